Background: an optimization exercise with open tools, aiming at small area, a short achievable clock period and few clock cycles per item. Do not read the settings as production practice. Function was checked by simulation only, so behaviour that the tests miss may differ from the original. Order is by start time. A run may have started before the one above it ended, and the first run may already hold edits. The series may have gaps, and a smaller design here may also do less where the tests do not look. Power is estimated from default activity; no workload was simulated.

===== design/flow/config.mk =====
export PLATFORM = sky130hd
export DESIGN_NAME = ptce_comp
export DESIGN_NICKNAME = ptce_comp
export VERILOG_FILES = /design/flow/design.v
export SDC_FILE = /design/flow/constraint.sdc
export NUM_CORES = 4
export LEC_CHECK = 0
export CAP_MARGIN = 20
export CORE_MARGIN = 2
export CORE_UTILIZATION = 35
export SLEW_MARGIN = 20

===== design/flow/constraint.sdc =====
create_clock -name core_clock -period 17.0 [get_ports {clk}]
set_input_delay 3.4000 -clock core_clock [delete_from_list [all_inputs] [get_ports {clk}]]
set_output_delay 3.4000 -clock core_clock [all_outputs]
set_load 0.01 [all_outputs]

===== design/flow/design.v =====
module ptce_comp (
    input  wire        clk,
    input  wire        rst,         
    input  wire        start,
    output wire        ready,
    input  wire [1:0]  mode,
    input  wire [15:0] ut,          
    input  wire [18:0] up,          
    input  wire [15:0] ac1,         
    input  wire [15:0] ac2,         
    input  wire [15:0] ac3,         
    input  wire [15:0] ac4,         
    input  wire [15:0] ac5,         
    input  wire [15:0] ac6,         
    input  wire [15:0] b1,          
    input  wire [15:0] b2,          
    input  wire [15:0] mc,          
    input  wire [15:0] md,          
    output reg         done,
    output reg  [1:0]  t_status,    
    output reg  [1:0]  p_status,    
    output reg  [31:0] b5_out,
    output reg  [31:0] t10_out,
    output reg  [31:0] pres_out
);
    localparam ST_OK    = 2'd0;
    localparam ST_DIV0  = 2'd1;
    localparam ST_RANGE = 2'd2;
    localparam ST_SKIP  = 2'd3;
    localparam [5:0]
        S_IDLE  = 6'd0,
        S_T1A   = 6'd1,
        S_T1B   = 6'd2,
        S_T2B   = 6'd3,
        S_T2DIV = 6'd4,
        S_T2Q   = 6'd5,
        S_T3    = 6'd6,
        S_T4    = 6'd7,
        S_P1    = 6'd8,
        S_P2A   = 6'd9,
        S_P2B   = 6'd10,
        S_P3    = 6'd11,
        S_P4    = 6'd12,
        S_P5A   = 6'd13,
        S_P5B   = 6'd14,
        S_P5C   = 6'd15,
        S_P5D   = 6'd16,
        S_P6    = 6'd17,
        S_P7    = 6'd18,
        S_P8A   = 6'd19,
        S_P8B   = 6'd20,
        S_P9A   = 6'd21,
        S_P9B   = 6'd22,
        S_P10A  = 6'd23,
        S_P10B  = 6'd24,
        S_P11   = 6'd25,
        S_P11DIV= 6'd26,
        S_P11Q  = 6'd27,
        S_P11D  = 6'd28,
        S_P12A  = 6'd29,
        S_P12B  = 6'd30,
        S_P13   = 6'd31,
        S_P14A  = 6'd32,
        S_P14B  = 6'd33,
        S_P14C  = 6'd34,
        S_DONE  = 6'd35;
    reg [5:0] state;
    reg [1:0]  r_mode;
    reg [15:0] r_ut, r_ac1, r_ac2, r_ac3, r_ac4, r_ac5, r_ac6, r_b1, r_b2, r_mc, r_md;
    reg [18:0] r_up;
    reg signed [31:0] t, x1, x2, x3, a, q, b3, b5, b6, p, t10;
    reg        [31:0] b4, b7;
    reg [31:0] div_n, div_d, div_q;
    reg [31:0] div_r;
    reg [5:0]  div_cnt;
    reg        div_neg;
    reg [1:0] ts, ps;
    assign ready = (state == S_IDLE);
    localparam OP_ADD = 1'b0;
    localparam OP_MUL = 1'b1;
    localparam CK_S32 = 1'b0;
    localparam CK_U32 = 1'b1;
    reg               op;
    reg               ck;
    reg signed [35:0] add_a, add_b;
    reg signed [32:0] mul_a, mul_b;
    wire signed [65:0] mul_w = mul_a * mul_b;
    wire signed [65:0] add_w = {{30{add_a[35]}}, add_a} + {{30{add_b[35]}}, add_b};
    wire signed [65:0] w     = (op == OP_MUL) ? mul_w : add_w;
    wire s32_ok = (w[65:31] == {35{1'b0}}) || (w[65:31] == {35{1'b1}});
    wire u32_ok = (w[65:32] == {34{1'b0}});
    wire lane_ok = (ck == CK_U32) ? u32_ok : s32_ok;
    wire [31:0] w32 = w[31:0];
    wire signed [35:0] ut_s  = {{20{r_ut[15]}},  r_ut};
    wire signed [35:0] ac1_s = {{20{r_ac1[15]}}, r_ac1};
    wire signed [35:0] ac2_s = {{20{r_ac2[15]}}, r_ac2};
    wire signed [35:0] ac3_s = {{20{r_ac3[15]}}, r_ac3};
    wire signed [35:0] ac4_z = {20'd0, r_ac4};
    wire signed [35:0] ac5_z = {20'd0, r_ac5};
    wire signed [35:0] ac6_z = {20'd0, r_ac6};
    wire signed [35:0] b1_s  = {{20{r_b1[15]}},  r_b1};
    wire signed [35:0] b2_s  = {{20{r_b2[15]}},  r_b2};
    wire signed [35:0] md_s  = {{20{r_md[15]}},  r_md};
    wire signed [35:0] up_z  = {17'd0, r_up};
    function signed [35:0] sx32(input [31:0] v);
        sx32 = {{4{v[31]}}, v};
    endfunction
    function signed [35:0] zx32(input [31:0] v);
        zx32 = {4'b0000, v};
    endfunction
    reg [15:0] kmode;
    always @(*) begin
        case (r_mode)
            2'd0: kmode = 16'd50000;
            2'd1: kmode = 16'd25000;
            2'd2: kmode = 16'd12500;
            default: kmode = 16'd6250;
        endcase
    end
    always @(*) begin
        op    = OP_ADD;
        ck    = CK_S32;
        add_a = 36'sd0;
        add_b = 36'sd0;
        mul_a = 33'sd0;
        mul_b = 33'sd0;
        case (state)
            S_T1A:  begin add_a = ut_s;     add_b = -ac6_z; end
            S_T1B:  begin op = OP_MUL; mul_a = {t[31], t}; mul_b = ac5_z[32:0]; end
            S_T2B:  begin add_a = sx32(x1); add_b = md_s; end
            S_T3:   begin add_a = sx32(x1); add_b = sx32(x2); end
            S_T4:   begin add_a = sx32(b5); add_b = 36'sd8; end
            S_P1:   begin add_a = sx32(b5); add_b = -36'sd4000; end
            S_P2A:  begin op = OP_MUL; mul_a = {b6[31], b6}; mul_b = {b6[31], b6}; end
            S_P2B:  begin op = OP_MUL; mul_a = b2_s[32:0]; mul_b = {q[31], q}; end
            S_P3:   begin op = OP_MUL; mul_a = ac2_s[32:0]; mul_b = {b6[31], b6}; end
            S_P4:   begin add_a = sx32(x1); add_b = sx32(x2); end
            S_P5A:  begin add_a = ac1_s <<< 2; add_b = 36'sd0; end
            S_P5B:  begin add_a = sx32(a); add_b = sx32(x3); end
            S_P5C:  begin add_a = sx32(a) <<< r_mode; add_b = 36'sd0; end
            S_P5D:  begin add_a = sx32(a); add_b = 36'sd2; end
            S_P6:   begin op = OP_MUL; mul_a = ac3_s[32:0]; mul_b = {b6[31], b6}; end
            S_P7:   begin op = OP_MUL; mul_a = b1_s[32:0]; mul_b = {q[31], q}; end
            S_P8A:  begin add_a = sx32(x1); add_b = sx32(x2); end
            S_P8B:  begin add_a = sx32(a); add_b = 36'sd2; end
            S_P9A:  begin ck = CK_U32; add_a = sx32(x3); add_b = 36'sd32768; end
            S_P9B:  begin op = OP_MUL; ck = CK_U32; mul_a = ac4_z[32:0]; mul_b = {1'b0, b4}; end
            S_P10A: begin ck = CK_U32; add_a = up_z; add_b = -sx32(b3); end
            S_P10B: begin op = OP_MUL; ck = CK_U32; mul_a = {1'b0, b7}; mul_b = {17'd0, kmode}; end
            S_P11Q: begin add_a = zx32(div_q); add_b = 36'sd0; end
            S_P11D: begin ck = CK_U32; add_a = zx32(div_q) <<< 1; add_b = 36'sd0; end
            S_P12A: begin op = OP_MUL; mul_a = {9'd0, p[31:8]}; mul_b = {9'd0, p[31:8]}; end
            S_P12B: begin op = OP_MUL; mul_a = {x1[31], x1}; mul_b = 33'sd3038; end
            S_P13:  begin op = OP_MUL; mul_a = {p[31], p}; mul_b = -33'sd7357; end
            S_P14A: begin add_a = sx32(x1); add_b = sx32(x2); end
            S_P14B: begin add_a = sx32(a); add_b = 36'sd3791; end
            S_P14C: begin add_a = sx32(p); add_b = sx32(a); end
            default: ;
        endcase
    end
    function [31:0] tdiv4(input [31:0] v);
        reg [31:0] mag;
        begin
            mag = v[31] ? (~v + 32'd1) : v;
            mag = mag >> 2;
            tdiv4 = v[31] ? (~mag + 32'd1) : mag;
        end
    endfunction
    wire [33:0] div_trial = {1'b0, div_r, div_n[31]} - {2'b00, div_d};
    always @(posedge clk) begin
        if (rst) begin
            state    <= S_IDLE;
            done     <= 1'b0;
            t_status <= ST_OK;
            p_status <= ST_OK;
            b5_out   <= 32'd0;
            t10_out  <= 32'd0;
            pres_out <= 32'd0;
        end else begin
            done <= 1'b0;
            case (state)
                S_IDLE: begin
                    if (start) begin
                        r_mode <= mode;
                        r_ut   <= ut;
                        r_up   <= up;
                        r_ac1  <= ac1;
                        r_ac2  <= ac2;
                        r_ac3  <= ac3;
                        r_ac4  <= ac4;
                        r_ac5  <= ac5;
                        r_ac6  <= ac6;
                        r_b1   <= b1;
                        r_b2   <= b2;
                        r_mc   <= mc;
                        r_md   <= md;
                        ts     <= ST_OK;
                        ps     <= ST_SKIP;
                        state  <= S_T1A;
                    end
                end
                S_T1A: begin
                    if (!lane_ok) begin ts <= ST_RANGE; state <= S_DONE; end
                    else begin t <= w32; state <= S_T1B; end
                end
                S_T1B: begin
                    if (!lane_ok) begin ts <= ST_RANGE; state <= S_DONE; end
                    else begin x1 <= $signed(w32) >>> 15; state <= S_T2B; end
                end
                S_T2B: begin
                    if (!lane_ok) begin ts <= ST_RANGE; state <= S_DONE; end
                    else if (w32 == 32'd0) begin ts <= ST_DIV0; state <= S_DONE; end
                    else begin
                        div_n   <= r_mc[15] ? (~{{5{r_mc[15]}}, r_mc, 11'd0} + 32'd1)
                                            : {5'd0, r_mc, 11'd0};
                        div_d   <= w32[31] ? (~w32 + 32'd1) : w32;
                        div_neg <= r_mc[15] ^ w32[31];
                        div_r   <= 32'd0;
                        div_cnt <= 6'd0;
                        state   <= S_T2DIV;
                    end
                end
                S_T2DIV, S_P11DIV: begin
                    if (div_trial[33]) begin
                        div_r <= {div_r[30:0], div_n[31]};
                        div_q <= {div_q[30:0], 1'b0};
                    end else begin
                        div_r <= div_trial[31:0];
                        div_q <= {div_q[30:0], 1'b1};
                    end
                    div_n   <= {div_n[30:0], 1'b0};
                    div_cnt <= div_cnt + 6'd1;
                    if (div_cnt == 6'd31)
                        state <= (state == S_T2DIV) ? S_T2Q : S_P11Q;
                end
                S_T2Q: begin
                    x2    <= div_neg ? (~div_q + 32'd1) : div_q;
                    state <= S_T3;
                end
                S_T3: begin
                    if (!lane_ok) begin ts <= ST_RANGE; state <= S_DONE; end
                    else begin b5 <= w32; state <= S_T4; end
                end
                S_T4: begin
                    if (!lane_ok) begin ts <= ST_RANGE; state <= S_DONE; end
                    else begin
                        t10   <= $signed(w32) >>> 4;
                        ps    <= ST_OK;
                        state <= S_P1;
                    end
                end
                S_P1: begin
                    if (!lane_ok) begin ps <= ST_RANGE; state <= S_DONE; end
                    else begin b6 <= w32; state <= S_P2A; end
                end
                S_P2A: begin
                    if (!lane_ok) begin ps <= ST_RANGE; state <= S_DONE; end
                    else begin q <= $signed(w32) >>> 12; state <= S_P2B; end
                end
                S_P2B: begin
                    if (!lane_ok) begin ps <= ST_RANGE; state <= S_DONE; end
                    else begin x1 <= $signed(w32) >>> 11; state <= S_P3; end
                end
                S_P3: begin
                    if (!lane_ok) begin ps <= ST_RANGE; state <= S_DONE; end
                    else begin x2 <= $signed(w32) >>> 11; state <= S_P4; end
                end
                S_P4: begin
                    if (!lane_ok) begin ps <= ST_RANGE; state <= S_DONE; end
                    else begin x3 <= w32; state <= S_P5A; end
                end
                S_P5A, S_P5B, S_P5C: begin
                    if (!lane_ok) begin ps <= ST_RANGE; state <= S_DONE; end
                    else begin a <= w32; state <= state + 6'd1; end
                end
                S_P5D: begin
                    if (!lane_ok) begin ps <= ST_RANGE; state <= S_DONE; end
                    else begin b3 <= tdiv4(w32); state <= S_P6; end
                end
                S_P6: begin
                    if (!lane_ok) begin ps <= ST_RANGE; state <= S_DONE; end
                    else begin x1 <= $signed(w32) >>> 13; state <= S_P7; end
                end
                S_P7: begin
                    if (!lane_ok) begin ps <= ST_RANGE; state <= S_DONE; end
                    else begin x2 <= $signed(w32) >>> 16; state <= S_P8A; end
                end
                S_P8A: begin
                    if (!lane_ok) begin ps <= ST_RANGE; state <= S_DONE; end
                    else begin a <= w32; state <= S_P8B; end
                end
                S_P8B: begin
                    if (!lane_ok) begin ps <= ST_RANGE; state <= S_DONE; end
                    else begin x3 <= $signed(w32) >>> 2; state <= S_P9A; end
                end
                S_P9A: begin
                    if (!lane_ok) begin ps <= ST_RANGE; state <= S_DONE; end
                    else begin b4 <= w32; state <= S_P9B; end
                end
                S_P9B: begin
                    if (!lane_ok) begin ps <= ST_RANGE; state <= S_DONE; end
                    else begin b4 <= w32 >> 15; state <= S_P10A; end
                end
                S_P10A: begin
                    if (!lane_ok) begin ps <= ST_RANGE; state <= S_DONE; end
                    else begin b7 <= w32; state <= S_P10B; end
                end
                S_P10B: begin
                    if (!lane_ok) begin ps <= ST_RANGE; state <= S_DONE; end
                    else begin b7 <= w32; state <= S_P11; end
                end
                S_P11: begin
                    if (b4 == 32'd0) begin ps <= ST_DIV0; state <= S_DONE; end
                    else begin
                        div_n   <= b7[31] ? b7 : {b7[30:0], 1'b0};
                        div_d   <= b4;
                        div_r   <= 32'd0;
                        div_cnt <= 6'd0;
                        state   <= S_P11DIV;
                    end
                end
                S_P11Q: begin
                    if (!b7[31]) begin
                        if (!lane_ok) begin ps <= ST_RANGE; state <= S_DONE; end
                        else begin p <= w32; state <= S_P12A; end
                    end else begin
                        state <= S_P11D;
                    end
                end
                S_P11D: begin
                    if (!lane_ok || w32[31]) begin ps <= ST_RANGE; state <= S_DONE; end
                    else begin p <= w32; state <= S_P12A; end
                end
                S_P12A: begin
                    if (!lane_ok) begin ps <= ST_RANGE; state <= S_DONE; end
                    else begin x1 <= w32; state <= S_P12B; end
                end
                S_P12B: begin
                    if (!lane_ok) begin ps <= ST_RANGE; state <= S_DONE; end
                    else begin x1 <= $signed(w32) >>> 16; state <= S_P13; end
                end
                S_P13: begin
                    if (!lane_ok) begin ps <= ST_RANGE; state <= S_DONE; end
                    else begin x2 <= $signed(w32) >>> 16; state <= S_P14A; end
                end
                S_P14A: begin
                    if (!lane_ok) begin ps <= ST_RANGE; state <= S_DONE; end
                    else begin a <= w32; state <= S_P14B; end
                end
                S_P14B: begin
                    if (!lane_ok) begin ps <= ST_RANGE; state <= S_DONE; end
                    else begin a <= $signed(w32) >>> 4; state <= S_P14C; end
                end
                S_P14C: begin
                    if (!lane_ok) begin ps <= ST_RANGE; state <= S_DONE; end
                    else begin p <= w32; state <= S_DONE; end
                end
                S_DONE: begin
                    done     <= 1'b1;
                    t_status <= ts;
                    p_status <= ps;
                    b5_out   <= b5;
                    t10_out  <= t10;
                    pres_out <= p;
                    state    <= S_IDLE;
                end
                default: state <= S_IDLE;
            endcase
        end
    end
endmodule

===== design/flow/run.sh =====
#!/bin/bash
# synth_recipe.tcl (not shown) runs the flow's synth.tcl, then flattens the netlist and writes it again
# the make line also repeats each setting of config.mk as NAME=value (left out here)
make -C /OpenROAD-flow-scripts/flow DESIGN_CONFIG=/design/flow/config.mk WORK_HOME=/design/flow/orfs CLKGATE_MAP_FILE= SYNTH_SCRIPT=/design/flow/synth_recipe.tcl finish

==> results of run 1 <==
-- layout make-up --
cell class                 instances  area, µm²
antenna                           15       37.5
fill                           22980     140000
sequential                       839      24200
timing repair buffer             520       4670
multi-input combinational       5882      52100
clock buffer                     119       2540
tap                             3132       3920
inverter                        1197       4490
clock inverter                    60        676
-- through the flow --
step	utilization, %	cells
5_1_grt	39.7	11750
3_3_place_gp	38.3	11569
6_report	39.8	11764
2_1_floorplan	-	8424
4_1_cts	39.7	11748
3_5_place_dp	38.4	11569
-- cell usage in the layout, fill, tap and decap left out, drive strengths merged, types with 55 or more instances in the layout --
cell,n
clkbuf,119
o21ai,210
nand2,954
buf,220
a221o,67
nand2b,89
dfxtp,103
a21oi,422
inv,1200
fa,1147
nor2,1039
clkdlybuf4s50,300
a22oi,131
xor2,102
nand4,66
mux2i,84
nor3,119
edfxtp,736
xnor2,144
a222oi,55
nand3,103
a21o,63
ha,302
-- routing by layer --
layer  vias up  part of all wire, %  track usage (%)
li1      28295                    -                -
met1     34480                   37             37.3
met2      4189                   44             45.7
met3       966                   11             7.77
met4         4                  7.8             19.4
met5         -               0.0087                0
-- logic make-up (layout without fill, tap and decap cells) --
kind of cell    after synthesis  after routing
simple gates               2681           2681
buf+inv                    1703           1896
fa+ha+maj                  1449           1449
compound gates             1401           1401
flops                       839            839
xor+xnor                    246            246
mux                         105            105
other cells                   0             15
-- worst max-delay path, delay by kind of cell (launching register included) --
family / cells / cell delay (ns)
compound gates: 9 / 3.41
xor+xnor: 1 / 0.21
fa+ha+maj: 9 / 4.40
buf+inv: 9 / 1.76
flops: 1 / 0.88
simple gates: 10 / 3.95
-- worst paths after layout --
check	slack, ns	cells after the start	start	to
setup / recovery	1.99	38	state[3]$_SDFFE_PP0P_	x1[16]$_DFFE_PP_
hold reg to reg	0.46	2	b5_out[20]$_SDFFE_PP0P_	b5_out[20]$_SDFFE_PP0P_
setup reg to reg	1.99	38	state[3]$_SDFFE_PP0P_	x1[16]$_DFFE_PP_
hold / removal	0.46	2	b5_out[20]$_SDFFE_PP0P_	b5_out[20]$_SDFFE_PP0P_
-- where the power goes --
part	internal [µW]	switching, µW
clock	1210	970
combinational	1240	3620
sequential	2720	133
==> results.json, run 1 <==
{
  "first_pass_iters": 9,
  "synth-seq-cells": 839,
  "place_hpwl_mm": 278,
  "root_buffer": "clkbuf_16",
  "cp_slowest_cell": "dfxtp_1",
  "max-cap-violations": 0,
  "syn-cell-area_mm2": 0.0821,
  "hold_viol_final": 0,
  "ios": 302,
  "synth_most_common_cell": "inv_1",
  "slew_headroom_pct": 10.7,
  "drv_slew": 0,
  "tightest_slew_ns": 1.34,
  "setup_viol": 0,
  "cpPeakStageDelay_ns": 0.88,
  "die_area_mm2": 0.238,
  "grt_pass1_vias": 69356,
  "area_delta_synth_final_pct": 12.8,
  "synth_mux_area_share_pct": 1.44,
  "io_buffers": 301,
  "final.setup.worst_slack_ns": 1.99,
  "min_period_ns": 15.01,
  "worst_setup_path_start_kind": "flip-flop",
  "drc": 0,
  "cts_sinks": 839,
  "yosysSeqAreaShare_pct": 29.4,
  "fin_hold_ws_ns": 0.460,
  "syn_area_per_cell_um2": 9.75,
  "synth_comb_area_leader": "adder cells",
  "synth_xor_area_share_pct": 2.63,
  "cts_hold_buf": 0,
  "design_area_mm2": 0.0926,
  "start_util_pct": 35.2,
  "ir_drop_v": 0.000113,
  "place_area_mm2": 0.0893,
  "grt_antenna_before_repair": 24,
  "dp_slack_ns": 2.30,
  "drtAntennaViolNets": 0,
  "setup_tns_ns": 0,
  "grt.overflow.total": 0,
  "clockBufferDepth": 3,
  "cts_resized": 0,
  "routedWlPerCell_um": 30.3,
  "clock_latency_ns": 0.79,
  "hold_path.class": "reg2reg",
  "core_mm2": 0.233,
  "rsz0062_at_grt": "no",
  "synth_commonest_cells": "inv_1 (1185), fa_1 (1147), nor2_1 (1035)",
  "status": "complete, no violations",
  "gp_congestion": 1.02,
  "h-tree-depth": 3,
  "yosysWarnings": 1,
  "numCtsBuffers": 95,
  "grt_pass1_wl_mm": 509,
  "cp-end-kind": "flip-flop",
  "fmax_mhz": 66.6,
  "clock_skew_ns": 0.0959,
  "synth_edf_count": 736,
  "grt_start_max_net_pins": 98,
  "ys_types": 109,
  "p_leak_uw": 0.0338,
  "rows": 177,
  "first_iter_violations": 8807,
  "crit_top_cell": "fa_1",
  "syn-instance-count": 8424,
  "synthFlopType": "edfxtp_1",
  "synth_area_leaders": "fa_1 (28%), edfxtp_1 (27%), inv_1 (5.4%)",
  "p_total_uw": 9900,
  "totalWireLength_mm": 357,
  "track_usage_pct": 29.8,
  "async_flop_share_pct": 0,
  "synth-compound-area-share_pct": 11.7,
  "cts_tree": "done",
  "post-cts-setup-buffers": 0,
  "path_clk_slew_ns": 0.06,
  "vias_per_cell": 5.77,
  "dr_total_vias": 67934,
  "final_nets": 10184,
  "cp_max_fo": 26,
  "drive_gt1_share_pct": 6.78,
  "critical_path_class": "reg2reg",
  "critPathArrivalTime_ns": 15.43,
  "synthAdderAreaFrac_pct": 32.6,
  "yosysTopAreaCellShare_pct": 28.0,
  "synth-simple-area-share_pct": 14.3,
  "required_ns": 17.42,
  "die_x_um": 488,
  "chipHeight_um": 488,
  "yosys.area.top_type": "fa_1",
  "finalCritPeriodShare_pct": 88.3,
  "power_density_mw_per_mm2": 107
}
Testbench counts, summed over its fixed seeds: cycles 217,676, items 2,400.
==> run 2, diff against run 1 <==
==> design/flow/design.v (replaced) <==
module ptce_comp (
    input  wire        clk,
    input  wire        rst,         
    input  wire        start,
    output wire        ready,
    input  wire [1:0]  mode,
    input  wire [15:0] ut,          
    input  wire [18:0] up,          
    input  wire [15:0] ac1,         
    input  wire [15:0] ac2,         
    input  wire [15:0] ac3,         
    input  wire [15:0] ac4,         
    input  wire [15:0] ac5,         
    input  wire [15:0] ac6,         
    input  wire [15:0] b1,          
    input  wire [15:0] b2,          
    input  wire [15:0] mc,          
    input  wire [15:0] md,          
    output reg         done,
    output reg  [1:0]  t_status,    
    output reg  [1:0]  p_status,    
    output wire [31:0] b5_out,
    output wire [31:0] t10_out,
    output wire [31:0] pres_out
);
    localparam [4:0]
        S_IDLE = 5'd0,
        S_C1   = 5'd1,
        S_TD1  = 5'd2,
        S_TD9  = 5'd10,
        S_B5   = 5'd11,
        S_M1   = 5'd12,
        S_M2   = 5'd13,
        S_M3   = 5'd14,
        S_M4   = 5'd15,
        S_M5   = 5'd16,
        S_M6   = 5'd17,
        S_M7   = 5'd18,
        S_PD1  = 5'd19,
        S_PD5  = 5'd23,
        S_PD6  = 5'd24,
        S_FIN  = 5'd25;
    reg [4:0] st;
    reg       rdy;
    assign ready = rdy;
    reg signed [20:0] rt;       
    reg        [15:0] r_ac5;
    reg        [15:0] r_mca;    
    reg               r_mcs;    
    reg signed [15:0] r_md;
    reg signed [15:0] r_ac1, r_ac2, r_ac3, r_b1, r_b2;
    reg        [15:0] r_ac4;
    reg        [18:0] r_up;
    reg        [1:0]  r_mode;
    reg        [17:0] R;        
    reg        [26:0] Q;        
    reg signed [20:0] D;        
    reg signed [27:0] b5r;      
    reg signed [18:0] presr;    
    reg f_trange, f_tdiv0;      
    reg f_prange;               
    reg f_pdiv0;                
    reg f_post;                 
    reg b7_hi;                  
    assign b5_out   = {{4{b5r[27]}}, b5r};
    wire signed [27:0] b5p8 = b5r + 28'sd8;
    assign t10_out  = {{8{b5p8[27]}}, b5p8[27:4]};
    assign pres_out = {{13{presr[18]}}, presr};
    reg signed [16:0] ma;
    reg signed [20:0] mb;
    reg signed [40:0] madd;
    wire signed [40:0] mp = ma * mb + madd;
    reg [15:0] kmode;
    always @(*) begin
        case (r_mode)
            2'd0: kmode = 16'd50000;
            2'd1: kmode = 16'd25000;
            2'd2: kmode = 16'd12500;
            default: kmode = 16'd6250;
        endcase
    end
    wire [9:0]  r_early = Q[11:2];                  
    wire [17:0] p_val   = {Q[17:1], Q[0] & ~b7_hi};
    always @(*) begin
        ma = 17'sd0;
        mb = 21'sd0;
        madd = 41'sd0;
        case (st)
            S_C1: begin
                ma = {1'b0, r_ac5};
                mb = rt;
                madd = {{10{r_md[15]}}, r_md, 15'd0};
            end
            S_M1: begin
                ma = R[16:0];
                mb = {{4{R[16]}}, R[16:0]};
            end
            S_M2: begin
                ma = {r_ac2[15], r_ac2};
                mb = {{4{R[16]}}, R[16:0]};
                madd = {{12{r_ac1[15]}}, r_ac1, 13'd0};
            end
            S_M3: begin
                ma = {r_ac3[15], r_ac3};
                mb = {{4{R[16]}}, R[16:0]};
                madd = 41'sd16384;
            end
            S_M4: begin
                ma = {r_b2[15], r_b2};
                mb = {2'b00, Q[18:0]};
            end
            S_M5: begin
                ma = {r_b1[15], r_b1};
                mb = {2'b00, Q[18:0]};
                madd = {{6{presr[18]}}, presr, 16'd0};
            end
            S_M6: begin
                ma = {1'b0, r_ac4};
                mb = {{2{D[20]}}, D[20:2]};
                madd = {10'd0, r_ac4, 15'd0};
            end
            S_M7: begin
                ma = {1'b0, kmode};
                mb = {1'b0, Q[19:0]};
            end
            S_PD5: begin
                ma = {7'd0, r_early};
                mb = {11'd0, r_early};
            end
            S_PD6: begin
                ma = 17'sd3038;
                mb = {1'b0, rt[19:0]};
                madd = 41'sd248446976;            
            end
            S_FIN: begin
                ma = -17'sd7357;
                mb = {3'b000, p_val};
                madd = {8'd0, rt[16:0], 16'd0} + {3'b000, p_val, 20'd0};
            end
            default: ;
        endcase
    end
    wire [17:0] dm  = D[17] ? D[17:0] : ~D[17:0];
    wire        dci = ~D[17];
    function [18+27-1:0] dstep(input [17:0] r, input [26:0] q);
        reg [17:0] rs;
        reg [18:0] tr;
        begin
            rs = {r[16:0], q[26]};
            tr = {1'b0, rs} + {dm[17], dm} + {18'd0, dci};
            if (!tr[18]) dstep = {tr[17:0], q[25:0], 1'b1};
            else         dstep = {rs,       q[25:0], 1'b0};
        end
    endfunction
    wire [44:0] ds1 = dstep(R, Q);
    wire [44:0] ds2 = dstep(ds1[44:27], ds1[26:0]);
    wire [44:0] ds3 = dstep(ds2[44:27], ds2[26:0]);
    wire signed [20:0] x1_full = D - {{5{r_md[15]}}, r_md};
    wire               qneg = r_mcs ^ D[17];
    wire signed [27:0] x2   = qneg ? -$signed({1'b0, Q}) : $signed({1'b0, Q});
    wire signed [27:0] b5_v = {{10{rt[17]}}, rt[17:0]} + x2;
    wire signed [27:0] b6_v = b5_v - 28'sd4000;
    wire signed [21:0] a0   = {D[20], D} + {rt[20], rt};
    wire signed [24:0] a2   = ($signed({{3{a0[21]}}, a0}) <<< r_mode) + 25'sd2;
    wire signed [24:0] b3   = a2[24] ? -$signed((-a2) >>> 2) : (a2 >>> 2);
    wire signed [24:0] v_v  = $signed({6'd0, r_up}) - b3;
    wire signed [21:0] wchk = {D[20], D} - {{3{presr[18]}}, presr};
    wire mp_s32 = (mp[40:31] == 10'd0) || (mp[40:31] == 10'h3FF);
    always @(posedge clk) begin
        if (rdy) begin
            rt     <= $signed({{5{ut[15]}}, ut}) - $signed({5'd0, ac6});
            r_ac5  <= ac5;
            r_mca  <= mc[15] ? (~mc + 16'd1) : mc;
            r_mcs  <= mc[15];
            r_md   <= md;
            r_ac1  <= ac1;
            r_ac2  <= ac2;
            r_ac3  <= ac3;
            r_ac4  <= ac4;
            r_b1   <= b1;
            r_b2   <= b2;
            r_up   <= up;
            r_mode <= mode;
        end
        case (st)
            S_C1: begin
                D <= mp[35:15];
                R <= 18'd0;
                Q <= {r_mca, 11'd0};
            end
            S_B5: begin
                b5r <= b5_v;
                R   <= b6_v[17:0];
                f_prange <= (b6_v < -28'sd46340) || (b6_v > 28'sd46340);
            end
            S_M1: Q <= {8'd0, mp[30:12]};
            S_M2: D <= mp[31:11];
            S_M3: presr <= mp[31:13];
            S_M4: begin
                rt <= mp[31:11];
                if (!mp_s32) f_prange <= 1'b1;
            end
            S_M5: begin
                D <= mp[36:16];
                Q <= {7'd0, v_v[19:0]};
                if (v_v[24] || (v_v[23:20] != 4'd0)) f_prange <= 1'b1;
            end
            S_M6: begin
                D <= {4'd0, mp[31:15]};
                if ((mp[40:32] != 9'd0) ||
                    (wchk < -22'sd32768) || (wchk > 22'sd32767) ||
                    (D < -21'sd131072))
                    f_prange <= 1'b1;
            end
            S_M7: begin
                R     <= {3'd0, mp[31:17]};
                Q     <= {mp[16:0], 10'd0};
                b7_hi <= mp[31];
                if (mp[40:32] != 9'd0) f_prange <= 1'b1;
                f_pdiv0 <= (D[16:0] == 17'd0);
            end
            S_PD5: begin
                R  <= ds3[44:27];
                Q  <= ds3[26:0];
                rt <= {1'b0, mp[19:0]};
            end
            S_PD6: begin
                R  <= ds3[44:27];
                Q  <= ds3[26:0];
                rt <= {4'd0, mp[32:16]};
            end
            S_FIN: begin
                presr    <= mp[38:20];
                t_status <= f_trange ? 2'd2 : (f_tdiv0 ? 2'd1 : 2'd0);
                p_status <= (f_trange || f_tdiv0) ? 2'd3 :
                            f_prange ? 2'd2 :
                            f_pdiv0  ? 2'd1 :
                            (f_post || (Q[17:8] > 10'd840)) ? 2'd2 : 2'd0;
            end
            default: begin
                if ((st >= S_TD1 && st <= S_TD9) || (st >= S_PD1 && st < S_PD5)) begin
                    R <= ds3[44:27];
                    Q <= ds3[26:0];
                end
            end
        endcase
        if (st == S_TD1) begin
            rt       <= x1_full;
            f_trange <= (x1_full < -21'sd65536) || (x1_full > 21'sd65535);
            f_tdiv0  <= (D == 21'sd0);
        end
        if (st == S_PD1)
            f_post <= ({2'b00, R[14:0]} >= D[16:0]);
        if (rst) begin
            st   <= S_IDLE;
            rdy  <= 1'b1;
            done <= 1'b0;
        end else begin
            done <= (st == S_FIN);
            case (st)
                S_IDLE: begin
                    if (start) begin st <= S_C1; rdy <= 1'b0; end
                end
                S_FIN: begin
                    if (start) begin st <= S_C1; rdy <= 1'b0; end
                    else       begin st <= S_IDLE; rdy <= 1'b1; end
                end
                default: begin
                    st  <= st + 5'd1;
                    rdy <= (st == S_PD6);
                end
            endcase
        end
    end
endmodule
==> results.json, run 2 <==
{
  "place_area_mm2": 0.0484,
  "required_ns": 17.36,
  "numCtsBuffers": 43,
  "io_buffers": 301,
  "post-cts-setup-buffers": 0,
  "final_nets": 6128,
  "start_util_pct": 35.2,
  "cts_tree": "done",
  "synth_most_common_cell": "inv_1",
  "area_delta_synth_final_pct": 14.9,
  "drtAntennaViolNets": 0,
  "first_pass_iters": 10,
  "yosysWarnings": 1,
  "syn-cell-area_mm2": 0.0434,
  "synth_commonest_cells": "inv_1 (783), nand2_1 (492), fa_1 (421)",
  "yosys.area.top_type": "edfxtp_1",
  "use_met2_pct": 39.5,
  "cts_resized": 0,
  "root_buffer": "clkbuf_16",
  "gp_congestion": 1.01,
  "fill_cells": 12355,
  "critical_path_class": "reg2reg",
  "max-cap-violations": 0,
  "syn_area_per_cell_um2": 8.80,
  "min_period_ns": 12.42,
  "synth-seq-cells": 316,
  "fin_hold_ws_ns": 0.604,
  "core_mm2": 0.123,
  "grt_antenna_before_repair": 8,
  "rsz0062_at_grt": "no",
  "h-tree-depth": 2,
  "synthFlopType": "edfxtp_1",
  "ios": 302,
  "cpPeakStageDelay_ns": 0.81,
  "largest-register": "b5r",
  "finalCritPeriodShare_pct": 73.1,
  "ys_types": 109,
  "cp_max_fo": 37,
  "async_flop_share_pct": 0,
  "fmax_mhz": 80.5,
  "mostFrequentLayoutCells": "inv_1 (783), nand2_1 (491), fa_1 (421), nor2_1 (418), ha_1 (343)",
  "die_area_mm2": 0.127,
  "synth_area_leaders": "edfxtp_1 (21%), fa_1 (19%), ha_1 (9.9%)",
  "hold_viol_final": 0,
  "die_x_um": 356,
  "first_iter_violations": 4346,
  "setup_tns_ns": 0,
  "yosysSeqAreaShare_pct": 21.7,
  "place_hpwl_mm": 141,
  "yosysTopAreaCellShare_pct": 21.4,
  "final_common_cell": "inv_1",
  "reg_top3": "b5r: 28 flops, Q: 27 flops",
  "clock_skew_ns": 0.0313,
  "track_usage_pct": 27.1,
  "syn-instance-count": 4933,
  "totalWireLength_mm": 175,
  "grt.met3_usage_pct": 7.46,
  "setup_viol": 0,
  "synth_edf_count": 309,
  "crit_top_cell": "fa_1",
  "drv_slew": 0,
  "vias_per_cell": 5.71,
  "routedWlPerCell_um": 25.7,
  "use_met1_pct": 37.0,
  "drive_gt1_share_pct": 5.58,
  "grt_start_max_net_pins": 63,
  "rrSetupSlack_ns": 4.58,
  "path_clk_slew_ns": 0.06,
  "chipHeight_um": 356,
  "busiest_layer": "met2",
  "grt_pass1_wl_mm": 253,
  "rows": 129,
  "cp-end-kind": "flip-flop",
  "cp_slowest_cell": "nand3_1",
  "clockBufferDepth": 3,
  "critPathArrivalTime_ns": 12.78,
  "largest_reg_flops": 28,
  "slew_headroom_pct": 14.2,
  "design_area_mm2": 0.0499,
  "hold_path.class": "reg2reg",
  "dr_total_vias": 39043,
  "worst_setup_path_start_kind": "flip-flop",
  "drc": 0,
  "cts_hold_buf": 0,
  "status": "complete, no violations",
  "cts_sinks": 316,
  "clock_latency_ns": 0.64,
  "grt.overflow.total": 0,
  "tightest_slew_ns": 1.28,
  "grt_pass1_vias": 37530
}
run 2: worst paths after layout:
| path | depth (start not counted) | end | startpoint |
|---|---|---|---|
| worst min-delay path | 2 | p_status[0]$_SDFFCE_PP1N_ | f_tdiv0$_DFFE_PP_ |
| worst min register to register | 2 | p_status[0]$_SDFFCE_PP1N_ | f_tdiv0$_DFFE_PP_ |
| worst max register to register | 37 | f_prange$_SDFFCE_PP1P_ | st[0]$_SDFFE_PP0P_ |
| worst max-delay path | 37 | f_prange$_SDFFCE_PP1P_ | st[0]$_SDFFE_PP0P_ |
run 2: metal layers:
metal	share of wire (%)	vias to the layer above
met5	0.0068	-
met4	5.7	2
met3	12	462
met2	42	2205
met1	41	18959
li1	-	17415
run 2: worst max-delay path: cells and delay by family (launching register included):
kind	cells	cell delay (ns)
adders and majority gates	8	3.87
buffers and inverters	7	0.90
AOI/OAI and AO/OA	11	2.86
DFF	1	0.47
and+or+nand+nor	11	4.00
run 2: stage by stage:
| stage | instances | worst slack, ns | util [%] |
|---|---|---|---|
| 2_1_floorplan | 4933 | 6.02 | - |
| 3_3_place_gp | 6753 | 5.11 | 39.2 |
| 3_5_place_dp | 6754 | 4.94 | 39.2 |
| 4_1_cts | 6832 | 4.88 | 40.4 |
| 5_1_grt | 6833 | 3.49 | 40.4 |
| 6_report | 6837 | 4.58 | 40.4 |
run 2: area by class of cell:
type / count / area, µm² / share of cell area (%)
Multi-Input combinational cell: 3616 / 30300 / 60.7
Sequential cell: 316 / 9420 / 18.9
Timing Repair Buffer: 400 / 3760 / 7.53
Inverter: 786 / 2950 / 5.91
Tap cell: 1637 / 2050 / 4.10
Clock buffer: 48 / 1090 / 2.19
Clock inverter: 30 / 332 / 0.664
Antenna cell: 4 / 10.0 / 0.0201
run 2: logic make-up after synthesis:
logic type | count (synthesis) | share of synthesized area, %
simple gates | 1408 | 15.0
compound gates | 1089 | 17.6
buf+inv | 1001 | 8.94
fa+ha+maj | 766 | 29.3
flops | 316 | 21.7
xor+xnor | 304 | 6.15
mux | 49 | 1.20
Testbench counts for the RTL of run 2, summed over its fixed seeds: cycles 60,016, items 2,400.
Power of run 2 is not shown: the default activity estimate is doubtful for this run.
==> run 3, diff against run 2 <==
==> design/flow/design.v (replaced) <==
module ptce_add #(parameter W = 19) (
    input  wire [W-1:0] a,
    input  wire [W-1:0] b,
    input  wire         cin,
    output wire [W-1:0] s
);
    localparam L = (W + 1 <= 2) ? 1 : (W + 1 <= 4) ? 2 : (W + 1 <= 8) ? 3 :
                   (W + 1 <= 16) ? 4 : (W + 1 <= 32) ? 5 : 6;
    localparam N = W + 1;
    wire [N*(L+1)-1:0] g;
    wire [N*(L+1)-1:0] p;
    assign g[N-1:0] = {a & b, cin};
    assign p[N-1:0] = {a ^ b, 1'b0};
    genvar k, i;
    generate
        for (k = 0; k < L; k = k + 1) begin : lv
            for (i = 0; i < N; i = i + 1) begin : bt
                if (i >= (1 << k)) begin : op
                    assign g[(k+1)*N + i] = g[k*N + i] | (p[k*N + i] & g[k*N + i - (1 << k)]);
                    assign p[(k+1)*N + i] = p[k*N + i] & p[k*N + i - (1 << k)];
                end else begin : pass
                    assign g[(k+1)*N + i] = g[k*N + i];
                    assign p[(k+1)*N + i] = p[k*N + i];
                end
            end
        end
    endgenerate
    assign s = (a ^ b) ^ g[L*N + W - 1 : L*N];
endmodule
module ptce_dstep (
    input  wire [16:0] r,
    input  wire        qin,
    input  wire [17:0] dm,
    input  wire        dci,
    output wire [17:0] rn,
    output wire        qb
);
    wire [17:0] rs = {r, qin};
    wire [18:0] tr;
    ptce_add #(.W(19)) u_add (.a({1'b0, rs}), .b({dm[17], dm}), .cin(dci), .s(tr));
    assign qb = ~tr[18];
    assign rn = qb ? tr[17:0] : rs;
endmodule
module ptce_mul (
    input  wire [16:0] a,
    input  wire [20:0] b,
    input  wire [40:0] c,
    output wire [40:0] p
);
    wire [17:0] x = {a[16], a};
    wire [21:0] b1 = {b[20], b};           
    wire [21:0] b2 = {b, 1'b0};            
    wire [40:0] rows [0:8];
    wire [8:0]  neg;
    genvar i;
    generate
        for (i = 0; i < 9; i = i + 1) begin : pp
            wire x0 = (i == 0) ? 1'b0 : x[2*i-1];
            wire x1 = x[2*i];
            wire x2 = x[2*i+1];
            wire one = x1 ^ x0;
            wire two = (x2 & ~x1 & ~x0) | (~x2 & x1 & x0);
            wire ng  = x2 & ~(x1 & x0);
            wire [21:0] sel = ({22{one}} & b1) | ({22{two}} & b2);
            wire [21:0] pv  = sel ^ {22{ng}};
            assign neg[i] = ng;
            wire [21:0] r = {~pv[21], pv[20:0]};
            if (i == 0) begin : r0
                assign rows[i] = {19'd0, r};
            end else begin : rn
                assign rows[i] = ({19'd0, r} << (2*i)) | ({40'd0, neg[i-1]} << (2*i-2));
            end
        end
    endgenerate
    localparam [40:0] K = -(41'h1 << 21) - (41'h1 << 23) - (41'h1 << 25) - (41'h1 << 27)
                         - (41'h1 << 29) - (41'h1 << 31) - (41'h1 << 33) - (41'h1 << 35)
                         - (41'h1 << 37);
    wire [40:0] k0 = K;
    wire [40:0] n8 = {40'd0, neg[8]} << 16;
    wire [40:0] l1s0 = rows[0] ^ rows[1] ^ rows[2];
    wire [40:0] l1c0 = {((rows[0] & rows[1]) | (rows[0] & rows[2]) | (rows[1] & rows[2])), 1'b0};
    wire [40:0] l1s1 = rows[3] ^ rows[4] ^ rows[5];
    wire [40:0] l1c1 = {((rows[3] & rows[4]) | (rows[3] & rows[5]) | (rows[4] & rows[5])), 1'b0};
    wire [40:0] l1s2 = rows[6] ^ rows[7] ^ rows[8];
    wire [40:0] l1c2 = {((rows[6] & rows[7]) | (rows[6] & rows[8]) | (rows[7] & rows[8])), 1'b0};
    wire [40:0] l1s3 = n8 ^ k0 ^ c;
    wire [40:0] l1c3 = {((n8 & k0) | (n8 & c) | (k0 & c)), 1'b0};
    wire [40:0] l2s0 = l1s0 ^ l1c0 ^ l1s1;
    wire [40:0] l2c0 = {((l1s0 & l1c0) | (l1s0 & l1s1) | (l1c0 & l1s1)), 1'b0};
    wire [40:0] l2s1 = l1c1 ^ l1s2 ^ l1c2;
    wire [40:0] l2c1 = {((l1c1 & l1s2) | (l1c1 & l1c2) | (l1s2 & l1c2)), 1'b0};
    wire [40:0] l3s0 = l2s0 ^ l2c0 ^ l2s1;
    wire [40:0] l3c0 = {((l2s0 & l2c0) | (l2s0 & l2s1) | (l2c0 & l2s1)), 1'b0};
    wire [40:0] l3s1 = l2c1 ^ l1s3 ^ l1c3;
    wire [40:0] l3c1 = {((l2c1 & l1s3) | (l2c1 & l1c3) | (l1s3 & l1c3)), 1'b0};
    wire [40:0] l4s0 = l3s0 ^ l3c0 ^ l3s1;
    wire [40:0] l4c0 = {((l3s0 & l3c0) | (l3s0 & l3s1) | (l3c0 & l3s1)), 1'b0};
    wire [40:0] l5s0 = l4s0 ^ l4c0 ^ l3c1;
    wire [40:0] l5c0 = {((l4s0 & l4c0) | (l4s0 & l3c1) | (l4c0 & l3c1)), 1'b0};
    assign p = l5s0 + l5c0;
endmodule
module ptce_comp (
    input  wire        clk,
    input  wire        rst,         
    input  wire        start,
    output wire        ready,
    input  wire [1:0]  mode,
    input  wire [15:0] ut,          
    input  wire [18:0] up,          
    input  wire [15:0] ac1,         
    input  wire [15:0] ac2,         
    input  wire [15:0] ac3,         
    input  wire [15:0] ac4,         
    input  wire [15:0] ac5,         
    input  wire [15:0] ac6,         
    input  wire [15:0] b1,          
    input  wire [15:0] b2,          
    input  wire [15:0] mc,          
    input  wire [15:0] md,          
    output reg         done,
    output reg  [1:0]  t_status,    
    output reg  [1:0]  p_status,    
    output wire [31:0] b5_out,
    output wire [31:0] t10_out,
    output wire [31:0] pres_out
);
    reg        a_idle, a_c1, a_norm, a_td, a_b5;
    reg [7:1]  a_m;             
    reg [3:0]  tdc;             
    reg        cap_en;          
    localparam B_PD1 = 1, B_PD5 = 5, B_PD6 = 6, B_FIN = 7;
    reg [7:1]  b;
    reg        b_pd;            
    wire a_free = a_idle | a_m[7];
    wire b_mul_next = b[4] | b[5] | b[6];
    assign ready = a_free & ~b_mul_next;
    wire acc = ready & start;
    wire b5_go = a_b5 & ~b_pd;
    reg signed [20:0] rt;       
    reg        [15:0] r_ac5;
    reg        [15:0] r_mca;    
    reg               r_mcs;    
    reg signed [15:0] r_md;
    reg signed [15:0] r_ac1, r_ac2, r_ac3, r_b1, r_b2;
    reg        [15:0] r_ac4;
    reg        [18:0] r_up;
    reg        [1:0]  r_mode;
    reg        [17:0] R;        
    reg        [26:0] Q;        
    reg signed [20:0] D;        
    reg        [17:0] R2;
    reg        [17:0] Q2;
    reg        [16:0] D2;       
    reg        [19:0] T2;       
    reg signed [27:0] b5r;      
    reg signed [27:0] b5o;      
    reg signed [18:0] presr;    
    reg f_trange, f_tdiv0;      
    reg f_prange;               
    reg [1:0] g_ts;             
    reg g_prange, g_pdiv0;
    reg g_post;                 
    reg b7_hi;                  
    assign b5_out   = {{4{b5o[27]}}, b5o};
    wire signed [27:0] b5p8 = b5o + 28'sd8;
    assign t10_out  = {{8{b5p8[27]}}, b5p8[27:4]};
    assign pres_out = {{13{presr[18]}}, presr};
    reg signed [16:0] ma;
    reg signed [20:0] mb;
    reg signed [40:0] madd;
    wire        [40:0] mpu;
    ptce_mul u_mul (.a(ma), .b(mb), .c(madd), .p(mpu));
    wire signed [40:0] mp = mpu;
    reg [15:0] kmode;
    always @(*) begin
        case (r_mode)
            2'd0: kmode = 16'd50000;
            2'd1: kmode = 16'd25000;
            2'd2: kmode = 16'd12500;
            default: kmode = 16'd6250;
        endcase
    end
    wire [9:0]  r_early = Q2[11:2];                  
    wire [17:0] p_val   = {Q2[17:1], Q2[0] & ~b7_hi};
    always @(*) begin
        ma = ({17{b[B_PD5]}} & {7'd0, r_early})
           | ({17{b[B_PD6]}} & 17'sd3038)
           | ({17{b[B_FIN]}} & -17'sd7357)
           | ({17{a_c1}}  & {1'b0, r_ac5})
           | ({17{a_m[1]}}  & R[16:0])
           | ({17{a_m[2]}}  & {r_ac2[15], r_ac2})
           | ({17{a_m[3]}}  & {r_ac3[15], r_ac3})
           | ({17{a_m[4]}}  & {r_b2[15], r_b2})
           | ({17{a_m[5]}}  & {r_b1[15], r_b1})
           | ({17{a_m[6]}}  & {1'b0, r_ac4})
           | ({17{a_m[7]}}  & {1'b0, kmode});
        mb = ({21{b[B_PD5]}} & {11'd0, r_early})
           | ({21{b[B_PD6]}} & {1'b0, T2})
           | ({21{b[B_FIN]}} & {3'b000, p_val})
           | ({21{a_c1}}  & rt)
           | ({21{a_m[1] | a_m[2] | a_m[3]}} & {{4{R[16]}}, R[16:0]})
           | ({21{a_m[4] | a_m[5]}} & {2'b00, Q[18:0]})
           | ({21{a_m[6]}}  & {{2{D[20]}}, D[20:2]})
           | ({21{a_m[7]}}  & {1'b0, Q[19:0]});
        madd = ({41{b[B_PD6]}} & 41'sd248446976)            
             | ({41{b[B_FIN]}} & ({8'd0, T2[16:0], 16'd0} + {3'b000, p_val, 20'd0}))
             | ({41{a_c1}}  & {{10{r_md[15]}}, r_md, 15'd0})
             | ({41{a_m[2]}}  & {{12{r_ac1[15]}}, r_ac1, 13'd0})
             | ({41{a_m[3]}}  & 41'sd16384)
             | ({41{a_m[5]}}  & {{6{presr[18]}}, presr, 16'd0})
             | ({41{a_m[6]}}  & {10'd0, r_ac4, 15'd0});
    end
    reg  [17:0] dm;             
    reg         dci;
    wire [17:0] ra1, ra2, ra3;
    wire        qa1, qa2, qa3;
    ptce_dstep u_a1 (.r(R[16:0]),   .qin(Q[26]), .dm(dm), .dci(dci), .rn(ra1), .qb(qa1));
    ptce_dstep u_a2 (.r(ra1[16:0]), .qin(Q[25]), .dm(dm), .dci(dci), .rn(ra2), .qb(qa2));
    ptce_dstep u_a3 (.r(ra2[16:0]), .qin(Q[24]), .dm(dm), .dci(dci), .rn(ra3), .qb(qa3));
    function [4:0] bitlen16(input [15:0] v);
        integer i;
        begin
            bitlen16 = 5'd0;
            for (i = 0; i < 16; i = i + 1)
                if (v[i]) bitlen16 = i + 1;
        end
    endfunction
    function [4:0] bitlen17(input [16:0] v);
        integer i;
        begin
            bitlen17 = 5'd0;
            for (i = 0; i < 17; i = i + 1)
                if (v[i]) bitlen17 = i + 1;
        end
    endfunction
    wire [4:0] n_lm = bitlen16(r_mca);
    wire [4:0] n_ld = bitlen17(D[16:0] ^ {17{D[17]}});
    wire signed [6:0] n_diff = $signed({2'b00, n_lm}) + 7'sd12 - $signed({2'b00, n_ld});
    reg [3:0] n_j;
    always @(*) begin
        if      (n_diff <= 7'sd3)  n_j = 4'd1;
        else if (n_diff <= 7'sd6)  n_j = 4'd2;
        else if (n_diff <= 7'sd9)  n_j = 4'd3;
        else if (n_diff <= 7'sd12) n_j = 4'd4;
        else if (n_diff <= 7'sd15) n_j = 4'd5;
        else if (n_diff <= 7'sd18) n_j = 4'd6;
        else if (n_diff <= 7'sd21) n_j = 4'd7;
        else if (n_diff <= 7'sd24) n_j = 4'd8;
        else                       n_j = 4'd9;
    end
    reg [43:0] n_rq;
    always @(*) begin
        case (n_j)
            4'd1:    n_rq = {28'd0, r_mca} << 35;
            4'd2:    n_rq = {28'd0, r_mca} << 32;
            4'd3:    n_rq = {28'd0, r_mca} << 29;
            4'd4:    n_rq = {28'd0, r_mca} << 26;
            4'd5:    n_rq = {28'd0, r_mca} << 23;
            4'd6:    n_rq = {28'd0, r_mca} << 20;
            4'd7:    n_rq = {28'd0, r_mca} << 17;
            4'd8:    n_rq = {28'd0, r_mca} << 14;
            default: n_rq = {28'd0, r_mca} << 11;
        endcase
    end
    wire [17:0] dm2 = ~{1'b0, D2};
    wire [17:0] rb1, rb2, rb3;
    wire        qb1, qb2, qb3;
    ptce_dstep u_b1 (.r(R2[16:0]),  .qin(Q2[17]), .dm(dm2), .dci(1'b1), .rn(rb1), .qb(qb1));
    ptce_dstep u_b2 (.r(rb1[16:0]), .qin(Q2[16]), .dm(dm2), .dci(1'b1), .rn(rb2), .qb(qb2));
    ptce_dstep u_b3 (.r(rb2[16:0]), .qin(Q2[15]), .dm(dm2), .dci(1'b1), .rn(rb3), .qb(qb3));
    wire [20:0] x1_full;
    ptce_add #(.W(21)) u_x1 (.a(D), .b(~{{5{r_md[15]}}, r_md}), .cin(1'b1), .s(x1_full));
    wire x1_bad = (x1_full[20:16] != 5'b00000) && (x1_full[20:16] != 5'b11111);
    wire        qneg = r_mcs ^ D[17];
    wire [27:0] qx   = {1'b0, Q} ^ {28{qneg}};
    wire [27:0] b5_v;
    ptce_add #(.W(28)) u_b5 (.a({{10{rt[17]}}, rt[17:0]}), .b(qx), .cin(qneg), .s(b5_v));
    wire [27:0] b6_x = {{10{rt[17]}}, rt[17:0]};
    wire [27:0] b6_k = -28'sd4000;
    wire [27:0] b6_s = b6_x ^ b6_k ^ qx;
    wire [27:0] b6_c = {(b6_x & b6_k) | (b6_x & qx) | (b6_k & qx), 1'b0};
    wire [27:0] b6_v;
    ptce_add #(.W(28)) u_b6 (.a(b6_s), .b(b6_c), .cin(qneg), .s(b6_v));
    wire [27:0] b6o_k = 28'd42340;
    wire [27:0] b6o_s = b6_x ^ b6o_k ^ qx;
    wire [27:0] b6o_c = {(b6_x & b6o_k) | (b6_x & qx) | (b6o_k & qx), 1'b0};
    wire [27:0] b6_o;
    ptce_add #(.W(28)) u_b6o (.a(b6o_s), .b(b6o_c), .cin(qneg), .s(b6_o));
    wire b6_bad = (b6_o[27:17] != 11'd0) || (b6_o[16:0] > 17'd92680);
    wire [21:0] a0_v;
    ptce_add #(.W(22)) u_a0 (.a({D[20], D}), .b({rt[20], rt}), .cin(1'b0), .s(a0_v));
    wire [21:0] a0   = Q[21:0];
    wire        a2nn = !a0[21] || ((a0 == 22'h3FFFFF) && !r_mode[1]);
    wire [25:0] a0s  = {{4{a0[21]}}, a0} << r_mode;
    wire [25:0] vq;
    ptce_add #(.W(26)) u_v (.a({5'd0, r_up, 2'b00}), .b(~a0s),
                            .cin(1'b1), .s(vq));
    wire [25:0] vc = vq + (a2nn ? 26'd1 : -26'd2);
    wire [22:0] v_v = vc[24:2];
    wire v_bad = vc[25] || (vc[24:22] != 3'b000);
    wire [21:0] wchk;
    ptce_add #(.W(22)) u_w (.a({D[20], D}), .b(~{{3{presr[18]}}, presr}), .cin(1'b1), .s(wchk));
    wire w_bad = ((wchk[21:15] != 7'd0) && (wchk[21:15] != 7'h7F)) ||
                 (D[20] && (D[19:17] != 3'b111));
    wire mp_s32 = (mp[40:31] == 10'd0) || (mp[40:31] == 10'h3FF);
    always @(posedge clk) begin
        if (cap_en) begin
            rt     <= $signed({{5{ut[15]}}, ut}) - $signed({5'd0, ac6});
            r_ac5  <= ac5;
            r_mca  <= mc[15] ? (~mc + 16'd1) : mc;
            r_mcs  <= mc[15];
            r_md   <= md;
            r_ac1  <= ac1;
            r_ac2  <= ac2;
            r_ac3  <= ac3;
            r_ac4  <= ac4;
            r_b1   <= b1;
            r_b2   <= b2;
            r_up   <= up;
            r_mode <= mode;
        end
        if (a_c1) begin
            D   <= mp[35:15];
            dm  <= mp[32] ? mp[32:15] : ~mp[32:15];
            dci <= ~mp[32];
        end
        if (a_norm) begin
            R        <= {1'b0, n_rq[43:27]};
            Q        <= n_rq[26:0];
            tdc      <= n_j;
            rt       <= x1_full;
            f_trange <= x1_bad;
            f_tdiv0  <= (D == 21'sd0);
        end
        if (a_td) begin
            R   <= ra3;
            Q   <= {Q[23:0], qa1, qa2, qa3};
            tdc <= tdc - 4'd1;
        end
        if (a_b5) begin
            b5r <= b5_v;
            R   <= b6_v[17:0];
            f_prange <= b6_bad;
        end
        if (a_m[1]) Q <= {8'd0, mp[30:12]};
        if (a_m[2]) D <= mp[31:11];
        if (a_m[3]) presr <= mp[31:13];
        if (a_m[4]) begin
            rt <= mp[31:11];
            if (!mp_s32) f_prange <= 1'b1;
        end
        if (a_m[5]) begin
            D <= mp[36:16];
            Q <= {5'd0, a0_v};
        end
        if (a_m[6]) begin
            D2 <= mp[31:15];
            Q  <= {4'd0, v_v};
            if ((mp[40:32] != 9'd0) || w_bad || v_bad)
                f_prange <= 1'b1;
        end
        if (a_m[7]) begin
            R2       <= {3'd0, mp[31:17]};
            Q2       <= {mp[16:0], 1'b0};
            b7_hi    <= mp[31];
            b5o      <= b5r;
            g_ts     <= f_trange ? 2'd2 : (f_tdiv0 ? 2'd1 : 2'd0);
            g_prange <= f_prange || (mp[40:32] != 9'd0);
            g_pdiv0  <= (D2 == 17'd0);
        end
        if (b_pd) begin
            R2 <= rb3;
            Q2 <= {Q2[14:0], qb1, qb2, qb3};
        end
        if (b[B_PD1])
            g_post <= ({2'b00, R2[14:0]} >= D2);
        if (b[B_PD5])
            T2 <= mp[19:0];
        if (b[B_PD6])
            T2 <= {3'd0, mp[32:16]};
        if (b[B_FIN]) begin
            presr    <= mp[38:20];
            t_status <= g_ts;
            p_status <= (g_ts != 2'd0) ? 2'd3 :
                        g_prange ? 2'd2 :
                        g_pdiv0  ? 2'd1 :
                        (g_post || (Q2[17:8] > 10'd840)) ? 2'd2 : 2'd0;
        end
        if (rst) begin
            a_idle <= 1'b1;
            cap_en <= 1'b1;
            a_c1   <= 1'b0;
            a_norm <= 1'b0;
            a_td   <= 1'b0;
            a_b5   <= 1'b0;
            a_m    <= 7'd0;
            b      <= 7'd0;
            b_pd   <= 1'b0;
            done   <= 1'b0;
        end else begin
            done   <= b[B_FIN];
            a_idle <= (a_idle | a_m[7]) & ~acc;
            cap_en <= ((a_idle | a_m[7]) & ~acc) | a_m[6];
            a_c1   <= acc;
            a_norm <= a_c1;
            a_td   <= a_norm | (a_td & (tdc != 4'd1));
            a_b5   <= (a_td & (tdc == 4'd1)) | (a_b5 & ~b5_go);
            a_m    <= {a_m[6:1], b5_go};
            b      <= {b[6:1], a_m[7]};
            b_pd   <= a_m[7] | (b_pd & ~b[B_PD6]);
        end
    end
endmodule
==> results.json, run 3 <==
{
  "seqCellArea_mm2": 0.0134,
  "chipHeight_um": 377,
  "place_hpwl_mm": 144,
  "max-cap-violations": 0,
  "track_usage_pct": 25.6,
  "async_flop_share_pct": 0,
  "hold_start": "b5r[19]$_DFFE_PP_",
  "worst_setup_path_start_kind": "flip-flop",
  "worstRegToRegCells": 30,
  "holdPathStages": 0,
  "cp_max_fo": 22,
  "critical_path_class": "reg2reg",
  "drive_gt1_share_pct": 5.94,
  "grt_antenna_before_repair": 6,
  "yosysSeqAreaShare_pct": 27.5,
  "tightest_slew_ns": 1.23,
  "h-tree-depth": 2,
  "yosys.area.top_type": "edfxtp_1",
  "timing.rr.start": "r_ac4[1]$_DFFE_PP_",
  "grt_pass1_wl_mm": 271,
  "setup_tns_ns": 0,
  "synth_commonest_cells": "inv_1 (533), ha_1 (471), edfxtp_1 (427)",
  "area_delta_synth_final_pct": 13.8,
  "setup_viol": 0,
  "ios": 302,
  "first_pass_iters": 7,
  "rsz0062_at_grt": "no",
  "slew_headroom_pct": 18.0,
  "cts_sinks": 457,
  "synth_most_common_cell": "inv_1",
  "syn_area_per_cell_um2": 9.11,
  "hold_path.class": "reg2reg",
  "cp-end-kind": "flip-flop",
  "start_util_pct": 35.4,
  "grt_start_max_net_pins": 87,
  "die_area_mm2": 0.142,
  "io_buffers": 301,
  "cts_resized": 0,
  "clock_latency_ns": 0.69,
  "critPathArrivalTime_ns": 11.10,
  "post-cts-setup-buffers": 0,
  "drtAntennaViolNets": 0,
  "clock_skew_ns": 0.0244,
  "die_x_um": 377,
  "drv_slew": 0,
  "yosysWarnings": 2,
  "grt.overflow.total": 0,
  "dr_total_vias": 43086,
  "cp-startpoint": "r_ac4[1]$_DFFE_PP_",
  "ys_types": 99,
  "final_nets": 6372,
  "min_period_ns": 10.49,
  "multi_input_area_mm2": 0.0322,
  "gp_congestion": 0.988,
  "syn-cell-area_mm2": 0.0488,
  "clockBufferDepth": 3,
  "final_common_cell": "inv_1",
  "synth_area_leaders": "edfxtp_1 (26%), ha_1 (12%), fa_1 (8.0%)",
  "first_iter_violations": 4703,
  "fmax_mhz": 95.3,
  "cts_tree": "done",
  "drc": 0,
  "status": "complete, no violations",
  "cts_hold_buf": 0,
  "hold_viol_final": 0,
  "yosysTopAreaCellShare_pct": 26.3,
  "grt_pass1_vias": 40926,
  "cpPeakStageDelay_ns": 1.08,
  "syn-instance-count": 5353,
  "rows": 136,
  "required_ns": 17.60,
  "finalCritPeriodShare_pct": 61.7,
  "final.setup.worst_slack_ns": 6.51,
  "synth_edf_count": 427,
  "synth-seq-cells": 457,
  "crit_top_cell": "fa_1",
  "core_mm2": 0.138,
  "cp_slowest_cell": "ha_1",
  "routedWlPerCell_um": 25.5,
  "root_buffer": "clkbuf_16",
  "fill_cells": 13755,
  "dp_slack_ns": 6.68,
  "path_clk_slew_ns": 0.07,
  "synthFlopType": "edfxtp_1",
  "reg_top3": "b5o: 28 flops, b5r: 28 flops, Q: 27 flops",
  "totalWireLength_mm": 188,
  "mostFrequentLayoutCells": "inv_1 (533), ha_1 (470), edfxtp_1 (427), nand2_1 (368), xnor2_1 (324)",
  "vias_per_cell": 5.86,
  "numCtsBuffers": 56
}
-- run 3: worst paths after layout --
path | endpoint | slack (ns)
setup / recovery | f_prange$_DFF_P_ | 6.51
hold / removal | b5o[19]$_DFFE_PP_ | 0.42
setup reg to reg | f_prange$_DFF_P_ | 6.51
hold reg to reg | b5o[19]$_DFFE_PP_ | 0.42
-- run 3: metrics by stage --
step,instances,hold WS [ns],utilization [%],area [µm²]
after floorplan,5353,0.400,-,48800
after global placement,7240,0.401,38.9,53600
after detailed placement,7240,0.405,38.9,53600
after CTS,7346,0.419,40.2,55500
after global routing,7347,0.421,40.3,55500
final,7351,0.417,40.3,55500
-- run 3: cells by family (layout without fill, tap and decap cells) --
group                    after synthesis  in the layout  share of synthesized area [%]
AO/OA/AOI/OAI                       1475           1475                           20.7
AND/OR/NAND/NOR                     1272           1272                           12.5
buffers and inverters                836           1036                           6.72
adder cells (fa/ha/maj)              667            667                           20.1
XOR/XNOR                             504            504                           9.05
flip-flops                           457            457                           27.5
multiplexers                         141            141                           3.37
other                                  1              5                        0.00769
-- run 3: critical path: cells and delay by family (launching register included) --
family	cells	cell delay, ns
adder cells (fa/ha/maj)	8	4.14
AND/OR/NAND/NOR	7	0.99
flip-flops	1	0.38
XOR/XNOR	2	0.76
buffers and inverters	4	1.11
AO/OA/AOI/OAI	9	2.98
-- run 3: layout make-up --
type	count	area share (%)
flip-flops and latches	457	24.2
well taps	1794	4.04
diodes	4	0.0180
inverters	538	3.64
clock inverters	43	0.857
multi-input cells	4060	57.9
clock buffers	63	2.59
repair buffers	392	6.68
-- run 3: metal layers --
layer / vias to the layer above / GRT usage, % / share of wire, %
met1: 20733 / 32.7 / 40
met4: 2 / 14.0 / 6.5
li1: 19685 / - / -
met3: 470 / 5.47 / 9.2
met2: 2196 / 40.3 / 44
met5: - / 0 / 0.0069
Testbench counts for the RTL of run 3, summed over its fixed seeds: cycles 36,601, items 2,400.
Power of run 3 is not shown: the default activity estimate is doubtful for this run.
==> run 4, diff against run 3 <==
--- a/design/flow/design.v
+++ b/design/flow/design.v
@@ -125,16 +125,22 @@
     output wire [31:0] pres_out
 );
-    reg        a_idle, a_c1, a_norm, a_td, a_b5;
-    reg [7:1]  a_m;             
-    reg [3:0]  tdc;             
-    reg        cap_en;          
-    localparam B_PD1 = 1, B_PD5 = 5, B_PD6 = 6, B_FIN = 7;
-    reg [7:1]  b;
+    reg        a1_idle, a1_c1, a1_norm, a1_td, a1_b5;
+    reg [3:0]  tdc;
+    reg [7:1]  a2_m;
+    localparam B_PD1 = 1, B_RR = 6, B_RK = 7, B_PD9 = 9, B_FIN = 10;
+    reg [10:1] b;
     reg        b_pd;            
-    wire a_free = a_idle | a_m[7];
-    wire b_mul_next = b[4] | b[5] | b[6];
-    assign ready = a_free & ~b_mul_next;
+    wire b_idle  = ~b_pd & ~b[B_FIN];
+    wire b_mul   = b[B_RR] | b[B_RK] | b[B_FIN];
+    wire a2_go   = ~b_mul & ~a1_c1;                     
+    wire a2_step = a2_go & (~a2_m[7] | b_idle);         
+    wire a2_idle = ~|a2_m;
+    wire a2_take = a2_idle | (a2_m[7] & a2_step);       
+    wire a1_b5_go = a1_b5 & a2_take;
+    wire a1_free = a1_idle | a1_b5_go;
+    wire b_mul_nx = b[B_RR-1] | b[B_RK-1] | b[B_FIN-1];
+    assign ready = a1_free & ~b_mul_nx;
     wire acc = ready & start;
-    wire b5_go = a_b5 & ~b_pd;
+    wire [7:1] a2_m_nx = (a2_step ? {a2_m[6:1], 1'b0} : a2_m) | {6'd0, a1_b5_go};
     reg signed [20:0] rt;       
     reg        [15:0] r_ac5;
@@ -146,20 +152,31 @@
     reg        [18:0] r_up;
     reg        [1:0]  r_mode;
-    reg        [17:0] R;        
-    reg        [26:0] Q;        
+    reg        [17:0] R;
+    reg        [27:0] Q;
     reg signed [20:0] D;        
+    reg        [17:0] dm;       
+    reg               dci;
+    reg f_trange, f_tdiv0;      
+    reg signed [15:0] p_ac1, p_ac2, p_ac3, p_b1, p_b2;
+    reg        [15:0] p_ac4;
+    reg        [18:0] p_up;
+    reg        [1:0]  p_mode;
+    reg signed [20:0] p_r1;     
+    reg        [22:0] p_r2;     
+    reg signed [21:0] p_r3;     
+    reg signed [18:0] p_r4;     
+    reg signed [27:0] a2_b5;
+    reg        [1:0]  a2_ts;
+    reg               a2_prange;
     reg        [17:0] R2;
     reg        [17:0] Q2;
     reg        [16:0] D2;       
     reg        [19:0] T2;       
-    reg signed [27:0] b5r;      
-    reg signed [27:0] b5o;      
-    reg signed [18:0] presr;    
-    reg f_trange, f_tdiv0;      
-    reg f_prange;               
-    reg [1:0] g_ts;             
+    reg        [1:0]  g_ts;
     reg g_prange, g_pdiv0;
     reg g_post;                 
     reg b7_hi;                  
+    reg signed [27:0] b5o;      
+    reg signed [18:0] presr;    
     assign b5_out   = {{4{b5o[27]}}, b5o};
     wire signed [27:0] b5p8 = b5o + 28'sd8;
@@ -174,5 +191,5 @@
     reg [15:0] kmode;
     always @(*) begin
-        case (r_mode)
+        case (p_mode)
             2'd0: kmode = 16'd50000;
             2'd1: kmode = 16'd25000;
@@ -181,41 +198,39 @@
         endcase
     end
-    wire [9:0]  r_early = Q2[11:2];                  
+    wire [9:0]  r_early = Q2[9:0];                   
     wire [17:0] p_val   = {Q2[17:1], Q2[0] & ~b7_hi};
+    reg  [7:1]  sm;             
     always @(*) begin
-        ma = ({17{b[B_PD5]}} & {7'd0, r_early})
-           | ({17{b[B_PD6]}} & 17'sd3038)
+        ma = ({17{b[B_RR]}} & {7'd0, r_early})
+           | ({17{b[B_RK]}} & 17'sd3038)
            | ({17{b[B_FIN]}} & -17'sd7357)
-           | ({17{a_c1}}  & {1'b0, r_ac5})
-           | ({17{a_m[1]}}  & R[16:0])
-           | ({17{a_m[2]}}  & {r_ac2[15], r_ac2})
-           | ({17{a_m[3]}}  & {r_ac3[15], r_ac3})
-           | ({17{a_m[4]}}  & {r_b2[15], r_b2})
-           | ({17{a_m[5]}}  & {r_b1[15], r_b1})
-           | ({17{a_m[6]}}  & {1'b0, r_ac4})
-           | ({17{a_m[7]}}  & {1'b0, kmode});
-        mb = ({21{b[B_PD5]}} & {11'd0, r_early})
-           | ({21{b[B_PD6]}} & {1'b0, T2})
+           | ({17{a1_c1}}    & {1'b0, r_ac5})
+           | ({17{sm[1]}}    & p_r1[16:0])
+           | ({17{sm[2]}}    & {p_ac2[15], p_ac2})
+           | ({17{sm[3]}}    & {p_ac3[15], p_ac3})
+           | ({17{sm[4]}}    & {p_b2[15], p_b2})
+           | ({17{sm[5]}}    & {p_b1[15], p_b1})
+           | ({17{sm[6]}}    & {1'b0, p_ac4})
+           | ({17{sm[7]}}    & {1'b0, kmode});
+        mb = ({21{b[B_RR]}} & {11'd0, r_early})
+           | ({21{b[B_RK]}} & {1'b0, T2})
            | ({21{b[B_FIN]}} & {3'b000, p_val})
-           | ({21{a_c1}}  & rt)
-           | ({21{a_m[1] | a_m[2] | a_m[3]}} & {{4{R[16]}}, R[16:0]})
-           | ({21{a_m[4] | a_m[5]}} & {2'b00, Q[18:0]})
-           | ({21{a_m[6]}}  & {{2{D[20]}}, D[20:2]})
-           | ({21{a_m[7]}}  & {1'b0, Q[19:0]});
-        madd = ({41{b[B_PD6]}} & 41'sd248446976)            
+           | ({21{a1_c1}}    & rt)
+           | ({21{sm[1] | sm[2] | sm[3]}} & {{4{p_r1[16]}}, p_r1[16:0]})
+           | ({21{sm[4] | sm[5]}} & {2'b00, p_r2[18:0]})
+           | ({21{sm[6]}}    & {{2{p_r1[20]}}, p_r1[20:2]})
+           | ({21{sm[7]}}    & {1'b0, p_r2[19:0]});
+        madd = ({41{b[B_RK]}} & 41'sd248446976)            
              | ({41{b[B_FIN]}} & ({8'd0, T2[16:0], 16'd0} + {3'b000, p_val, 20'd0}))
-             | ({41{a_c1}}  & {{10{r_md[15]}}, r_md, 15'd0})
-             | ({41{a_m[2]}}  & {{12{r_ac1[15]}}, r_ac1, 13'd0})
-             | ({41{a_m[3]}}  & 41'sd16384)
-             | ({41{a_m[5]}}  & {{6{presr[18]}}, presr, 16'd0})
-             | ({41{a_m[6]}}  & {10'd0, r_ac4, 15'd0});
+             | ({41{a1_c1}}    & {{10{r_md[15]}}, r_md, 15'd0})
+             | ({41{sm[2]}}    & {{12{p_ac1[15]}}, p_ac1, 13'd0})
+             | ({41{sm[3]}}    & 41'sd16384)
+             | ({41{sm[5]}}    & {{6{p_r4[18]}}, p_r4, 16'd0})
+             | ({41{sm[6]}}    & {10'd0, p_ac4, 15'd0});
     end
-    reg  [17:0] dm;             
-    reg         dci;
-    wire [17:0] ra1, ra2, ra3;
-    wire        qa1, qa2, qa3;
-    ptce_dstep u_a1 (.r(R[16:0]),   .qin(Q[26]), .dm(dm), .dci(dci), .rn(ra1), .qb(qa1));
-    ptce_dstep u_a2 (.r(ra1[16:0]), .qin(Q[25]), .dm(dm), .dci(dci), .rn(ra2), .qb(qa2));
-    ptce_dstep u_a3 (.r(ra2[16:0]), .qin(Q[24]), .dm(dm), .dci(dci), .rn(ra3), .qb(qa3));
+    wire [17:0] ra1, ra2;
+    wire        qa1, qa2;
+    ptce_dstep u_a1 (.r(R[16:0]),   .qin(Q[27]), .dm(dm), .dci(dci), .rn(ra1), .qb(qa1));
+    ptce_dstep u_a2 (.r(ra1[16:0]), .qin(Q[26]), .dm(dm), .dci(dci), .rn(ra2), .qb(qa2));
     function [4:0] bitlen16(input [15:0] v);
         integer i;
@@ -239,39 +254,19 @@
     reg [3:0] n_j;
     always @(*) begin
-        if      (n_diff <= 7'sd3)  n_j = 4'd1;
-        else if (n_diff <= 7'sd6)  n_j = 4'd2;
-        else if (n_diff <= 7'sd9)  n_j = 4'd3;
-        else if (n_diff <= 7'sd12) n_j = 4'd4;
-        else if (n_diff <= 7'sd15) n_j = 4'd5;
-        else if (n_diff <= 7'sd18) n_j = 4'd6;
-        else if (n_diff <= 7'sd21) n_j = 4'd7;
-        else if (n_diff <= 7'sd24) n_j = 4'd8;
-        else                       n_j = 4'd9;
-    end
-    reg [43:0] n_rq;
-    always @(*) begin
-        case (n_j)
-            4'd1:    n_rq = {28'd0, r_mca} << 35;
-            4'd2:    n_rq = {28'd0, r_mca} << 32;
-            4'd3:    n_rq = {28'd0, r_mca} << 29;
-            4'd4:    n_rq = {28'd0, r_mca} << 26;
-            4'd5:    n_rq = {28'd0, r_mca} << 23;
-            4'd6:    n_rq = {28'd0, r_mca} << 20;
-            4'd7:    n_rq = {28'd0, r_mca} << 17;
-            4'd8:    n_rq = {28'd0, r_mca} << 14;
-            default: n_rq = {28'd0, r_mca} << 11;
-        endcase
+        if      (n_diff <= 7'sd2)  n_j = 4'd1;
+        else if (n_diff >= 7'sd27) n_j = 4'd14;
+        else                       n_j = n_diff[4:1] + {3'd0, n_diff[0]};
     end
+    wire [44:0] n_rq = {29'd0, r_mca} << (6'd39 - {1'b0, n_j, 1'b0});
     wire [17:0] dm2 = ~{1'b0, D2};
-    wire [17:0] rb1, rb2, rb3;
-    wire        qb1, qb2, qb3;
+    wire [17:0] rb1, rb2;
+    wire        qb1, qb2;
     ptce_dstep u_b1 (.r(R2[16:0]),  .qin(Q2[17]), .dm(dm2), .dci(1'b1), .rn(rb1), .qb(qb1));
     ptce_dstep u_b2 (.r(rb1[16:0]), .qin(Q2[16]), .dm(dm2), .dci(1'b1), .rn(rb2), .qb(qb2));
-    ptce_dstep u_b3 (.r(rb2[16:0]), .qin(Q2[15]), .dm(dm2), .dci(1'b1), .rn(rb3), .qb(qb3));
     wire [20:0] x1_full;
     ptce_add #(.W(21)) u_x1 (.a(D), .b(~{{5{r_md[15]}}, r_md}), .cin(1'b1), .s(x1_full));
     wire x1_bad = (x1_full[20:16] != 5'b00000) && (x1_full[20:16] != 5'b11111);
     wire        qneg = r_mcs ^ D[17];
-    wire [27:0] qx   = {1'b0, Q} ^ {28{qneg}};
+    wire [27:0] qx   = {1'b0, Q[26:0]} ^ {28{qneg}};
     wire [27:0] b5_v;
     ptce_add #(.W(28)) u_b5 (.a({{10{rt[17]}}, rt[17:0]}), .b(qx), .cin(qneg), .s(b5_v));
@@ -289,10 +284,10 @@
     wire b6_bad = (b6_o[27:17] != 11'd0) || (b6_o[16:0] > 17'd92680);
     wire [21:0] a0_v;
-    ptce_add #(.W(22)) u_a0 (.a({D[20], D}), .b({rt[20], rt}), .cin(1'b0), .s(a0_v));
-    wire [21:0] a0   = Q[21:0];
-    wire        a2nn = !a0[21] || ((a0 == 22'h3FFFFF) && !r_mode[1]);
-    wire [25:0] a0s  = {{4{a0[21]}}, a0} << r_mode;
+    ptce_add #(.W(22)) u_a0 (.a(p_r3), .b({p_r1[20], p_r1}), .cin(1'b0), .s(a0_v));
+    wire [21:0] a0   = p_r3;
+    wire        a2nn = !a0[21] || ((a0 == 22'h3FFFFF) && !p_mode[1]);
+    wire [25:0] a0s  = {{4{a0[21]}}, a0} << p_mode;
     wire [25:0] vq;
-    ptce_add #(.W(26)) u_v (.a({5'd0, r_up, 2'b00}), .b(~a0s),
+    ptce_add #(.W(26)) u_v (.a({5'd0, p_up, 2'b00}), .b(~a0s),
                             .cin(1'b1), .s(vq));
     wire [25:0] vc = vq + (a2nn ? 26'd1 : -26'd2);
@@ -300,10 +295,14 @@
     wire v_bad = vc[25] || (vc[24:22] != 3'b000);
     wire [21:0] wchk;
-    ptce_add #(.W(22)) u_w (.a({D[20], D}), .b(~{{3{presr[18]}}, presr}), .cin(1'b1), .s(wchk));
+    ptce_add #(.W(22)) u_w (.a({p_r1[20], p_r1}), .b(~{{3{p_r4[18]}}, p_r4}), .cin(1'b1), .s(wchk));
     wire w_bad = ((wchk[21:15] != 7'd0) && (wchk[21:15] != 7'h7F)) ||
-                 (D[20] && (D[19:17] != 3'b111));
-    wire mp_s32 = (mp[40:31] == 10'd0) || (mp[40:31] == 10'h3FF);
+                 (p_r1[20] && (p_r1[19:17] != 3'b111));
+    reg  [9:0] hi_r;
+    reg        hi_s32, hi_u32;
+    reg  [8:0] g_hi7;           
+    wire bad_hi = (hi_s32 & (hi_r != 10'd0) & (hi_r != 10'h3FF)) |
+                  (hi_u32 & (hi_r[9:1] != 9'd0));
     always @(posedge clk) begin
-        if (cap_en) begin
+        if (a1_free) begin
             rt     <= $signed({{5{ut[15]}}, ut}) - $signed({5'd0, ac6});
             r_ac5  <= ac5;
@@ -320,12 +319,12 @@
             r_mode <= mode;
         end
-        if (a_c1) begin
+        if (a1_c1) begin
             D   <= mp[35:15];
             dm  <= mp[32] ? mp[32:15] : ~mp[32:15];
             dci <= ~mp[32];
         end
-        if (a_norm) begin
-            R        <= {1'b0, n_rq[43:27]};
-            Q        <= n_rq[26:0];
+        if (a1_norm) begin
+            R        <= {1'b0, n_rq[44:28]};
+            Q        <= n_rq[27:0];
             tdc      <= n_j;
             rt       <= x1_full;
@@ -333,49 +332,64 @@
             f_tdiv0  <= (D == 21'sd0);
         end
-        if (a_td) begin
-            R   <= ra3;
-            Q   <= {Q[23:0], qa1, qa2, qa3};
+        if (a1_td) begin
+            R   <= ra2;
+            Q   <= {Q[25:0], qa1, qa2};
             tdc <= tdc - 4'd1;
         end
-        if (a_b5) begin
-            b5r <= b5_v;
-            R   <= b6_v[17:0];
-            f_prange <= b6_bad;
-        end
-        if (a_m[1]) Q <= {8'd0, mp[30:12]};
-        if (a_m[2]) D <= mp[31:11];
-        if (a_m[3]) presr <= mp[31:13];
-        if (a_m[4]) begin
-            rt <= mp[31:11];
-            if (!mp_s32) f_prange <= 1'b1;
-        end
-        if (a_m[5]) begin
-            D <= mp[36:16];
-            Q <= {5'd0, a0_v};
-        end
-        if (a_m[6]) begin
-            D2 <= mp[31:15];
-            Q  <= {4'd0, v_v};
-            if ((mp[40:32] != 9'd0) || w_bad || v_bad)
-                f_prange <= 1'b1;
+        if (a1_b5_go) begin
+            p_ac1     <= r_ac1;
+            p_ac2     <= r_ac2;
+            p_ac3     <= r_ac3;
+            p_ac4     <= r_ac4;
+            p_b1      <= r_b1;
+            p_b2      <= r_b2;
+            p_up      <= r_up;
+            p_mode    <= r_mode;
+            p_r1      <= {{3{b6_v[17]}}, b6_v[17:0]};
+            a2_b5     <= b5_v;
+            a2_ts     <= f_trange ? 2'd2 : (f_tdiv0 ? 2'd1 : 2'd0);
+        end
+        if (a1_b5_go)
+            a2_prange <= b6_bad;
+        else if (bad_hi || (sm[6] && (w_bad || v_bad)))
+            a2_prange <= 1'b1;
+        hi_s32 <= sm[4];
+        hi_u32 <= sm[6];
+        if (sm[4] | sm[6])
+            hi_r <= mp[40:31];
+        if (sm[1]) p_r2 <= {4'd0, mp[30:12]};
+        if (sm[2]) p_r3 <= mp[32:11];
+        if (sm[3]) p_r4 <= mp[31:13];
+        if (sm[4]) p_r1 <= mp[31:11];
+        if (sm[5]) begin
+            p_r1 <= mp[36:16];
+            p_r3 <= a0_v;
+        end
+        if (sm[6]) begin
+            p_r1 <= {4'd0, mp[31:15]};
+            p_r2 <= v_v;
         end
-        if (a_m[7]) begin
+        if (sm[7] & a2_step) begin
             R2       <= {3'd0, mp[31:17]};
             Q2       <= {mp[16:0], 1'b0};
+            D2       <= p_r1[16:0];
             b7_hi    <= mp[31];
-            b5o      <= b5r;
-            g_ts     <= f_trange ? 2'd2 : (f_tdiv0 ? 2'd1 : 2'd0);
-            g_prange <= f_prange || (mp[40:32] != 9'd0);
-            g_pdiv0  <= (D2 == 17'd0);
+            b5o      <= a2_b5;
+            g_ts     <= a2_ts;
+            g_prange <= a2_prange || bad_hi;
+            g_hi7    <= mp[40:32];
+            g_pdiv0  <= (p_r1[16:0] == 17'd0);
         end
         if (b_pd) begin
-            R2 <= rb3;
-            Q2 <= {Q2[14:0], qb1, qb2, qb3};
+            R2 <= rb2;
+            Q2 <= {Q2[15:0], qb1, qb2};
         end
-        if (b[B_PD1])
+        if (b[B_PD1]) begin
             g_post <= ({2'b00, R2[14:0]} >= D2);
-        if (b[B_PD5])
+            if (g_hi7 != 9'd0) g_prange <= 1'b1;
+        end
+        if (b[B_RR])
             T2 <= mp[19:0];
-        if (b[B_PD6])
+        if (b[B_RK])
             T2 <= {3'd0, mp[32:16]};
         if (b[B_FIN]) begin
@@ -388,25 +402,25 @@
         end
         if (rst) begin
-            a_idle <= 1'b1;
-            cap_en <= 1'b1;
-            a_c1   <= 1'b0;
-            a_norm <= 1'b0;
-            a_td   <= 1'b0;
-            a_b5   <= 1'b0;
-            a_m    <= 7'd0;
-            b      <= 7'd0;
-            b_pd   <= 1'b0;
-            done   <= 1'b0;
+            sm      <= 7'd0;
+            a1_idle <= 1'b1;
+            a1_c1   <= 1'b0;
+            a1_norm <= 1'b0;
+            a1_td   <= 1'b0;
+            a1_b5   <= 1'b0;
+            a2_m    <= 7'd0;
+            b       <= 10'd0;
+            b_pd    <= 1'b0;
+            done    <= 1'b0;
         end else begin
-            done   <= b[B_FIN];
-            a_idle <= (a_idle | a_m[7]) & ~acc;
-            cap_en <= ((a_idle | a_m[7]) & ~acc) | a_m[6];
-            a_c1   <= acc;
-            a_norm <= a_c1;
-            a_td   <= a_norm | (a_td & (tdc != 4'd1));
-            a_b5   <= (a_td & (tdc == 4'd1)) | (a_b5 & ~b5_go);
-            a_m    <= {a_m[6:1], b5_go};
-            b      <= {b[6:1], a_m[7]};
-            b_pd   <= a_m[7] | (b_pd & ~b[B_PD6]);
+            done    <= b[B_FIN];
+            a1_idle <= a1_free & ~acc;
+            a1_c1   <= acc;
+            a1_norm <= a1_c1;
+            a1_td   <= a1_norm | (a1_td & (tdc != 4'd1));
+            a1_b5   <= (a1_td & (tdc == 4'd1)) | (a1_b5 & ~a1_b5_go);
+            a2_m    <= a2_m_nx;
+            sm      <= a2_m_nx & {7{~b_mul_nx & ~acc}};
+            b       <= {b[9:1], sm[7] & a2_step};
+            b_pd    <= (sm[7] & a2_step) | (b_pd & ~b[B_PD9]);
         end
     end
--- a/design/flow/config.mk
+++ b/design/flow/config.mk
@@ -8,4 +8,4 @@
 export CAP_MARGIN = 20
 export CORE_MARGIN = 2
-export CORE_UTILIZATION = 35
+export CORE_UTILIZATION = 55
 export SLEW_MARGIN = 20
==> results.json, run 4 <==
{
  "setup_viol": 0,
  "critPathArrivalTime_ns": 10.28,
  "place_area_mm2": 0.0571,
  "first_iter_violations": 5290,
  "place_hpwl_mm": 132,
  "grt_pass1_vias": 39521,
  "synthFlopType": "edfxtp_1",
  "vias_per_cell": 6.27,
  "cp.depth": 28,
  "syn-instance-count": 5145,
  "multi_input_area_mm2": 0.0296,
  "path_delay_family": "adder cells",
  "cp_slowest_cell": "ha_1",
  "hold_path.class": "reg2reg",
  "track_usage_pct": 34.7,
  "status": "complete, no violations",
  "worstRegToRegCells": 28,
  "totalWireLength_mm": 173,
  "die_x_um": 314,
  "h-tree-depth": 3,
  "grt_start_max_net_pins": 78,
  "root_buffer": "clkbuf_16",
  "dr_total_vias": 42015,
  "design_area_mm2": 0.0597,
  "grt_antenna_before_repair": 10,
  "min_period_ns": 9.86,
  "area_delta_synth_final_pct": 13.2,
  "use_met2_pct": 50.8,
  "clockBufferDepth": 3,
  "holdPathStages": 0,
  "use_met1_pct": 50.1,
  "final_common_cell": "edfxtp_1",
  "post-cts-setup-buffers": 0,
  "cp-end-kind": "flip-flop",
  "synth_commonest_cells": "edfxtp_1 (648), inv_1 (535), ha_1 (440)",
  "ios": 302,
  "gp_congestion": 0.974,
  "path_clk_slew_ns": 0.06,
  "rsz0062_at_grt": "no",
  "numCtsBuffers": 78,
  "fmax_mhz": 101,
  "io_buffers": 301,
  "synth_area_leaders": "edfxtp_1 (37%), ha_1 (10%), fa_1 (7.4%)",
  "routedWlPerCell_um": 25.9,
  "first_pass_iters": 10,
  "max-cap-violations": 0,
  "tightest_slew_ns": 1.18,
  "yosys.area.top_type": "edfxtp_1",
  "grt.overflow.total": 0,
  "syn_area_per_cell_um2": 10.3,
  "post-route-util_pct": 62.9,
  "cp_max_fo": 38,
  "mostFrequentLayoutCells": "edfxtp_1 (648), inv_1 (533), ha_1 (440), nand2_1 (338), xnor2_1 (331)",
  "clock_skew_ns": 0.0472,
  "synth_most_common_cell": "edfxtp_1",
  "worst_setup_path_start_kind": "flip-flop",
  "synth-seq-cells": 689,
  "drive_gt1_share_pct": 6.39,
  "slew_headroom_pct": 21.4,
  "synth_edf_count": 648,
  "required_ns": 17.42,
  "async_flop_share_pct": 0,
  "hold_viol_final": 0,
  "finalCritPeriodShare_pct": 58.0,
  "cts_resized": 0,
  "drtAntennaViolNets": 0,
  "rows": 113,
  "fill_cells": 7977,
  "critical_path_class": "reg2reg",
  "drc": 0,
  "final_nets": 6204,
  "fin_hold_ws_ns": 0.409,
  "chipHeight_um": 314,
  "cpPeakStageDelay_ns": 1.09,
  "core_mm2": 0.0950,
  "cts_sinks": 689,
  "grt.met3_usage_pct": 6.99,
  "grt_pass1_wl_mm": 254,
  "crit_buf_inv": 6,
  "yosysWarnings": 2,
  "drv_slew": 0,
  "yosysSeqAreaShare_pct": 38.4,
  "setup_tns_ns": 0,
  "busiest_layer": "met2",
  "syn-cell-area_mm2": 0.0528,
  "die_area_mm2": 0.0984,
  "seqCellArea_mm2": 0.0203,
  "cts_hold_buf": 0,
  "start_util_pct": 55.5,
  "clock_latency_ns": 0.67,
  "ys_types": 86,
  "cts_tree": "done",
  "reg_top3": "Q: 28 flops, a2_b5: 28 flops, b5o: 28 flops",
  "yosysTopAreaCellShare_pct": 36.9
}
-- run 4: cell count changes in the layout (fill, tap and decap cells not counted), moves of 24 or more --
cell	change
nor2_1	-39
ha_1	-30
a22oi_1	-24
edfxtp_1	+221
a21oi_1	-39
nand2_1	-30
nand4_1	-29
-- run 4: layout make-up --
class,instances,share of cell area [%]
clock inverters,44,0.869
well taps,1265,2.65
repair buffers,381,6.06
inverters,536,3.38
clock buffers,97,3.47
multi-input cells,3683,49.6
flip-flops and latches,689,34.0
diodes,3,0.0126
-- run 4: cells by family (layout without fill, tap and decap cells) --
family | count (synthesis) | after routing | synth area share (%)
AO/OA/AOI/OAI | 1305 | 1305 | 16.8
AND/OR/NAND/NOR | 1104 | 1104 | 9.89
buffers and inverters | 773 | 1058 | 5.71
flip-flops | 689 | 689 | 38.4
adder cells (fa/ha/maj) | 635 | 635 | 17.8
XOR/XNOR | 498 | 498 | 8.28
multiplexers | 140 | 140 | 3.02
other | 1 | 4 | 0.00711
-- run 4: layer usage --
metal / up-vias / share of wire (%)
li1: 19023 / -
met1: 20334 / 42
met2: 2292 / 43
met3: 362 / 11
met4: 4 / 4.5
met5: - / 0.013
-- run 4: stage by stage --
stage	cells	setup slack, ns
finish	6698	7.14
global route	6695	6.79
CTS	6693	6.78
detailed placement	6552	6.84
global placement	6552	7.04
floorplan	5145	6.89
-- run 4: path summary, 6_finish.rpt --
check / start / to / slack [ns]
worst max-delay path: p_mode[0]$_DFFE_PP_ / T2[4]$_DFFE_PP_ / 7.14
worst min-delay path: r_ac4[4]$_DFFE_PP_ / p_ac4[4]$_DFFE_PP_ / 0.41
worst max register to register: p_mode[0]$_DFFE_PP_ / T2[4]$_DFFE_PP_ / 7.14
worst min register to register: r_ac4[4]$_DFFE_PP_ / p_ac4[4]$_DFFE_PP_ / 0.41
Testbench counts for the RTL of run 4, summed over its fixed seeds: cycles 26,906, items 2,400.
Power of run 4 is not shown: the default activity estimate is doubtful for this run.
==> run 5, diff against run 4 <==
--- a/design/flow/design.v
+++ b/design/flow/design.v
@@ -42,11 +42,32 @@
     assign rn = qb ? tr[17:0] : rs;
 endmodule
-module ptce_mul (
+module ptce_benc (
     input  wire [16:0] a,
+    output wire [8:0]  one,
+    output wire [8:0]  two,
+    output wire [8:0]  neg
+);
+    wire [17:0] x = {a[16], a};
+    genvar i;
+    generate
+        for (i = 0; i < 9; i = i + 1) begin : dg
+            wire x0 = (i == 0) ? 1'b0 : x[2*i-1];
+            wire x1 = x[2*i];
+            wire x2 = x[2*i+1];
+            assign one[i] = x1 ^ x0;
+            assign two[i] = (x2 & ~x1 & ~x0) | (~x2 & x1 & x0);
+            assign neg[i] = x2 & ~(x1 & x0);
+        end
+    endgenerate
+endmodule
+module ptce_mul (
+    input  wire [8:0]  d_one,
+    input  wire [8:0]  d_two,
+    input  wire [8:0]  d_neg,
     input  wire [20:0] b,
     input  wire [40:0] c,
+    input  wire [17:0] c2,          
     output wire [40:0] p
 );
-    wire [17:0] x = {a[16], a};
     wire [21:0] b1 = {b[20], b};           
     wire [21:0] b2 = {b, 1'b0};            
@@ -56,10 +77,7 @@
     generate
         for (i = 0; i < 9; i = i + 1) begin : pp
-            wire x0 = (i == 0) ? 1'b0 : x[2*i-1];
-            wire x1 = x[2*i];
-            wire x2 = x[2*i+1];
-            wire one = x1 ^ x0;
-            wire two = (x2 & ~x1 & ~x0) | (~x2 & x1 & x0);
-            wire ng  = x2 & ~(x1 & x0);
+            wire one = d_one[i];
+            wire two = d_two[i];
+            wire ng  = d_neg[i];
             wire [21:0] sel = ({22{one}} & b1) | ({22{two}} & b2);
             wire [21:0] pv  = sel ^ {22{ng}};
@@ -86,12 +104,15 @@
     wire [40:0] l1s3 = n8 ^ k0 ^ c;
     wire [40:0] l1c3 = {((n8 & k0) | (n8 & c) | (k0 & c)), 1'b0};
+    wire [40:0] e2   = {3'd0, c2, 20'd0};
     wire [40:0] l2s0 = l1s0 ^ l1c0 ^ l1s1;
     wire [40:0] l2c0 = {((l1s0 & l1c0) | (l1s0 & l1s1) | (l1c0 & l1s1)), 1'b0};
     wire [40:0] l2s1 = l1c1 ^ l1s2 ^ l1c2;
     wire [40:0] l2c1 = {((l1c1 & l1s2) | (l1c1 & l1c2) | (l1s2 & l1c2)), 1'b0};
+    wire [40:0] l2s2 = l1s3 ^ l1c3 ^ e2;
+    wire [40:0] l2c2 = {((l1s3 & l1c3) | (l1s3 & e2) | (l1c3 & e2)), 1'b0};
     wire [40:0] l3s0 = l2s0 ^ l2c0 ^ l2s1;
     wire [40:0] l3c0 = {((l2s0 & l2c0) | (l2s0 & l2s1) | (l2c0 & l2s1)), 1'b0};
-    wire [40:0] l3s1 = l2c1 ^ l1s3 ^ l1c3;
-    wire [40:0] l3c1 = {((l2c1 & l1s3) | (l2c1 & l1c3) | (l1s3 & l1c3)), 1'b0};
+    wire [40:0] l3s1 = l2c1 ^ l2s2 ^ l2c2;
+    wire [40:0] l3c1 = {((l2c1 & l2s2) | (l2c1 & l2c2) | (l2s2 & l2c2)), 1'b0};
     wire [40:0] l4s0 = l3s0 ^ l3c0 ^ l3s1;
     wire [40:0] l4c0 = {((l3s0 & l3c0) | (l3s0 & l3s1) | (l3c0 & l3s1)), 1'b0};
@@ -127,22 +148,20 @@
     reg        a1_idle, a1_c1, a1_norm, a1_td, a1_b5;
     reg [3:0]  tdc;
-    reg [7:1]  a2_m;
-    localparam B_PD1 = 1, B_RR = 6, B_RK = 7, B_PD9 = 9, B_FIN = 10;
-    reg [10:1] b;
+    reg [7:1]  a2_m;            
+    reg [7:1]  sm;              
+    localparam B_PD1 = 1, B_RR = 6, B_RK = 8, B_FIN = 10;
+    reg [10:1] b;               
     reg        b_pd;            
-    wire b_idle  = ~b_pd & ~b[B_FIN];
-    wire b_mul   = b[B_RR] | b[B_RK] | b[B_FIN];
-    wire a2_go   = ~b_mul & ~a1_c1;                     
-    wire a2_step = a2_go & (~a2_m[7] | b_idle);         
-    wire a2_idle = ~|a2_m;
-    wire a2_take = a2_idle | (a2_m[7] & a2_step);       
+    wire a2_idle  = ~|a2_m;
+    wire a2_take  = a2_idle | sm[7];                    
     wire a1_b5_go = a1_b5 & a2_take;
-    wire a1_free = a1_idle | a1_b5_go;
-    wire b_mul_nx = b[B_RR-1] | b[B_RK-1] | b[B_FIN-1];
-    assign ready = a1_free & ~b_mul_nx;
+    wire a1_free  = a1_idle | a1_b5_go;
+    wire b_own_nx = b[B_RR-1] | b[B_RK-1] | b[B_FIN-1];
+    assign ready  = a1_free & ~b_own_nx;
     wire acc = ready & start;
-    wire [7:1] a2_m_nx = (a2_step ? {a2_m[6:1], 1'b0} : a2_m) | {6'd0, a1_b5_go};
-    reg signed [20:0] rt;       
-    reg        [15:0] r_ac5;
+    wire [7:1] a2_m_nx = (|sm ? {a2_m[6:1], 1'b0} : a2_m) | {6'd0, a1_b5_go};
+    wire b_free_nx = ~|b[9:1];
+    wire [7:1] sm_nx = a2_m_nx & {7{~b_own_nx & ~acc}} & {b_free_nx, 6'h3F};
+    reg signed [17:0] rt;       
     reg        [15:0] r_mca;    
     reg               r_mcs;    
@@ -164,6 +183,6 @@
     reg signed [20:0] p_r1;     
     reg        [22:0] p_r2;     
-    reg signed [21:0] p_r3;     
-    reg signed [18:0] p_r4;     
+    reg signed [20:0] p_r3;     
+    reg signed [21:0] p_r4;     
     reg signed [27:0] a2_b5;
     reg        [1:0]  a2_ts;
@@ -183,9 +202,13 @@
     assign t10_out  = {{8{b5p8[27]}}, b5p8[27:4]};
     assign pres_out = {{13{presr[18]}}, presr};
-    reg signed [16:0] ma;
-    reg signed [20:0] mb;
-    reg signed [40:0] madd;
-    wire        [40:0] mpu;
-    ptce_mul u_mul (.a(ma), .b(mb), .c(madd), .p(mpu));
+    reg  [16:0] oa_nx;          
+    reg  [8:0]  od_one, od_two, od_neg;
+    wire [8:0]  en_one, en_two, en_neg;
+    ptce_benc u_benc (.a(oa_nx), .one(en_one), .two(en_two), .neg(en_neg));
+    reg  [20:0] ob;
+    reg  [40:13] oc;
+    wire [40:0] mpu;
+    reg  [17:0] oc2;            
+    ptce_mul u_mul (.d_one(od_one), .d_two(od_two), .d_neg(od_neg), .b(ob), .c({oc, 13'd0}), .c2(oc2), .p(mpu));
     wire signed [40:0] mp = mpu;
     reg [15:0] kmode;
@@ -198,34 +221,49 @@
         endcase
     end
-    wire [9:0]  r_early = Q2[9:0];                   
-    wire [17:0] p_val   = {Q2[17:1], Q2[0] & ~b7_hi};
-    reg  [7:1]  sm;             
+    wire [20:0] t_in  = $signed({{5{ut[15]}}, ut}) - $signed({5'd0, ac6});
+    wire [17:0] b6_v;           
+    wire [22:0] v_v;            
+    wire ld_rr  = b[B_RR-1];
+    wire ld_rk  = b[B_RK-1];
+    wire ld_fin = b[B_FIN-1];
+    wire ld_c1  = acc;
+    wire [7:1] ld_m = sm_nx;
+    wire b6_byp = a1_b5_go;                             
+    wire v_byp  = sm[6];                                
+    wire [20:0] b6_src = b6_byp ? {{3{b6_v[17]}}, b6_v} : p_r1;
+    wire [22:0] v_src  = v_byp ? v_v : p_r2;
     always @(*) begin
-        ma = ({17{b[B_RR]}} & {7'd0, r_early})
-           | ({17{b[B_RK]}} & 17'sd3038)
-           | ({17{b[B_FIN]}} & -17'sd7357)
-           | ({17{a1_c1}}    & {1'b0, r_ac5})
-           | ({17{sm[1]}}    & p_r1[16:0])
-           | ({17{sm[2]}}    & {p_ac2[15], p_ac2})
-           | ({17{sm[3]}}    & {p_ac3[15], p_ac3})
-           | ({17{sm[4]}}    & {p_b2[15], p_b2})
-           | ({17{sm[5]}}    & {p_b1[15], p_b1})
-           | ({17{sm[6]}}    & {1'b0, p_ac4})
-           | ({17{sm[7]}}    & {1'b0, kmode});
-        mb = ({21{b[B_RR]}} & {11'd0, r_early})
-           | ({21{b[B_RK]}} & {1'b0, T2})
-           | ({21{b[B_FIN]}} & {3'b000, p_val})
-           | ({21{a1_c1}}    & rt)
-           | ({21{sm[1] | sm[2] | sm[3]}} & {{4{p_r1[16]}}, p_r1[16:0]})
-           | ({21{sm[4] | sm[5]}} & {2'b00, p_r2[18:0]})
-           | ({21{sm[6]}}    & {{2{p_r1[20]}}, p_r1[20:2]})
-           | ({21{sm[7]}}    & {1'b0, p_r2[19:0]});
-        madd = ({41{b[B_RK]}} & 41'sd248446976)            
-             | ({41{b[B_FIN]}} & ({8'd0, T2[16:0], 16'd0} + {3'b000, p_val, 20'd0}))
-             | ({41{a1_c1}}    & {{10{r_md[15]}}, r_md, 15'd0})
-             | ({41{sm[2]}}    & {{12{p_ac1[15]}}, p_ac1, 13'd0})
-             | ({41{sm[3]}}    & 41'sd16384)
-             | ({41{sm[5]}}    & {{6{p_r4[18]}}, p_r4, 16'd0})
-             | ({41{sm[6]}}    & {10'd0, p_ac4, 15'd0});
+        oa_nx = ({17{ld_rr}}   & {7'd0, r_nx})
+              | ({17{ld_rk}}   & 17'd3038)
+              | ({17{ld_fin}}  & 17'h1E343)               
+              | ({17{ld_c1}}   & {1'b0, ac5})
+              | ({17{ld_m[1]}} & b6_src[16:0])
+              | ({17{ld_m[2]}} & {p_ac3[15], p_ac3})
+              | ({17{ld_m[3]}} & {p_ac2[15], p_ac2})
+              | ({17{ld_m[4]}} & {p_b1[15], p_b1})
+              | ({17{ld_m[5]}} & {p_b2[15], p_b2})
+              | ({17{ld_m[6]}} & {1'b0, p_ac4})
+              | ({17{ld_m[7]}} & {1'b0, kmode});
+    end
+    always @(posedge clk) begin
+        od_one <= en_one;
+        od_two <= en_two;
+        od_neg <= en_neg;
+        ob <= ({21{ld_rr}}   & {11'd0, r_nx})
+            | ({21{ld_rk}}   & {1'b0, T2})
+            | ({21{ld_fin}}  & {3'b000, p_nx})
+            | ({21{ld_c1}}   & t_in)
+            | ({21{ld_m[1] | ld_m[2] | ld_m[3]}} & {{4{b6_src[16]}}, b6_src[16:0]})
+            | ({21{ld_m[4] | ld_m[5]}} & {2'b00, p_r2[18:0]})
+            | ({21{ld_m[6]}} & {{2{p_r1[20]}}, p_r1[20:2]})
+            | ({21{ld_m[7]}} & {1'b0, v_src[19:0]});
+        oc2 <= {18{ld_fin}} & p_nx;
+        oc <= ({28{ld_rk}}   & 28'd30328)                
+            | ({28{ld_fin}}  & {8'd0, T2[16:0], 3'd0})
+            | ({28{ld_c1}}   & {{10{md[15]}}, md, 2'd0})
+            | ({28{ld_m[2]}} & 28'd2)                    
+            | ({28{ld_m[3]}} & {{12{p_ac1[15]}}, p_ac1})
+            | ({28{ld_m[4]}} & {{6{p_r3[18]}}, p_r3[18:0], 3'd0})
+            | ({28{ld_m[6]}} & {10'd0, p_ac4, 2'd0});
     end
     wire [17:0] ra1, ra2;
@@ -264,4 +302,6 @@
     ptce_dstep u_b1 (.r(R2[16:0]),  .qin(Q2[17]), .dm(dm2), .dci(1'b1), .rn(rb1), .qb(qb1));
     ptce_dstep u_b2 (.r(rb1[16:0]), .qin(Q2[16]), .dm(dm2), .dci(1'b1), .rn(rb2), .qb(qb2));
+    wire [17:0] p_nx  = {Q2[15:0], qb1, qb2 & ~b7_hi};
+    wire [9:0]  r_nx  = {Q2[7:0], qb1, qb2};
     wire [20:0] x1_full;
     ptce_add #(.W(21)) u_x1 (.a(D), .b(~{{5{r_md[15]}}, r_md}), .cin(1'b1), .s(x1_full));
@@ -269,31 +309,30 @@
     wire        qneg = r_mcs ^ D[17];
     wire [27:0] qx   = {1'b0, Q[26:0]} ^ {28{qneg}};
+    wire [27:0] b6_x = {{10{rt[17]}}, rt};
     wire [27:0] b5_v;
-    ptce_add #(.W(28)) u_b5 (.a({{10{rt[17]}}, rt[17:0]}), .b(qx), .cin(qneg), .s(b5_v));
-    wire [27:0] b6_x = {{10{rt[17]}}, rt[17:0]};
+    ptce_add #(.W(28)) u_b5 (.a(b6_x), .b(qx), .cin(qneg), .s(b5_v));
     wire [27:0] b6_k = -28'sd4000;
     wire [27:0] b6_s = b6_x ^ b6_k ^ qx;
-    wire [27:0] b6_c = {(b6_x & b6_k) | (b6_x & qx) | (b6_k & qx), 1'b0};
-    wire [27:0] b6_v;
-    ptce_add #(.W(28)) u_b6 (.a(b6_s), .b(b6_c), .cin(qneg), .s(b6_v));
+    wire [27:0] b6_c = {(b6_x[26:0] & b6_k[26:0]) | (b6_x[26:0] & qx[26:0]) | (b6_k[26:0] & qx[26:0]), 1'b0};
+    wire [27:0] b6_w;
+    ptce_add #(.W(28)) u_b6 (.a(b6_s), .b(b6_c), .cin(qneg), .s(b6_w));
+    assign b6_v = b6_w[17:0];
     wire [27:0] b6o_k = 28'd42340;
     wire [27:0] b6o_s = b6_x ^ b6o_k ^ qx;
-    wire [27:0] b6o_c = {(b6_x & b6o_k) | (b6_x & qx) | (b6o_k & qx), 1'b0};
+    wire [27:0] b6o_c = {(b6_x[26:0] & b6o_k[26:0]) | (b6_x[26:0] & qx[26:0]) | (b6o_k[26:0] & qx[26:0]), 1'b0};
     wire [27:0] b6_o;
     ptce_add #(.W(28)) u_b6o (.a(b6o_s), .b(b6o_c), .cin(qneg), .s(b6_o));
     wire b6_bad = (b6_o[27:17] != 11'd0) || (b6_o[16:0] > 17'd92680);
-    wire [21:0] a0_v;
-    ptce_add #(.W(22)) u_a0 (.a(p_r3), .b({p_r1[20], p_r1}), .cin(1'b0), .s(a0_v));
-    wire [21:0] a0   = p_r3;
+    wire [21:0] a0;
+    ptce_add #(.W(22)) u_a0 (.a(p_r4), .b({p_r3[20], p_r3}), .cin(1'b0), .s(a0));
     wire        a2nn = !a0[21] || ((a0 == 22'h3FFFFF) && !p_mode[1]);
     wire [25:0] a0s  = {{4{a0[21]}}, a0} << p_mode;
     wire [25:0] vq;
-    ptce_add #(.W(26)) u_v (.a({5'd0, p_up, 2'b00}), .b(~a0s),
-                            .cin(1'b1), .s(vq));
+    ptce_add #(.W(26)) u_v (.a({5'd0, p_up, 2'b00}), .b(~a0s), .cin(1'b1), .s(vq));
     wire [25:0] vc = vq + (a2nn ? 26'd1 : -26'd2);
-    wire [22:0] v_v = vc[24:2];
+    assign v_v = vc[24:2];
     wire v_bad = vc[25] || (vc[24:22] != 3'b000);
     wire [21:0] wchk;
-    ptce_add #(.W(22)) u_w (.a({p_r1[20], p_r1}), .b(~{{3{p_r4[18]}}, p_r4}), .cin(1'b1), .s(wchk));
+    ptce_add #(.W(22)) u_w (.a({p_r1[20], p_r1}), .b(~{{3{p_r3[18]}}, p_r3[18:0]}), .cin(1'b1), .s(wchk));
     wire w_bad = ((wchk[21:15] != 7'd0) && (wchk[21:15] != 7'h7F)) ||
                  (p_r1[20] && (p_r1[19:17] != 3'b111));
@@ -305,6 +344,4 @@
     always @(posedge clk) begin
         if (a1_free) begin
-            rt     <= $signed({{5{ut[15]}}, ut}) - $signed({5'd0, ac6});
-            r_ac5  <= ac5;
             r_mca  <= mc[15] ? (~mc + 16'd1) : mc;
             r_mcs  <= mc[15];
@@ -328,5 +365,5 @@
             Q        <= n_rq[27:0];
             tdc      <= n_j;
-            rt       <= x1_full;
+            rt       <= x1_full[17:0];
             f_trange <= x1_bad;
             f_tdiv0  <= (D == 21'sd0);
@@ -346,5 +383,5 @@
             p_up      <= r_up;
             p_mode    <= r_mode;
-            p_r1      <= {{3{b6_v[17]}}, b6_v[17:0]};
+            p_r1      <= {{3{b6_v[17]}}, b6_v};
             a2_b5     <= b5_v;
             a2_ts     <= f_trange ? 2'd2 : (f_tdiv0 ? 2'd1 : 2'd0);
@@ -352,23 +389,20 @@
         if (a1_b5_go)
             a2_prange <= b6_bad;
-        else if (bad_hi || (sm[6] && (w_bad || v_bad)))
+        else if (bad_hi || (sm[5] && w_bad) || (sm[6] && v_bad))
             a2_prange <= 1'b1;
-        hi_s32 <= sm[4];
+        hi_s32 <= sm[5];
         hi_u32 <= sm[6];
-        if (sm[4] | sm[6])
+        if (sm[5] | sm[6])
             hi_r <= mp[40:31];
         if (sm[1]) p_r2 <= {4'd0, mp[30:12]};
-        if (sm[2]) p_r3 <= mp[32:11];
-        if (sm[3]) p_r4 <= mp[31:13];
-        if (sm[4]) p_r1 <= mp[31:11];
-        if (sm[5]) begin
-            p_r1 <= mp[36:16];
-            p_r3 <= a0_v;
-        end
+        if (sm[2]) p_r3 <= {{2{mp[31]}}, mp[31:13]};
+        if (sm[3]) p_r4 <= mp[32:11];
+        if (sm[4]) p_r1 <= mp[36:16];
+        if (sm[5]) p_r3 <= mp[31:11];
         if (sm[6]) begin
             p_r1 <= {4'd0, mp[31:15]};
             p_r2 <= v_v;
         end
-        if (sm[7] & a2_step) begin
+        if (sm[7]) begin
             R2       <= {3'd0, mp[31:17]};
             Q2       <= {mp[16:0], 1'b0};
@@ -402,5 +436,4 @@
         end
         if (rst) begin
-            sm      <= 7'd0;
             a1_idle <= 1'b1;
             a1_c1   <= 1'b0;
@@ -409,4 +442,5 @@
             a1_b5   <= 1'b0;
             a2_m    <= 7'd0;
+            sm      <= 7'd0;
             b       <= 10'd0;
             b_pd    <= 1'b0;
@@ -420,7 +454,7 @@
             a1_b5   <= (a1_td & (tdc == 4'd1)) | (a1_b5 & ~a1_b5_go);
             a2_m    <= a2_m_nx;
-            sm      <= a2_m_nx & {7{~b_mul_nx & ~acc}};
-            b       <= {b[9:1], sm[7] & a2_step};
-            b_pd    <= (sm[7] & a2_step) | (b_pd & ~b[B_PD9]);
+            sm      <= sm_nx;
+            b       <= {b[9:1], sm[7]};
+            b_pd    <= sm[7] | (b_pd & ~b[9]);
         end
     end
==> results.json, run 5 <==
{
  "status": "complete, no violations",
  "track_usage_pct": 33.9,
  "cts_sinks": 759,
  "first_pass_iters": 9,
  "start_util_pct": 55.6,
  "final.setup.worst_slack_ns": 9.20,
  "async_flop_share_pct": 0,
  "core_mm2": 0.0967,
  "drtAntennaViolNets": 0,
  "die_area_mm2": 0.100,
  "gp_congestion": 0.997,
  "die_x_um": 317,
  "setup_viol": 0,
  "critical_path_class": "reg2reg",
  "path_clk_slew_ns": 0.07,
  "final_nets": 6293,
  "synthAdderAreaFrac_pct": 17.8,
  "syn_area_per_cell_um2": 10.2,
  "cpPeakStageDelay_ns": 1.06,
  "drc": 0,
  "clock_skew_ns": 0.0244,
  "crit_top_cell": "fa_1",
  "syn-instance-count": 5245,
  "tightest_slew_ns": 1.29,
  "worst_setup_path_start_kind": "flip-flop",
  "io_buffers": 301,
  "hold_start": "r_ac4[14]$_DFFE_PN_",
  "final_common_cell": "edfxtp_1",
  "rsz0062_at_grt": "no",
  "mostFrequentLayoutCells": "edfxtp_1 (614), inv_1 (523), ha_1 (430), nand2_1 (376), nor2_1 (315)",
  "dr_total_vias": 41841,
  "fmax_mhz": 128,
  "min_period_ns": 7.80,
  "cts_resized": 0,
  "clockBufferDepth": 3,
  "reg_top3": "Q: 28 flops, a2_b5: 28 flops, b5o: 28 flops",
  "yosys.area.top_type": "edfxtp_1",
  "clock_latency_ns": 0.70,
  "yosysWarnings": 2,
  "area_delta_synth_final_pct": 13.2,
  "post-cts-setup-buffers": 0,
  "grt_pass1_vias": 39366,
  "cp_max_fo": 22,
  "ys_types": 98,
  "grt_pass1_wl_mm": 251,
  "setup_tns_ns": 0,
  "hold_viol_final": 0,
  "drive_gt1_share_pct": 6.26,
  "synth_xor_area_share_pct": 8.17,
  "root_buffer": "clkbuf_16",
  "first_iter_violations": 4720,
  "grt_antenna_before_repair": 13,
  "dp_slack_ns": 9.43,
  "hold_path.class": "reg2reg",
  "synth_edf_count": 614,
  "synth_area_leaders": "edfxtp_1 (34%), ha_1 (10%), fa_1 (7.7%)",
  "path_delay_family": "adder cells",
  "cts_hold_buf": 0,
  "place_hpwl_mm": 131,
  "yosysTopAreaCellShare_pct": 34.3,
  "slew_headroom_pct": 13.3,
  "critPathArrivalTime_ns": 8.25,
  "totalWireLength_mm": 171,
  "cts_tree": "done",
  "synth-seq-cells": 759,
  "synth_commonest_cells": "edfxtp_1 (614), inv_1 (524), ha_1 (430)",
  "synth_most_common_cell": "edfxtp_1",
  "drv_slew": 0,
  "crit_buf_inv": 3,
  "vias_per_cell": 6.15,
  "grt_start_max_net_pins": 78,
  "grt.overflow.total": 0,
  "timing.rr.start": "od_one[3]$_DFF_P_",
  "chipHeight_um": 317,
  "numCtsBuffers": 83,
  "max-cap-violations": 0,
  "routedWlPerCell_um": 25.1,
  "required_ns": 17.45,
  "cp-end-kind": "flip-flop",
  "syn-cell-area_mm2": 0.0538,
  "cp-startpoint": "od_one[3]$_DFF_P_",
  "h-tree-depth": 3,
  "cp_slowest_cell": "dfxtp_1",
  "yosysSeqAreaShare_pct": 39.7,
  "finalCritPeriodShare_pct": 45.9,
  "synthFlopType": "edfxtp_1",
  "synth-simple-area-share_pct": 10.3,
  "rows": 114,
  "critical_path.cell_chain": "a22oi_1, xnor2_1, fa_1, inv_1, fa_1, fa_1, fa_1, inv_1, fa_1, ha_1, a21o_1, a21o_1, a21oi_1, o21ai_0, nand2b_1, a21oi_1, o31ai_1, o21a_1, nor2_1, xor2_1, inv_1, a211o_1",
  "synth_mux_area_share_pct": 2.83,
  "synth_comb_area_leader": "adder cells",
  "ios": 302,
  "synth-compound-area-share_pct": 15.5
}
run 5: changes by cell type after synthesis, moves of 22 or more:
cell	change
a21o_1	-39
xnor2_1	-27
xor2_1	+28
dfxtp_1	+104
nor2_1	+48
edfxtp_1	-34
a22o_1	-24
a21oi_1	-24
a221oi_1	+28
a22oi_1	-22
o21ai_0	+26
nand2_1	+37
run 5: cells by family after synthesis:
family	after synthesis
xor gates and xnor gates	499
DFF	759
other	1
adders and majority gates	638
muxes	145
AOI/OAI and AO/OA	1233
and+or+nand+nor	1190
buffers and inverters	780
run 5: metrics by stage:
stage          std cells  hold WS, ns  cell area, µm²  util [%]
2_1_floorplan       5247        0.329           53800         -
3_3_place_gp        6646        0.401           58000      60.0
3_5_place_dp        6646        0.405           58000      60.0
4_1_cts             6802        0.411           60800      62.9
5_1_grt             6802        0.416           60900      62.9
6_report            6805        0.410           60900      62.9
run 5: metal layers:
metal,vias up,track usage [%],part of all wire [%]
li1,19132,-,-
met1,20189,47.0,42
met2,2102,50.1,43
met3,412,8.86,11
met4,6,15.0,4.9
met5,-,0,0.023
run 5: final timing paths:
| path | to | slack, ns | cells past startpoint |
|---|---|---|---|
| max | R2[13]$_DFFE_PP_ | 9.20 | 22 |
| min | p_ac4[14]$_DFFE_PP_ | 0.41 | 0 |
| min reg2reg | p_ac4[14]$_DFFE_PP_ | 0.41 | 0 |
| max reg2reg | R2[13]$_DFFE_PP_ | 9.20 | 22 |
run 5: layout make-up:
class | count | area [µm²]
fillers | 8156 | 35800
multi-input cells | 3708 | 29500
flip-flops and latches | 759 | 21300
repair buffers | 375 | 3570
clock buffers | 95 | 2150
inverters | 528 | 1990
well taps | 1276 | 1600
clock inverters | 61 | 692
diodes | 3 | 7.51
Testbench counts for the RTL of run 5, summed over its fixed seeds: cycles 26,906, items 2,400.
Power of run 5 is left out: the tool's default activity adds up to more than one toggle a clock period on the data nets, which glitch-free logic cannot reach.
==> run 6, diff against run 5 <==
--- a/design/flow/design.v
+++ b/design/flow/design.v
@@ -65,4 +65,7 @@
     input  wire [8:0]  d_two,
     input  wire [8:0]  d_neg,
+    input  wire [8:0]  d_one_n,
+    input  wire [8:0]  d_two_n,
+    input  wire [8:0]  d_neg_n,
     input  wire [20:0] b,
     input  wire [40:0] c,
@@ -80,6 +83,10 @@
             wire two = d_two[i];
             wire ng  = d_neg[i];
-            wire [21:0] sel = ({22{one}} & b1) | ({22{two}} & b2);
-            wire [21:0] pv  = sel ^ {22{ng}};
+            wire one_h = ~d_one_n[i];
+            wire two_h = ~d_two_n[i];
+            wire ng_h  = ~d_neg_n[i];
+            wire [21:0] sel = {({11{one_h}} & b1[21:11]) | ({11{two_h}} & b2[21:11]),
+                               ({11{one}}   & b1[10:0])  | ({11{two}}   & b2[10:0])};
+            wire [21:0] pv  = sel ^ {{11{ng_h}}, {11{ng}}};
             assign neg[i] = ng;
             wire [21:0] r = {~pv[21], pv[20:0]};
@@ -204,4 +211,5 @@
     reg  [16:0] oa_nx;          
     reg  [8:0]  od_one, od_two, od_neg;
+    reg  [8:0]  od_one_n, od_two_n, od_neg_n;   
     wire [8:0]  en_one, en_two, en_neg;
     ptce_benc u_benc (.a(oa_nx), .one(en_one), .two(en_two), .neg(en_neg));
@@ -210,5 +218,6 @@
     wire [40:0] mpu;
     reg  [17:0] oc2;            
-    ptce_mul u_mul (.d_one(od_one), .d_two(od_two), .d_neg(od_neg), .b(ob), .c({oc, 13'd0}), .c2(oc2), .p(mpu));
+    ptce_mul u_mul (.d_one(od_one), .d_two(od_two), .d_neg(od_neg),
+                    .d_one_n(od_one_n), .d_two_n(od_two_n), .d_neg_n(od_neg_n), .b(ob), .c({oc, 13'd0}), .c2(oc2), .p(mpu));
     wire signed [40:0] mp = mpu;
     reg [15:0] kmode;
@@ -250,4 +259,7 @@
         od_two <= en_two;
         od_neg <= en_neg;
+        od_one_n <= ~en_one;
+        od_two_n <= ~en_two;
+        od_neg_n <= ~en_neg;
         ob <= ({21{ld_rr}}   & {11'd0, r_nx})
             | ({21{ld_rk}}   & {1'b0, T2})
==> results.json, run 6 <==
{
  "io_buffers": 301,
  "required_ns": 17.40,
  "root_buffer": "clkbuf_16",
  "worst_setup_path_start_kind": "flip-flop",
  "rsz0062_at_grt": "no",
  "dp.cells": 6770,
  "cp_max_fo": 10,
  "synth_edf_count": 614,
  "area_delta_synth_final_pct": 13.7,
  "crit_buf_inv": 4,
  "totalWireLength_mm": 176,
  "cts_resized": 0,
  "post-route-util_pct": 63.2,
  "numCtsBuffers": 89,
  "cp_slowest_cell": "xor2_1",
  "dr_total_vias": 42862,
  "min_period_ns": 8.01,
  "cts_hold_buf": 0,
  "reg_top3": "Q: 28 flops, a2_b5: 28 flops, b5o: 28 flops",
  "synth_commonest_cells": "edfxtp_1 (614), inv_1 (542), ha_1 (426)",
  "first_pass_iters": 10,
  "path_clk_slew_ns": 0.06,
  "ys_types": 95,
  "h-tree-depth": 3,
  "grt_pass1_wl_mm": 258,
  "cts_tree": "done",
  "syn-cell-area_mm2": 0.0547,
  "yosysWarnings": 2,
  "synth-seq-cells": 785,
  "critical_path_class": "reg2reg",
  "first_iter_violations": 4910,
  "drv_slew": 0,
  "gp_congestion": 1.03,
  "synth_most_common_cell": "edfxtp_1",
  "mostFrequentLayoutCells": "edfxtp_1 (614), inv_1 (540), ha_1 (426), nand2_1 (405), clkdlybuf4s50_1 (301)",
  "die_area_mm2": 0.102,
  "die_x_um": 319,
  "synth_area_leaders": "edfxtp_1 (34%), ha_1 (9.7%), fa_1 (7.6%)",
  "hold_path.class": "reg2reg",
  "tightest_slew_ns": 1.30,
  "hold_viol_final": 0,
  "grt_pass1_vias": 40107,
  "syn_area_per_cell_um2": 10.2,
  "fin_hold_ws_ns": 0.408,
  "slew_headroom_pct": 12.6,
  "yosysSeqAreaShare_pct": 40.0,
  "yosys.area.top_type": "edfxtp_1",
  "final_nets": 6408,
  "chipHeight_um": 319,
  "grt_start_max_net_pins": 93,
  "post-cts-setup-buffers": 0,
  "critPathArrivalTime_ns": 8.40,
  "setup_tns_ns": 0,
  "fmax_mhz": 125,
  "stdcell_count": 6943,
  "core_mm2": 0.0984,
  "drtAntennaViolNets": 0,
  "routedWlPerCell_um": 25.4,
  "rows": 115,
  "async_flop_share_pct": 0,
  "grt_antenna_before_repair": 14,
  "max-cap-violations": 0,
  "setup_viol": 0,
  "yosysTopAreaCellShare_pct": 33.7,
  "place_hpwl_mm": 138,
  "status": "complete, no violations",
  "ios": 302,
  "clock_skew_ns": 0.0296,
  "cpPeakStageDelay_ns": 0.69,
  "clockBufferDepth": 3,
  "syn-instance-count": 5343,
  "finalCritPeriodShare_pct": 47.1,
  "vias_per_cell": 6.17,
  "clock_latency_ns": 0.69,
  "start_util_pct": 55.6,
  "final_common_cell": "edfxtp_1",
  "path_delay_family": "adder cells",
  "synthFlopType": "edfxtp_1",
  "grt.overflow.total": 0,
  "drive_gt1_share_pct": 6.44,
  "cts_sinks": 785,
  "cp-end-kind": "flip-flop",
  "track_usage_pct": 34.0,
  "drc": 0
}
run 6: metrics by stage:
step                setup slack, ns  cell area (µm²)
floorplan                      9.38            54700
global placement               9.22            59000
detailed placement             9.07            59000
CTS                            9.01            62100
global route                   8.47            62100
finish                         8.99            62200
run 6: per-layer routing:
layer / track usage [%] / up-vias / wire (µm)
met1: 47.8 / 20604 / 73800
met4: 14.7 / 14 / 8390
met3: 7.43 / 383 / 18300
li1: - / 19568 / -
met2: 50.7 / 2293 / 75800
met5: 0.804 / - / 272
run 6: kinds of logic (layout without fill, tap and decap cells):
kind of cell	count (synthesis)	after routing	synth area share (%)
AO/OA/AOI/OAI	1294	1294	15.9
buffers and inverters	784	1090	5.57
XOR/XNOR	502	502	8.05
multiplexers	143	143	2.82
AND/OR/NAND/NOR	1200	1200	10.3
other	1	8	0.00686
adder cells (fa/ha/maj)	634	634	17.4
flip-flops	785	785	40.0
run 6: worst paths after layout:
path | from | to | slack (ns) | cells past startpoint
worst min-delay path | r_b2[14]$_DFFE_PP_ | p_b2[14]$_DFFE_PP_ | 0.41 | 0
worst max register to register | ob[10]$_DFF_P_ | T2[14]$_DFFE_PP_ | 8.99 | 25
worst max-delay path | ob[10]$_DFF_P_ | T2[14]$_DFFE_PP_ | 8.99 | 25
worst min register to register | r_b2[14]$_DFFE_PP_ | p_b2[14]$_DFFE_PP_ | 0.41 | 0
run 6: cell type report:
| cell class | count | area, µm² |
|---|---|---|
| multi-input combinational | 3776 | 29900 |
| fill | 8152 | 36300 |
| clock inverter | 64 | 781 |
| antenna | 5 | 12.5 |
| inverter | 549 | 2070 |
| clock buffer | 104 | 2360 |
| sequential | 785 | 21900 |
| timing repair buffer | 373 | 3550 |
| tap | 1287 | 1610 |
run 6: worst reg2reg max path: cells and delay by family, from the launching register on:
kind | cells | cell delay (ns)
XOR/XNOR | 2 | 0.92
AND/OR/NAND/NOR | 2 | 0.64
flip-flops | 1 | 0.60
adder cells (fa/ha/maj) | 6 | 2.59
AO/OA/AOI/OAI | 11 | 2.16
buffers and inverters | 4 | 0.79
Testbench counts for the RTL of run 6, summed over its fixed seeds: cycles 26,906, items 2,400.
Power of run 6 is left out for the same reason.
==> run 7, diff against run 6 <==
--- a/design/flow/design.v
+++ b/design/flow/design.v
@@ -65,7 +65,4 @@
     input  wire [8:0]  d_two,
     input  wire [8:0]  d_neg,
-    input  wire [8:0]  d_one_n,
-    input  wire [8:0]  d_two_n,
-    input  wire [8:0]  d_neg_n,
     input  wire [20:0] b,
     input  wire [40:0] c,
@@ -83,10 +80,6 @@
             wire two = d_two[i];
             wire ng  = d_neg[i];
-            wire one_h = ~d_one_n[i];
-            wire two_h = ~d_two_n[i];
-            wire ng_h  = ~d_neg_n[i];
-            wire [21:0] sel = {({11{one_h}} & b1[21:11]) | ({11{two_h}} & b2[21:11]),
-                               ({11{one}}   & b1[10:0])  | ({11{two}}   & b2[10:0])};
-            wire [21:0] pv  = sel ^ {{11{ng_h}}, {11{ng}}};
+            wire [21:0] sel = ({22{one}} & b1) | ({22{two}} & b2);
+            wire [21:0] pv  = sel ^ {22{ng}};
             assign neg[i] = ng;
             wire [21:0] r = {~pv[21], pv[20:0]};
@@ -211,5 +204,4 @@
     reg  [16:0] oa_nx;          
     reg  [8:0]  od_one, od_two, od_neg;
-    reg  [8:0]  od_one_n, od_two_n, od_neg_n;   
     wire [8:0]  en_one, en_two, en_neg;
     ptce_benc u_benc (.a(oa_nx), .one(en_one), .two(en_two), .neg(en_neg));
@@ -218,6 +210,5 @@
     wire [40:0] mpu;
     reg  [17:0] oc2;            
-    ptce_mul u_mul (.d_one(od_one), .d_two(od_two), .d_neg(od_neg),
-                    .d_one_n(od_one_n), .d_two_n(od_two_n), .d_neg_n(od_neg_n), .b(ob), .c({oc, 13'd0}), .c2(oc2), .p(mpu));
+    ptce_mul u_mul (.d_one(od_one), .d_two(od_two), .d_neg(od_neg), .b(ob), .c({oc, 13'd0}), .c2(oc2), .p(mpu));
     wire signed [40:0] mp = mpu;
     reg [15:0] kmode;
@@ -259,7 +250,4 @@
         od_two <= en_two;
         od_neg <= en_neg;
-        od_one_n <= ~en_one;
-        od_two_n <= ~en_two;
-        od_neg_n <= ~en_neg;
         ob <= ({21{ld_rr}}   & {11'd0, r_nx})
             | ({21{ld_rk}}   & {1'b0, T2})
--- a/design/flow/config.mk
+++ b/design/flow/config.mk
@@ -9,3 +9,5 @@
 export CORE_MARGIN = 2
 export CORE_UTILIZATION = 55
+export CTS_CLUSTER_DIAMETER = 75
+export CTS_CLUSTER_SIZE = 30
 export SLEW_MARGIN = 20
==> results.json, run 7 <==
{
  "status": "complete, no violations",
  "first_pass_iters": 8,
  "drive_gt1_share_pct": 5.44,
  "syn-cell-area_mm2": 0.0538,
  "dp.cells": 6646,
  "synth_area_leaders": "edfxtp_1 (34%), ha_1 (10%), fa_1 (7.7%)",
  "yosysWarnings": 2,
  "finalCritPeriodShare_pct": 46.3,
  "dr_total_vias": 41655,
  "synth-seq-cells": 759,
  "cts_sinks": 759,
  "synth_edf_count": 614,
  "rsz0062_at_grt": "no",
  "critical_path_class": "reg2reg",
  "yosysTopAreaCellShare_pct": 34.3,
  "use_met2_pct": 50.2,
  "path_clk_slew_ns": 0.12,
  "post-cts-setup-buffers": 0,
  "grt_pass1_vias": 38824,
  "h-tree-depth": 2,
  "routedWlPerCell_um": 25.2,
  "cp_slowest_cell": "dfxtp_1",
  "drtAntennaViolNets": 0,
  "vias_per_cell": 6.18,
  "hold_viol_final": 0,
  "worst_setup_path_start_kind": "flip-flop",
  "totalWireLength_mm": 170,
  "required_ns": 17.43,
  "critical_path.cell_chain": "a22oi_1, xnor2_1, fa_1, inv_1, fa_1, fa_1, fa_1, inv_1, fa_1, ha_1, a21o_1, a21o_1, a21oi_1, o21ai_0, nand2b_1, a21oi_1, o31ai_1, o21a_1, nor2_1, xor2_1, inv_1, a211o_1",
  "ys_types": 98,
  "min_period_ns": 7.87,
  "fill_cells": 8258,
  "final.setup.worst_slack_ns": 9.13,
  "area_delta_synth_final_pct": 11.4,
  "critPathArrivalTime_ns": 8.30,
  "mostFrequentLayoutCells": "edfxtp_1 (614), inv_1 (523), ha_1 (430), nand2_1 (376), nor2_1 (315)",
  "cts_hold_buf": 0,
  "drv_slew": 0,
  "cp_max_fo": 22,
  "clock_latency_ns": 0.70,
  "path_delay_family": "adder cells",
  "start_util_pct": 55.6,
  "synth_commonest_cells": "edfxtp_1 (614), inv_1 (524), ha_1 (430)",
  "slew_headroom_pct": 14.2,
  "cts_resized": 0,
  "stdcell_count": 6738,
  "drc": 0,
  "grt_pass1_wl_mm": 249,
  "cts_tree": "done",
  "max-cap-violations": 0,
  "hold_path.class": "reg2reg",
  "busiest_layer": "met2",
  "reg_top3": "Q: 28 flops, a2_b5: 28 flops, b5o: 28 flops",
  "chipHeight_um": 317,
  "syn_area_per_cell_um2": 10.2,
  "root_buffer": "clkbuf_16",
  "grt_antenna_before_repair": 13,
  "setup_tns_ns": 0,
  "crit_buf_inv": 3,
  "yosysSeqAreaShare_pct": 39.7,
  "syn-instance-count": 5245,
  "cp-end-kind": "flip-flop",
  "dp_slack_ns": 9.43,
  "core_mm2": 0.0967,
  "grt.met3_usage_pct": 6.90,
  "setup_viol": 0,
  "cpPeakStageDelay_ns": 1.07,
  "grt.overflow.total": 0,
  "crit_top_cell": "fa_1",
  "first_iter_violations": 5057,
  "track_usage_pct": 33.6,
  "clock_skew_ns": 0.0502,
  "die_x_um": 317,
  "tightest_slew_ns": 1.28,
  "io_buffers": 301,
  "yosys.area.top_type": "edfxtp_1",
  "place_hpwl_mm": 131,
  "clockBufferDepth": 3,
  "gp_congestion": 0.997,
  "grt_start_max_net_pins": 78,
  "use_met1_pct": 47.5,
  "synthFlopType": "edfxtp_1",
  "die_area_mm2": 0.100,
  "fmax_mhz": 127,
  "synth_most_common_cell": "edfxtp_1",
  "async_flop_share_pct": 0,
  "final_nets": 6257,
  "numCtsBuffers": 47,
  "rows": 114,
  "final_common_cell": "edfxtp_1",
  "ios": 302
}
==> run 7: changes by cell type after synthesis, sizes merged, moves of 11 or more <==
cell,before,now
a21o,95,66
o21bai,41,30
nand3,102,89
o22ai,91,8
a22oi,112,190
nand2,406,377
a21oi,274,252
dfxtp,171,145
inv,543,526
nor2,279,321
o21ai,250,279
xor2,203,191
==> run 7: path summary, 6_finish.rpt <==
check,startpoint,to,slack [ns],depth (start not counted)
worst max-delay path,od_one[3]$_DFF_P_,R2[13]$_DFFE_PP_,9.13,22
worst min-delay path,r_ac4[7]$_DFFE_PN_,p_ac4[7]$_DFFE_PP_,0.41,0
worst max register to register,od_one[3]$_DFF_P_,R2[13]$_DFFE_PP_,9.13,22
worst min register to register,r_ac4[7]$_DFFE_PN_,p_ac4[7]$_DFFE_PP_,0.41,0
==> run 7: logic make-up (layout without fill, tap and decap cells) <==
kind of cell               after synthesis  after routing  synth area share (%)
AOI/OAI and AO/OA                     1233           1233                  15.5
other                                    1              7               0.00698
DFF                                    759            759                  39.7
adders and majority gates              638            638                  17.8
and+or+nand+nor                       1190           1190                  10.3
buffers and inverters                  780            991                  5.69
xor gates and xnor gates               499            499                  8.17
muxes                                  145            145                  2.83
==> run 7: final cells by class <==
type	count	area [µm²]	area share [%]
flip-flops and latches	759	21300	35.6
well taps	1276	1600	2.67
clock buffers	54	1250	2.10
repair buffers	375	3570	5.96
clock inverters	34	603	1.01
diodes	4	10.0	0.0167
inverters	528	1990	3.33
multi-input cells	3708	29500	49.3
==> run 7: metrics by stage <==
step / hold slack [ns] / util, % / area (µm²)
final: 0.414 / 61.9 / 59900
after global routing: 0.428 / 61.9 / 59900
after CTS: 0.422 / 61.9 / 59900
after detailed placement: 0.405 / 60.0 / 58000
after global placement: 0.401 / 60.0 / 58000
after floorplan: 0.329 / - / 53800
==> run 7: worst reg2reg max path, stage by stage (launching register included) <==
cell	delay, ns
dfxtp_1	1.07
a22oi_1	0.27
xnor2_1	0.21
fa_1	0.50
inv_1	0.06
fa_1	0.57
fa_1	0.46
fa_1	0.52
inv_1	0.07
fa_1	0.44
ha_1	0.37
a21o_1	0.20
a21o_1	0.19
a21oi_1	0.28
o21ai_0	0.17
nand2b_1	0.17
a21oi_1	0.20
o31ai_1	0.18
o21a_1	0.20
nor2_1	0.11
xor2_1	0.43
inv_1	0.53
a211o_1	0.42
==> run 7: metal layers <==
metal,share of wire (%),up-vias
li1,-,19008
met1,42,20201
met2,43,2050
met3,9.8,388
met4,4.8,8
met5,0.038,-
Testbench counts for the RTL of run 7, summed over its fixed seeds: cycles 26,906, items 2,400.
Power of run 7 is left out for the same reason.

## afterwards: timing with drivers on the ports
The results above use ideal ports. As a check the final layouts listed here were re-extracted and re-timed, cells and wires unchanged. Step 1, drivers: a clkbuf_16 drives clk and a buf_2 each remaining input, both assumed. Step 2 moves the port delays by t, midway between the first and last clock arrival at a register: inputs arrive t later, outputs are due t later. That takes back most of the time a late clock gives input paths. Three values: no drivers, after step 1, after step 2; two values: the first two.
run	shift t [ns]	setup WS [ns]	worst register clock-pin slew, ns
run 1	0.822	1.989 / 1.989 / 1.989	0.07 / 0.07
run 2	0.684	4.580 / 4.580 / 4.580	0.07 / 0.07
run 3	0.760	6.508 / 6.508 / 6.508	0.07 / 0.07
run 4	0.714	7.145 / 7.145 / 7.145	0.07 / 0.07
run 5	0.763	9.203 / 9.203 / 9.203	0.07 / 0.07
run 6	0.758	8.995 / 8.995 / 8.995	0.07 / 0.07
run 7	0.754	9.130 / 9.130 / 9.130	0.12 / 0.12
After both steps every run listed still meets setup and hold.
